Context: an optimization exercise on an open-source flow, tuned for small area, a short achievable clock period and few clock cycles. The choices shown serve that exercise and are no tape-out recipe.
Only simulation tests tie the RTL to the original design; equivalence was not proved.
Order is by start time. A run may have started before the one above it ended, and the first run may already hold edits.
Not every run is shown, and edits may drop behaviour that the tests do not exercise.
No activity file was given, so power comes from the tool's default toggle rates.

`flow/design.v`:
```
module crc_fc_core (
    input  wire        clk,
    input  wire        rst,           
    input  wire        host_en,
    input  wire        host_we,
    input  wire [4:0]  host_addr,     
    input  wire [31:0] host_wdata,
    output reg  [31:0] host_rdata,    
    output reg         buf_en,
    output reg  [3:0]  buf_we,        
    output reg  [13:0] buf_addr,
    output reg  [31:0] buf_wdata,
    input  wire [31:0] buf_rdata,     
    output wire        irq
);
    localparam A_CMD    = 5'd0;
    localparam A_STATUS = 5'd1;
    localparam A_CTRL   = 5'd2;
    localparam A_CRC    = 5'd3;
    localparam A_DESCN  = 5'd4;
    localparam E_ILLEGAL = 4'd6;
    localparam E_RANGE   = 4'd7;
    localparam S_IDLE = 4'd0;
    localparam S_EXEC = 4'd1;
    localparam S_RD   = 4'd2;
    localparam S_WAIT = 4'd3;
    localparam S_LOAD = 4'd4;
    localparam S_STEP = 4'd5;
    localparam S_WR1  = 4'd6;
    localparam S_WR2  = 4'd7;
    localparam S_FIN  = 4'd8;
    reg [31:0] cmd;
    reg        busy, done, rej;
    reg [3:0]  errcode;
    reg        ie;
    reg [15:0] crc;
    reg [15:0] desc_count;
    reg [31:0] arg   [0:3];
    reg [31:0] res   [0:3];
    reg [31:0] field [0:15];
    reg [3:0]  state;
    reg [15:0] acc;         
    reg [16:0] addr;        
    reg [16:0] cnt;         
    reg [31:0] word;        
    reg        fin;         
    reg [15:0] flen;        
    assign irq = ie & done;
    function [15:0] crc_step;
        input [15:0] c;
        input [7:0]  b;
        reg   [15:0] t;
        integer i;
        begin
            t = {c[15:8] ^ b, 8'h00};
            for (i = 0; i < 8; i = i + 1)
                t = t[15] ? ((t << 1) ^ 16'h1021) : (t << 1);
            crc_step = {c[7:0], 8'h00} ^ t;
        end
    endfunction
    wire [7:0] opc = cmd[7:0];
    wire [3:0] sub = cmd[11:8];
    wire       hi_zero = (cmd[31:12] == 20'd0);
    localparam OP_CRC_SEED  = 8'h01;
    localparam OP_CRC_BYTE  = 8'h02;
    localparam OP_CRC_BLOCK = 8'h03;
    localparam OP_BF_PACK   = 8'h10;
    localparam OP_BF_UNPACK = 8'h11;
    localparam OP_PH_ENC    = 8'h20;
    localparam OP_PH_DEC    = 8'h21;
    localparam OP_SC_ENC    = 8'h22;
    localparam OP_SC_DEC    = 8'h23;
    localparam OP_FR_FIN    = 8'h32;
    reg legal;
    always @(*) begin
        case (opc)
            OP_CRC_SEED, OP_CRC_BYTE, OP_CRC_BLOCK, OP_FR_FIN:
                legal = hi_zero && (sub == 4'd0);
            OP_BF_PACK, OP_BF_UNPACK:
                legal = hi_zero && !sub[3];
            OP_PH_ENC, OP_PH_DEC, OP_SC_ENC, OP_SC_DEC:
                legal = hi_zero;
            default:
                legal = 1'b0;
        endcase
    end
    reg [31:0] pack_word;
    always @(*) begin
        case (sub[2:0])
            3'd0: pack_word = {16'd0, field[0][7:0], field[1][0], field[2][2:0], field[3][3:0]};
            3'd1: pack_word = {field[0][0], field[1][0], field[2][0], field[3][0],
                            field[4][3:0], field[5][23:0]};
            3'd2: pack_word = {16'd0, field[0][1:0], field[1][0], field[2][0], field[3][0],
                            field[4][0], field[5][0], field[6][2:0], field[7][1:0],
                            field[8][3:0]};
            3'd3: pack_word = {16'd0, field[0][11:0], field[1][0], field[2][0], field[3][0],
                            field[4][0]};
            3'd4: pack_word = {field[0][7:0], field[1][23:0]};
            3'd5: pack_word = {field[0][7:0], field[1][23:0]};
            3'd6: pack_word = {field[0][15:0], field[1][15:0]};
            default: pack_word = {16'd0, field[0][14:0], field[1][0]};
        endcase
    end
    reg [31:0] unpacked [0:15];
    reg [15:0] unpack_we;
    integer u;
    always @(*) begin
        for (u = 0; u < 16; u = u + 1)
            unpacked[u] = 32'd0;
        unpack_we = 16'd0;
        case (sub[2:0])
            3'd0: begin
                unpacked[0] = {24'd0, arg[0][15:8]};
                unpacked[1] = {31'd0, arg[0][7]};
                unpacked[2] = {29'd0, arg[0][6:4]};
                unpacked[3] = {28'd0, arg[0][3:0]};
                unpack_we   = 16'h000F;
            end
            3'd1: begin
                unpacked[0] = {31'd0, arg[0][31]};
                unpacked[1] = {31'd0, arg[0][30]};
                unpacked[2] = {31'd0, arg[0][29]};
                unpacked[3] = {31'd0, arg[0][28]};
                unpacked[4] = {28'd0, arg[0][27:24]};
                unpacked[5] = {8'd0,  arg[0][23:0]};
                unpack_we   = 16'h003F;
            end
            3'd2: begin
                unpacked[0] = {30'd0, arg[0][15:14]};
                unpacked[1] = {31'd0, arg[0][13]};
                unpacked[2] = {31'd0, arg[0][12]};
                unpacked[3] = {31'd0, arg[0][11]};
                unpacked[4] = {31'd0, arg[0][10]};
                unpacked[5] = {31'd0, arg[0][9]};
                unpacked[6] = {29'd0, arg[0][8:6]};
                unpacked[7] = {30'd0, arg[0][5:4]};
                unpacked[8] = {28'd0, arg[0][3:0]};
                unpack_we   = 16'h01FF;
            end
            3'd3: begin
                unpacked[0] = {20'd0, arg[0][15:4]};
                unpacked[1] = {31'd0, arg[0][3]};
                unpacked[2] = {31'd0, arg[0][2]};
                unpacked[3] = {31'd0, arg[0][1]};
                unpacked[4] = {31'd0, arg[0][0]};
                unpack_we   = 16'h001F;
            end
            3'd4, 3'd5: begin
                unpacked[0] = {24'd0, arg[0][31:24]};
                unpacked[1] = {8'd0,  arg[0][23:0]};
                unpack_we   = 16'h0003;
            end
            3'd6: begin
                unpacked[0] = {16'd0, arg[0][31:16]};
                unpacked[1] = {16'd0, arg[0][15:0]};
                unpack_we   = 16'h0003;
            end
            default: begin
                unpacked[0] = {17'd0, arg[0][15:1]};
                unpacked[1] = {31'd0, arg[0][0]};
                unpack_we   = 16'h0003;
            end
        endcase
    end
    wire [32:0] blk_end   = {1'b0, arg[0]} + {1'b0, arg[1]};
    wire        blk_range = (blk_end > 33'd65536);
    wire        fin_range = (arg[0] < 32'd16) || (arg[0] > 32'd65535);
    reg [7:0] cur_byte;
    always @(*) begin
        case (addr[1:0])
            2'd0: cur_byte = word[31:24];
            2'd1: cur_byte = word[23:16];
            2'd2: cur_byte = word[15:8];
            default: cur_byte = word[7:0];
        endcase
    end
    wire [15:0] acc_next  = crc_step(acc, cur_byte);
    wire [15:0] byte_step = crc_step(crc, arg[0][7:0]);
    wire [15:0] tpos = flen - 16'd2;
    wire hw = host_en && host_we;
    wire hr = host_en && !host_we;
    integer k;
    always @(posedge clk) begin
        if (rst) begin
            cmd        <= 32'd0;
            busy       <= 1'b0;
            done       <= 1'b0;
            rej        <= 1'b0;
            errcode    <= 4'd0;
            ie         <= 1'b0;
            crc        <= 16'hFFFF;
            desc_count <= 16'd0;
            for (k = 0; k < 4; k = k + 1) begin
                arg[k] <= 32'd0;
                res[k] <= 32'd0;
            end
            for (k = 0; k < 16; k = k + 1)
                field[k] <= 32'd0;
            state      <= S_IDLE;
            acc        <= 16'd0;
            addr       <= 17'd0;
            cnt        <= 17'd0;
            fin        <= 1'b0;
            flen       <= 16'd0;
            host_rdata <= 32'd0;
            buf_en     <= 1'b0;
            buf_we     <= 4'd0;
            buf_addr   <= 14'd0;
            buf_wdata  <= 32'd0;
        end else begin
            buf_en <= 1'b0;
            buf_we <= 4'd0;
            if (hr) begin
                case (host_addr)
                    A_CMD:    host_rdata <= cmd;
                    A_STATUS: host_rdata <= {24'd0, errcode, 1'b0, rej, done, busy};
                    A_CTRL:   host_rdata <= {31'd0, ie};
                    A_CRC:    host_rdata <= {16'd0, crc};
                    A_DESCN:  host_rdata <= {16'd0, desc_count};
                    5'd8, 5'd9, 5'd10, 5'd11:
                        host_rdata <= arg[host_addr[1:0]];
                    5'd12, 5'd13, 5'd14, 5'd15:
                        host_rdata <= res[host_addr[1:0]];
                    default:
                        if (host_addr[4]) host_rdata <= field[host_addr[3:0]];
                        else              host_rdata <= 32'd0;
                endcase
            end
            if (hw) begin
                case (host_addr)
                    A_CMD:
                        if (busy) rej <= 1'b1;
                        else begin
                            cmd     <= host_wdata;
                            busy    <= 1'b1;
                            done    <= 1'b0;
                            errcode <= 4'd0;
                            state   <= S_EXEC;
                        end
                    A_STATUS: begin
                        if (host_wdata[1]) begin
                            done    <= 1'b0;
                            errcode <= 4'd0;
                        end
                        if (host_wdata[2]) rej <= 1'b0;
                    end
                    A_CTRL:  ie <= host_wdata[0];
                    A_CRC:   crc <= host_wdata[15:0];
                    A_DESCN: desc_count <= host_wdata[15:0];
                    5'd8, 5'd9, 5'd10, 5'd11:
                        arg[host_addr[1:0]] <= host_wdata;
                    default:
                        if (host_addr[4]) field[host_addr[3:0]] <= host_wdata;
                endcase
            end
            case (state)
                S_EXEC: begin
                    state <= S_IDLE;
                    busy  <= 1'b0;
                    done  <= 1'b1;
                    if (!legal) begin
                        errcode <= E_ILLEGAL;
                    end else begin
                        case (opc)
                            OP_CRC_SEED: begin
                                crc    <= arg[0][15:0];
                                res[0] <= {16'd0, arg[0][15:0]};
                            end
                            OP_CRC_BYTE: begin
                                crc    <= byte_step;
                                res[0] <= {16'd0, byte_step};
                            end
                            OP_CRC_BLOCK: begin
                                if (blk_range) begin
                                    errcode <= E_RANGE;
                                end else if (arg[1] == 32'd0) begin
                                    res[0] <= {16'd0, crc};
                                end else begin
                                    busy  <= 1'b1;
                                    done  <= 1'b0;
                                    acc   <= crc;
                                    addr  <= arg[0][16:0];
                                    cnt   <= arg[1][16:0];
                                    fin   <= 1'b0;
                                    state <= S_RD;
                                end
                            end
                            OP_FR_FIN: begin
                                if (fin_range) begin
                                    errcode <= E_RANGE;
                                end else begin
                                    buf_en    <= 1'b1;
                                    buf_we    <= 4'b0011;
                                    buf_addr  <= 14'd0;
                                    buf_wdata <= {16'd0, arg[0][15:0]};
                                    busy  <= 1'b1;
                                    done  <= 1'b0;
                                    acc   <= 16'hFFFF;
                                    addr  <= 17'd0;
                                    cnt   <= {1'b0, arg[0][15:0]} - 17'd2;
                                    flen  <= arg[0][15:0];
                                    fin   <= 1'b1;
                                    state <= S_RD;
                                end
                            end
                            OP_BF_PACK: begin
                                res[0] <= pack_word;
                            end
                            OP_BF_UNPACK: begin
                                for (k = 0; k < 16; k = k + 1)
                                    if (unpack_we[k]) field[k] <= unpacked[k];
                            end
                            OP_PH_ENC: begin
                                if (!sub[1]) begin
                                    res[0] <= {arg[0][15:0], arg[1][15:0]};
                                    res[1] <= 32'd0;
                                    res[2] <= 32'd4;
                                end else begin
                                    res[0] <= arg[0];
                                    res[1] <= arg[1];
                                    res[2] <= 32'd8;
                                end
                            end
                            OP_PH_DEC: begin
                                if (!sub[1]) begin
                                    if (!sub[0]) res[0] <= {{16{arg[0][31]}}, arg[0][31:16]};
                                    else         res[0] <= {16'd0, arg[0][31:16]};
                                    res[1] <= {{16{arg[0][15]}}, arg[0][15:0]};
                                    res[2] <= 32'd4;
                                end else begin
                                    res[0] <= arg[0];
                                    res[1] <= arg[1];
                                    res[2] <= 32'd8;
                                end
                            end
                            OP_SC_ENC: begin
                                if (!sub[0]) begin
                                    res[0] <= {16'd0, arg[0][15:0]};
                                    res[2] <= 32'd2;
                                end else begin
                                    res[0] <= arg[0];
                                    res[2] <= 32'd4;
                                end
                            end
                            default: begin  
                                if (!sub[0]) begin
                                    res[0] <= {{16{arg[0][15]}}, arg[0][15:0]};
                                    res[2] <= 32'd2;
                                end else begin
                                    res[0] <= arg[0];
                                    res[2] <= 32'd4;
                                end
                            end
                        endcase
                    end
                end
                S_RD: begin
                    buf_en   <= 1'b1;
                    buf_addr <= addr[15:2];
                    state    <= S_WAIT;
                end
                S_WAIT: begin
                    state <= S_LOAD;
                end
                S_LOAD: begin
                    word  <= buf_rdata;
                    state <= S_STEP;
                end
                S_STEP: begin
                    acc  <= acc_next;
                    addr <= addr + 17'd1;
                    cnt  <= cnt - 17'd1;
                    if (cnt == 17'd1) begin
                        if (fin) begin
                            state <= S_WR1;
                        end else begin
                            crc    <= acc_next;
                            res[0] <= {16'd0, acc_next};
                            busy   <= 1'b0;
                            done   <= 1'b1;
                            state  <= S_IDLE;
                        end
                    end else if (addr[1:0] == 2'd3) begin
                        state <= S_RD;
                    end
                end
                S_WR1: begin
                    buf_en   <= 1'b1;
                    buf_addr <= tpos[15:2];
                    case (tpos[1:0])
                        2'd0: begin buf_we <= 4'b1100; buf_wdata <= {acc, 16'd0};      end
                        2'd1: begin buf_we <= 4'b0110; buf_wdata <= {8'd0, acc, 8'd0}; end
                        2'd2: begin buf_we <= 4'b0011; buf_wdata <= {16'd0, acc};      end
                        default: begin buf_we <= 4'b0001; buf_wdata <= {24'd0, acc[15:8]}; end
                    endcase
                    if (tpos[1:0] == 2'd3) state <= S_WR2;
                    else                   state <= S_FIN;
                end
                S_WR2: begin
                    buf_en    <= 1'b1;
                    buf_addr  <= tpos[15:2] + 14'd1;
                    buf_we    <= 4'b1000;
                    buf_wdata <= {acc[7:0], 24'd0};
                    state     <= S_FIN;
                end
                S_FIN: begin
                    res[1] <= {16'd0, flen};
                    res[3] <= {16'd0, acc};
                    busy   <= 1'b0;
                    done   <= 1'b1;
                    state  <= S_IDLE;
                end
                default: ;
            endcase
        end
    end
endmodule
```
`flow/constraint.sdc`:
```
create_clock -name core_clock -period 10.0 [get_ports {clk}]
set_input_delay 2.0000 -clock core_clock [delete_from_list [all_inputs] [get_ports {clk}]]
set_output_delay 2.0000 -clock core_clock [all_outputs]
set_load 0.01 [all_outputs]
```
`flow/run.sh`:
```
#!/bin/bash
# synth_recipe.tcl (not shown) runs the flow's synth.tcl, then flattens the netlist and writes it again
# the make line also repeats each setting of config.mk as NAME=value (left out here)
make -C /OpenROAD-flow-scripts/flow DESIGN_CONFIG=/design/flow/config.mk WORK_HOME=/design/flow/orfs CLKGATE_MAP_FILE= SYNTH_SCRIPT=/design/flow/synth_recipe.tcl finish
```
`flow/config.mk`:
```
export PLATFORM = sky130hd
export DESIGN_NAME = crc_fc_core
export DESIGN_NICKNAME = crc_fc_core
export VERILOG_FILES = /design/flow/design.v
export SDC_FILE = /design/flow/constraint.sdc
export NUM_CORES = 4
export LEC_CHECK = 0
export CAP_MARGIN = 20
export CORE_MARGIN = 2
export CORE_UTILIZATION = 40
export SLEW_MARGIN = 20
```
==> results of run 1 <==
## critical path, delay by kind of cell (launching register included)
| family | cells | cell delay, ns |
|---|---|---|
| and+or+nand+nor | 4 | 2.44 |
| AOI/OAI and AO/OA | 6 | 1.77 |
| DFF | 1 | 0.73 |
| adders and majority gates | 1 | 0.55 |
## synthesized netlist by cell type, drive strengths merged, types with 10 or more instances
cell type	count
inv	58
a41oi	10
nor4	42
nor2b	28
mux2	40
a221oi	77
clkbuf	385
a22o	85
nor2	356
mux4	200
nand3	70
o221ai	49
xor2	49
a311oi	18
nor3	100
a21oi	350
or3	19
a21o	20
nand4	30
or4	12
dfxtp	308
and2	457
ha	45
o211ai	12
buf	75
a31oi	68
nand2	466
a211oi	73
edfxtp	672
a22oi	113
nand2b	14
mux2i	52
and3	55
o21ai	213
xnor2	66
## final cells by class
| type | count | area, um^2 |
|---|---|---|
| diodes | 3 | 7.51 |
| clock buffers | 132 | 2780 |
| clock inverters | 56 | 567 |
| fillers | 11773 | 69600 |
| inverters | 60 | 225 |
| multi-input cells | 3308 | 23600 |
| flip-flops and latches | 980 | 26400 |
| well taps | 1662 | 2080 |
| repair buffers | 291 | 2610 |
## layer usage
metal / GRT usage (%) / up-vias
li1: - / 17809
met5: 0 / -
met2: 43.5 / 2723
met1: 40.7 / 20619
met4: 14.5 / 10
met3: 7.99 / 594
## power by group through the flow
stage / Combinational (mW) / Clock, mW / Sequential (mW)
after floorplan: 0.962 / 0 / 4.71
after global placement: 1.52 / 0 / 4.82
after detailed placement: 1.52 / 0 / 4.83
after CTS: 1.53 / 3.94 / 4.74
after global routing: 1.65 / 4.09 / 4.76
final: 1.57 / 3.91 / 4.76
## state kept, by name, indices dropped and copies added, names as in the netlist, 17 cells and up
register    flops
arg           128
buf_wdata      32
cmd            32
cnt            17
field         512
host_rdata     32
res            83
word           32
## cell usage in the layout (no fill, tap or decap), types with 18 or more instances in the layout
cell type and instances:
a211oi_1 69, a21o_1 20, a21oi_1 348, a221oi_1 77
a22o_1 85, a22oi_1 113, a311oi_1 18, a31oi_1 66
and2_1 455, and3_1 55, buf_4 132, clkbuf_1 21
clkbuf_16 104, clkdlybuf4s50_1 148, clkinv_2 23, dfxtp_1 305
edfxtp_1 672, ha_1 45, inv_1 56, mux2_2 32
mux2i_1 52, mux4_2 200, nand2_1 465, nand3_1 70
nand4_1 29, nor2_1 336, nor2_2 18, nor2b_1 26
nor3_1 91, nor4_1 37, o21ai_0 196, o221ai_1 47
xnor2_1 66, xor2_1 49
## cell families (layout without fill, tap and decap cells)
kind of cell | Yosys count | after routing | synth area share (%)
buf+inv | 520 | 539 | 3.90
mux | 292 | 292 | 10.7
flops | 980 | 980 | 51.0
simple gates | 1683 | 1683 | 16.3
xor+xnor | 115 | 115 | 1.95
fa+ha+maj | 46 | 46 | 1.13
compound gates | 1172 | 1172 | 15.1
other cells | 0 | 3 | 0
## metrics by stage
step	cell area [um^2]	worst slack, ns	hold slack (ns)	utilization (%)	instances
floorplan	51600	3.53	0.429	-	4808
global placement	54800	4.02	0.438	42.9	6300
detailed placement	54900	4.10	0.443	42.9	6301
CTS	58200	4.60	0.452	45.5	6489
global route	58200	4.19	0.470	45.5	6489
finish	58200	4.45	0.452	45.5	6492
## worst max path at each step
stage / slack (ns) / end / start
finish: 4.45 / cnt[10]$_SDFFE_PP0P_ / arg[0][22]$_SDFFCE_PN0P_
global placement: 4.02 / field[3][29]$_SDFFCE_PN0P_ / host_addr[1]
floorplan: 3.53 / field[13][0]$_SDFFCE_PN0P_ / host_addr[0]
detailed placement: 4.10 / field[2][23]$_SDFFCE_PN0P_ / host_addr[1]
CTS: 4.60 / field[8][30]$_SDFFCE_PN0P_ / cmd[9]$_SDFFE_PP0P_
global route: 4.19 / cnt[10]$_SDFFE_PP0P_ / arg[0][22]$_SDFFCE_PN0P_
==> flow_summary.ini, run 1 <==
[outcome]
status = complete, no violations

[clock_tree]
postCtsSetupBuffers = 0
cts.repair.resized = 0
clk_pin_slew_ns = 0.06
clock_latency_ns = 0.77
cts_root_buf = clkbuf_16
cts_max_level = 3
cts_tree = done
cts_hold_buf = 0
clockBufferDepth = 3
cts_sinks = 980
numCtsBuffers = 104

[setup_path]
crit_path_top_delay_cell = and4_1
startpoint_type = register
path_max_fanout = 25
required_ns = 10.65
path_cells = ha_1 > a21oi_1 > o21ai_0 > a211oi_1 > and2_1 > a2111oi_0 > nand4_1 > nor3b_1 > and4_1 > o21ai_0 > a211oi_1
end_kind = register
arrival_ns = 6.20
r2r-end = cnt[10]$_SDFFE_PP0P_
worstReg2RegStart = arg[0][22]$_SDFFCE_PN0P_
critPathMaxStageDelay_ns = 1.05
ff2ff_setup_slack_ns = 4.45
reg2reg_depth = 11
critical_path_class = register to register

[yosys]
yosys_warnings = 3
seq_area_frac_synth_pct = 51.0
synth_area_leaders = edfxtp_1, dfxtp_1, mux4_2
ys.flop_type = edfxtp_1
yosys_register_bits = 980
avgSynthCellArea_um2 = 10.7
syn_inst = 4808
async_flop_share_pct = 0
synth_nets = 4927
synth_top_cell_by_area = edfxtp_1
netlist.area_leader.share_pct = 39.1
ys_types = 95
synth_enable_flop_cells = 672
syn_area_um2 = 51600

[die]
die_area_um2 = 132000
core.rowCount = 131
ios = 157
design.core.area_um2 = 128000
die_w_um = 363
die_y_um = 363
floorplan.initialDensity_pct = 40.4

[global_route]
grt_max_degree = 205
grt_pass1_wl_um = 287000
antenna_found_initial = 12
grt.total_usage_pct = 29.7
grt_remaining_overflow = 0
grt_pass1_vias = 39553

[detailed_routing]
via_per_inst = 6.43
ant_nets = 0
m1WireLength_um = 79000
dr_total_vias = 41755
drcViolationCount = 0
drt_iter0_drc = 6291
wire_per_inst_um = 30.6
wl_um = 199000
route.met3.wl_um = 24100
highest_layer = met5
wl_met2_um = 84800
drtPass1Iterations = 6

[run]
cap_violations = 0

[power_and_ir_drop]
seq_power_share_pct = 46.5
switching_share_pct = 29.1
power.total_mw = 10.2
p_comb_share_pct = 15.3
intPower_mw = 7.26
pwr_density_cell_nw_per_um2 = 176
p_sw_mw = 2.97
peakVddDrop_mv = 0.132
clkPwrFrac_pct = 38.2
p_leak_nw = 20.0

[sta]
clock_skew_ns = 0.0538
timing.fmax_mhz = 180
tns_ns = 0
slew_headroom_pct = 18.9
finalHoldViolations = 0
period_minus_slack_ns = 5.55
fin_crit_sh_pct = 55.5
setup_viol = 0
rsz0062_at_grt = no
worst_slew_pin_slew_ns = 1.22
drv_slew = 0

[min_path]
min-delay-start = res[3][9]$_SDFFE_PP0P_
hold_class = register to register
hold_depth = 2
min_to = res[3][9]$_SDFFE_PP0P_

[layout]
syn_to_final_growth_pct = 12.7
final_layout_size_suffix_gt1_share_pct = 13.2
nNetsFinal = 4864

[placement]
routabilityCongestion = 1.00
io_buffer_count = 156
hpwl_um = 131000
Testbench counts, summed over its fixed seeds: cycles 71,681.
==> inputs of run 2 (changes only) <==
==> flow/design.v (replaced) <==
module crc_fc_core (
    input  wire        clk,
    input  wire        rst,           
    input  wire        host_en,
    input  wire        host_we,
    input  wire [4:0]  host_addr,     
    input  wire [31:0] host_wdata,
    output reg  [31:0] host_rdata,    
    output reg         buf_en,
    output reg  [3:0]  buf_we,        
    output reg  [13:0] buf_addr,
    output wire [31:0] buf_wdata,
    input  wire [31:0] buf_rdata,     
    output wire        irq
);
    reg [31:0] cmd;
    reg        busy, done, rej;
    reg        err_any, err_rng;      
    reg        ie;
    reg [15:0] crc;
    reg [15:0] desc_count;
    reg [31:0] arg0, arg1, arg2, arg3;
    reg [31:0] res0, res1;
    reg [3:1]  res2;                  
    reg [15:0] res3;
    reg [31:0] field [0:15];
    reg        ex;                    
    reg        rd;                    
    reg        d1_v, d1_first, d1_last;    
    reg        w_v, w_last;           
    reg [1:0]  w_sp;                  
    reg [31:0] word;                  
    reg        tw1, tw2;              
    reg [7:0]  wa, wb;                
    assign buf_wdata = {wa, wb, wa, wb};
    assign irq = ie & done;
    wire [3:0] errcode = {1'b0, err_any, err_any, err_rng};
    function [15:0] crc32in;
        input [31:0] w;
        reg   [15:0] c;
        integer i;
        begin
            c = 16'd0;
            for (i = 31; i >= 0; i = i - 1)
                c = (c[15] ^ w[i]) ? ((c << 1) ^ 16'h1021) : (c << 1);
            crc32in = c;
        end
    endfunction
    wire hw     = host_en & host_we;
    wire wr_cmd = hw & (host_addr == 5'd0);
    wire accept = wr_cmd & ~busy;
    wire [31:0] wdm = host_wdata & {32{~rst}};    
    wire [7:0] opc = cmd[7:0];
    wire [3:0] sub = cmd[11:8];
    wire       hz  = (cmd[31:12] == 20'd0);
    wire op_seed  = (opc == 8'h01);
    wire op_byte  = (opc == 8'h02);
    wire op_blk   = (opc == 8'h03);
    wire op_pack  = (opc == 8'h10);
    wire op_unpk  = (opc == 8'h11);
    wire op_phenc = (opc == 8'h20);
    wire op_phdec = (opc == 8'h21);
    wire op_scenc = (opc == 8'h22);
    wire op_scdec = (opc == 8'h23);
    wire op_fin   = (opc == 8'h32);
    wire sub0     = (sub == 4'd0);
    wire legal = hz & ((sub0 & (op_seed | op_byte | op_blk | op_fin)) |
                       (~sub[3] & (op_pack | op_unpk)) |
                       op_phenc | op_phdec | op_scenc | op_scdec);
    wire fsel = cmd[5];
    wire [17:0] e_sum = {1'b0, arg0[16:0]} + {1'b0, (fsel ? 17'h1FFFE : arg1[16:0])};
    wire [14:0] e_w = e_sum[16:2];
    wire [1:0]  e_r = e_sum[1:0];
    wire blk_rng = (|arg0[31:17]) | (|arg1[31:17]) | e_sum[17] | (e_sum[16] & (|e_sum[15:0]));
    wire n_zero  = (arg1[16:0] == 17'd0);
    wire fin_rng = (|arg0[31:16]) | (arg0[15:4] == 12'd0);
    wire ok      = ex & legal;
    wire go_blk  = ok & op_blk & ~blk_rng & ~n_zero;
    wire go_fin  = ok & op_fin & ~fin_rng;
    wire go      = go_blk | go_fin;
    wire rng_err = ok & ((op_blk & blk_rng) | (op_fin & fin_rng));
    wire        sr      = (ex & go) | rd;               
    wire [14:0] ba_inc  = {1'b0, buf_addr} + 15'd1;
    wire        last_rd = (e_r == 2'd0) ? (ba_inc == e_w) : ({1'b0, buf_addr} == e_w);
    wire [1:0] s_eff = (d1_first & ~fsel) ? arg0[1:0] : 2'd0;
    wire [1:0] t_eff = d1_last ? (e_r - 2'd1) : 2'd3;
    wire [1:0] shr   = 2'd3 - t_eff;
    wire [1:0] sp    = s_eff + shr;
    wire [31:0] rdat = {buf_rdata[31:16], ((d1_first & fsel) ? arg0[15:0] : buf_rdata[15:0])};
    wire [31:0] shd  = rdat >> {shr, 3'b000};
    wire [31:0] aligned = {shd[31:24] & {8{sp == 2'd0}},
                           shd[23:16] & {8{sp[1] == 1'b0}},
                           shd[15:8]  & {8{sp != 2'd3}},
                           shd[7:0]};
    wire [15:0] c_in = fsel ? res3 : crc;
    wire [31:0] c_sh = (w_sp == 2'd0) ? {c_in, 16'd0} :
                       (w_sp == 2'd1) ? {8'd0, c_in, 8'd0} :
                       (w_sp == 2'd2) ? {16'd0, c_in} : {24'd0, c_in[15:8]};
    wire [15:0] fold = crc32in(word ^ c_sh) ^ ((w_sp == 2'd3) ? {c_in[7:0], 8'd0} : 16'd0);
    reg [31:0] pack_word;
    always @(*) begin
        case (sub[2:0])
            3'd0: pack_word = {16'd0, field[0][7:0], field[1][0], field[2][2:0], field[3][3:0]};
            3'd1: pack_word = {field[0][0], field[1][0], field[2][0], field[3][0],
                               field[4][3:0], field[5][23:0]};
            3'd2: pack_word = {16'd0, field[0][1:0], field[1][0], field[2][0], field[3][0],
                               field[4][0], field[5][0], field[6][2:0], field[7][1:0],
                               field[8][3:0]};
            3'd3: pack_word = {16'd0, field[0][11:0], field[1][0], field[2][0], field[3][0],
                               field[4][0]};
            3'd4, 3'd5: pack_word = {field[0][7:0], field[1][23:0]};
            3'd6: pack_word = {field[0][15:0], field[1][15:0]};
            default: pack_word = {16'd0, field[0][14:0], field[1][0]};
        endcase
    end
    reg [31:0] unpacked [0:8];
    reg [8:0]  unpack_we;
    integer u;
    always @(*) begin
        for (u = 0; u < 9; u = u + 1)
            unpacked[u] = 32'd0;
        unpack_we = 9'd0;
        case (sub[2:0])
            3'd0: begin
                unpacked[0] = {24'd0, arg0[15:8]};
                unpacked[1] = {31'd0, arg0[7]};
                unpacked[2] = {29'd0, arg0[6:4]};
                unpacked[3] = {28'd0, arg0[3:0]};
                unpack_we   = 9'h00F;
            end
            3'd1: begin
                unpacked[0] = {31'd0, arg0[31]};
                unpacked[1] = {31'd0, arg0[30]};
                unpacked[2] = {31'd0, arg0[29]};
                unpacked[3] = {31'd0, arg0[28]};
                unpacked[4] = {28'd0, arg0[27:24]};
                unpacked[5] = {8'd0,  arg0[23:0]};
                unpack_we   = 9'h03F;
            end
            3'd2: begin
                unpacked[0] = {30'd0, arg0[15:14]};
                unpacked[1] = {31'd0, arg0[13]};
                unpacked[2] = {31'd0, arg0[12]};
                unpacked[3] = {31'd0, arg0[11]};
                unpacked[4] = {31'd0, arg0[10]};
                unpacked[5] = {31'd0, arg0[9]};
                unpacked[6] = {29'd0, arg0[8:6]};
                unpacked[7] = {30'd0, arg0[5:4]};
                unpacked[8] = {28'd0, arg0[3:0]};
                unpack_we   = 9'h1FF;
            end
            3'd3: begin
                unpacked[0] = {20'd0, arg0[15:4]};
                unpacked[1] = {31'd0, arg0[3]};
                unpacked[2] = {31'd0, arg0[2]};
                unpacked[3] = {31'd0, arg0[1]};
                unpacked[4] = {31'd0, arg0[0]};
                unpack_we   = 9'h01F;
            end
            3'd4, 3'd5: begin
                unpacked[0] = {24'd0, arg0[31:24]};
                unpacked[1] = {8'd0,  arg0[23:0]};
                unpack_we   = 9'h003;
            end
            3'd6: begin
                unpacked[0] = {16'd0, arg0[31:16]};
                unpacked[1] = {16'd0, arg0[15:0]};
                unpack_we   = 9'h003;
            end
            default: begin
                unpacked[0] = {17'd0, arg0[15:1]};
                unpacked[1] = {31'd0, arg0[0]};
                unpack_we   = 9'h003;
            end
        endcase
    end
    wire unpk_go = ok & op_unpk & ~rst;
    wire [31:0] hsel = hw ? (32'd1 << host_addr) : 32'd0;
    integer k;
    always @(posedge clk) begin
        for (k = 0; k < 16; k = k + 1) begin
            if (k < 9) begin
                if (unpk_go & unpack_we[k])
                    field[k] <= unpacked[k];
                else if (rst | hsel[16 + k])
                    field[k] <= wdm;
            end else begin
                if (rst | hsel[16 + k])
                    field[k] <= wdm;
            end
        end
        if (rst | hsel[8])  arg0 <= wdm;
        if (rst | hsel[9])  arg1 <= wdm;
        if (rst | hsel[10]) arg2 <= wdm;
        if (rst | hsel[11]) arg3 <= wdm;
        if (rst | hsel[4])  desc_count <= wdm[15:0];
        if (rst | (accept)) cmd <= wdm;
    end
    always @(posedge clk) begin
        case (host_addr)
            5'd0:  host_rdata <= cmd;
            5'd1:  host_rdata <= {24'd0, errcode, 1'b0, rej, done, busy};
            5'd2:  host_rdata <= {31'd0, ie};
            5'd3:  host_rdata <= {16'd0, crc};
            5'd4:  host_rdata <= {16'd0, desc_count};
            5'd8:  host_rdata <= arg0;
            5'd9:  host_rdata <= arg1;
            5'd10: host_rdata <= arg2;
            5'd11: host_rdata <= arg3;
            5'd12: host_rdata <= res0;
            5'd13: host_rdata <= res1;
            5'd14: host_rdata <= {28'd0, res2, 1'b0};
            5'd15: host_rdata <= {16'd0, res3};
            5'd5, 5'd6, 5'd7: host_rdata <= 32'd0;
            default: host_rdata <= field[host_addr[3:0]];
        endcase
    end
    always @(posedge clk) begin
        if (accept) begin
            word <= {24'd0, arg0[7:0]};
            w_sp <= 2'd3;
        end else begin
            word <= aligned;
            w_sp <= sp;
        end
        w_last   <= d1_last;
        d1_first <= ex;
        d1_last  <= last_rd;
        if (rst) begin
            busy    <= 1'b0;
            done    <= 1'b0;
            rej     <= 1'b0;
            err_any <= 1'b0;
            err_rng <= 1'b0;
            ie      <= 1'b0;
            crc     <= 16'hFFFF;
            res0    <= 32'd0;
            res1    <= 32'd0;
            res2    <= 3'd0;
            res3    <= 16'd0;
            ex      <= 1'b0;
            rd      <= 1'b0;
            d1_v    <= 1'b0;
            w_v     <= 1'b0;
            tw1     <= 1'b0;
            tw2     <= 1'b0;
            buf_en  <= 1'b0;
        end else begin
            ex   <= accept;
            d1_v <= sr;
            w_v  <= d1_v;
            if (wr_cmd) begin
                if (busy) rej <= 1'b1;
                else begin
                    busy    <= 1'b1;
                    done    <= 1'b0;
                    err_any <= 1'b0;
                    err_rng <= 1'b0;
                end
            end
            if (hsel[1]) begin
                if (host_wdata[1]) begin
                    done    <= 1'b0;
                    err_any <= 1'b0;
                    err_rng <= 1'b0;
                end
                if (host_wdata[2]) rej <= 1'b0;
            end
            if (hsel[2]) ie  <= host_wdata[0];
            if (hsel[3]) crc <= host_wdata[15:0];
            buf_en <= 1'b0;
            buf_we <= 4'd0;
            if (accept) begin
                buf_en   <= 1'b1;
                buf_addr <= host_wdata[5] ? 14'd0 : arg0[15:2];
            end
            if (sr) begin
                if (!last_rd) begin
                    buf_en   <= 1'b1;
                    buf_addr <= ba_inc[13:0];
                    rd       <= 1'b1;
                end else begin
                    rd <= 1'b0;
                    if (fsel) begin
                        buf_en   <= 1'b1;
                        buf_we   <= 4'b0011;
                        buf_addr <= 14'd0;
                        wa       <= arg0[15:8];
                        wb       <= arg0[7:0];
                    end
                end
            end
            if (w_v) begin
                if (fsel) res3 <= fold;
                else      crc  <= fold;
                if (w_last) begin
                    if (fsel) begin
                        tw1      <= 1'b1;
                        tw2      <= (e_r == 2'd3);
                        buf_en   <= 1'b1;
                        buf_addr <= e_w[13:0];
                        case (e_r)
                            2'd0: buf_we <= 4'b1100;
                            2'd1: buf_we <= 4'b0110;
                            2'd2: buf_we <= 4'b0011;
                            default: buf_we <= 4'b0001;
                        endcase
                        wa <= e_r[0] ? fold[7:0]  : fold[15:8];
                        wb <= e_r[0] ? fold[15:8] : fold[7:0];
                    end else begin
                        res0 <= {16'd0, fold};
                        busy <= 1'b0;
                        done <= 1'b1;
                    end
                end
            end
            if (tw1) begin
                if (tw2) begin
                    tw2      <= 1'b0;
                    buf_en   <= 1'b1;
                    buf_addr <= ba_inc[13:0];
                    buf_we   <= 4'b1000;
                end else begin
                    tw1  <= 1'b0;
                    busy <= 1'b0;
                    done <= 1'b1;
                end
            end
            if (ex && !go) begin
                busy <= 1'b0;
                done <= 1'b1;
                if (!legal) begin
                    err_any <= 1'b1;
                end else if (rng_err) begin
                    err_any <= 1'b1;
                    err_rng <= 1'b1;
                end else begin
                    if (op_seed) begin
                        crc  <= arg0[15:0];
                        res0 <= {16'd0, arg0[15:0]};
                    end
                    if (op_byte) begin
                        crc  <= fold;
                        res0 <= {16'd0, fold};
                    end
                    if (op_blk)    
                        res0 <= {16'd0, crc};
                    if (op_pack)
                        res0 <= pack_word;
                    if (op_phenc | op_phdec) begin
                        if (sub[1]) begin
                            res0 <= arg0;
                            res1 <= arg1;
                            res2 <= 3'b100;
                        end else begin
                            if (op_phenc) begin
                                res0 <= {arg0[15:0], arg1[15:0]};
                                res1 <= 32'd0;
                            end else begin
                                res0 <= {{16{arg0[31] & ~sub[0]}}, arg0[31:16]};
                                res1 <= {{16{arg0[15]}}, arg0[15:0]};
                            end
                            res2 <= 3'b010;
                        end
                    end
                    if (op_scenc | op_scdec) begin
                        if (sub[0]) begin
                            res0 <= arg0;
                            res2 <= 3'b010;
                        end else begin
                            res0 <= {{16{arg0[15] & op_scdec}}, arg0[15:0]};
                            res2 <= 3'b001;
                        end
                    end
                end
            end
            if (go_fin) begin
                res1 <= {16'd0, arg0[15:0]};
                res3 <= 16'hFFFF;
            end
        end
    end
endmodule
==> run 2 against run 1 <==
Against the previous run:
- critical path depth up 1
- combinational power is 110% higher
- critical path type unchanged
- largest cell class unchanged
- clock power down 3%
- global-route usage is 3.6 points higher
- highest routed layer unchanged
- maximum frequency down 12%
==> flow_summary.ini, run 2 <==
[clock_tree]
cts_max_level = 3
cts_hold_buf = 0
clk_pin_slew_ns = 0.06
numCtsBuffers = 95
cts.repair.resized = 0
cts_tree = done
cts_sinks = 903
clockBufferDepth = 3
postCtsSetupBuffers = 0
clock_latency_ns = 0.73
cts_root_buf = clkbuf_16

[layout]
largest_reg_flops = 512
nNetsFinal = 4130
final_cell_mix = edfxtp_1, a21oi_1, nand2_1, nor2_1, a22oi_1
final_layout_size_suffix_gt1_share_pct = 10.8
mostFrequentLayoutCell = edfxtp_1
regMostFlops = field
fillCellCount = 10009
syn_to_final_growth_pct = 15.6

[power_and_ir_drop]
switching_share_pct = 34.4
seq_power_share_pct = 39.3
peakVddDrop_mv = 0.249
p_comb_share_pct = 27.9
intPower_mw = 7.56
p_sw_mw = 3.97
p_leak_nw = 17.8
power.total_mw = 11.5
clkPwrFrac_pct = 32.8
pwr_density_cell_nw_per_um2 = 226

[min_path]
min_to = w_last$_DFF_P_
hold_class = register to register
min-delay-start = d1_last$_DFF_P_
hold_depth = 0

[yosys]
netlist.area_leader.share_pct = 49.2
synth_area_leaders = edfxtp_1, dfxtp_1, a22oi_1
syn_area_um2 = 44100
synth_enable_flop_cells = 722
avgSynthCellArea_um2 = 11.1
yosys_register_bits = 903
yosys_warnings = 3
synthTopCellsByCount = edfxtp_1, a21oi_1, nand2_1
synth_top_cell_by_area = edfxtp_1
synth_nets = 4072
yosysMostFrequentCell = edfxtp_1
async_flop_share_pct = 0
ys_types = 75
seq_area_frac_synth_pct = 57.4
ys.flop_type = edfxtp_1
syn_inst = 3975

[sta]
fin_hold_ws_ns = 0.397
rsz0062_at_grt = no
slew_headroom_pct = 21.0
period_minus_slack_ns = 6.33
drv_slew = 0
setup_viol = 0
fin_crit_sh_pct = 63.3
timing.fmax_mhz = 158
worst_slew_pin_slew_ns = 1.19
finalHoldViolations = 0
clock_skew_ns = 0.0703
tns_ns = 0

[setup_path]
cp_num_buf_inv = 1
end_kind = register
path_delay_family = simple AND/OR/NAND/NOR gates
startpoint_type = register
arrival_ns = 6.83
ff2ff_setup_slack_ns = 3.67
path_common_cell = ha_1
r2r-end = crc[2]$_SDFF_PP1_
critPathMaxStageDelay_ns = 0.93
critical_path_class = register to register
required_ns = 10.50
reg2reg_depth = 12
path_cells = nor2b_1 > ha_1 > inv_1 > ha_1 > o2111ai_1 > or4_1 > or4b_1 > a2111o_1 > o2111a_1 > or3_4 > nor2_1 > o21ai_0
path_max_fanout = 39
worstReg2RegStart = arg1[0]$_DFFE_PP_
crit_path_top_delay_cell = nor2_1

[global_route]
grt_pass1_vias = 35288
antenna_found_initial = 19
grt_max_degree = 138
grt_remaining_overflow = 0
grt_pass1_wl_um = 269000
grt.total_usage_pct = 33.3

[die]
die_y_um = 336
design.core.area_um2 = 109000
die_area_um2 = 113000
core.rowCount = 121
ios = 157
die_w_um = 336
floorplan.initialDensity_pct = 40.4

[detailed_routing]
drtPass1Iterations = 9
drt_iter0_drc = 5956
wl_um = 192000
ant_nets = 0
wire_per_inst_um = 34.7
via_per_inst = 6.76
dr_total_vias = 37369
drcViolationCount = 0

[placement]
routabilityCongestion = 1.02
hpwl_um = 125000
io_buffer_count = 156

[run]
cap_violations = 0

[outcome]
status = complete, no violations
## run 2: changes by cell type in the layout (fill, tap and decap cells not counted), moves of 50 or more
cell      before  now
a22o_1        85   16
and2_1       455   75
nor2_1       336  260
edfxtp_1     672  722
a22oi_1      113  251
dfxtp_1      305  181
nand2_1      465  302
o22ai_1        8   61
nor3_1        91   33
mux4_2       200   16
## run 2: layer usage
layer  GRT usage, %  share of wire, %  vias to the layer above
met5              0             0.096                        -
met4           18.9               6.8                       24
met3           9.48                13                      697
met2           50.3                44                     2861
met1           42.9                37                    18425
li1               -                 -                    15362
## run 2: power by group through the flow
| stage | Combinational (mW) | Clock [mW] | Sequential, mW |
|---|---|---|---|
| after global placement | 3.12 | 0 | 4.60 |
| final | 3.22 | 3.78 | 4.54 |
| after CTS | 3.16 | 3.78 | 4.53 |
| after floorplan | 1.82 | 0 | 4.53 |
| after global routing | 3.32 | 3.94 | 4.55 |
| after detailed placement | 3.14 | 0 | 4.61 |
## run 2: logic make-up after synthesis
family	Yosys count	synth area share, %
XOR/XNOR	173	4.36
multiplexers	115	3.17
AND/OR/NAND/NOR	1068	11.6
flip-flops	903	57.4
AO/OA/AOI/OAI	1270	19.0
adder cells (fa/ha/maj)	24	0.698
buffers and inverters	422	3.79
## run 2: worst max path at each step
stage,startpoint,to,slack (ns),cells after the start
after floorplan,host_addr[4],field[12][0]$_DFFE_PP_,3.10,5
after global placement,arg1[0]$_DFFE_PP_,crc[5]$_SDFF_PP1_,3.86,12
after detailed placement,arg1[0]$_DFFE_PP_,crc[15]$_SDFF_PP1_,3.77,12
after CTS,arg1[0]$_DFFE_PP_,crc[15]$_SDFF_PP1_,3.76,12
after global routing,arg1[0]$_DFFE_PP_,crc[8]$_SDFF_PP1_,3.32,12
final,arg1[0]$_DFFE_PP_,crc[2]$_SDFF_PP1_,3.67,12
## run 2: cell type report
cell class / instances / area, um^2 / area share, %
flip-flops and latches: 903 / 25300 / 49.7
inverters: 77 / 292 / 0.572
well taps: 1414 / 1770 / 3.47
diodes: 2 / 5.00 / 0.00982
clock buffers: 133 / 2690 / 5.29
multi-input cells: 2650 / 17500 / 34.4
clock inverters: 45 / 603 / 1.18
repair buffers: 306 / 2770 / 5.43
## run 2: per-stage QoR
step                      utilization (%)  area, um^2  worst slack (ns)  instances
after floorplan                         -       44100              3.10       3975
after CTS                            46.7       50900              3.76       5527
after global routing                 46.8       51000              3.32       5530
final                                46.8       51000              3.67       5530
after global placement               43.6       47500              3.86       5344
after detailed placement             43.7       47600              3.77       5349
Testbench counts for the RTL of run 2, summed over its fixed seeds: cycles 14,693.
==> inputs of run 3 (changes only) <==
--- a/flow/design.v
+++ b/flow/design.v
@@ -13,3 +13,3 @@
     input  wire [31:0] buf_rdata,     
-    output wire        irq
+    output reg         irq
 );
@@ -25,2 +25,3 @@
     reg [15:0] res3;
+    reg        r0c;                   
     reg [31:0] field [0:15];
@@ -35,3 +36,2 @@
     assign buf_wdata = {wa, wb, wa, wb};
-    assign irq = ie & done;
     wire [3:0] errcode = {1'b0, err_any, err_any, err_rng};
@@ -52,26 +52,40 @@
     wire [31:0] wdm = host_wdata & {32{~rst}};    
-    wire [7:0] opc = cmd[7:0];
+    wire [7:0] h_opc = host_wdata[7:0];
+    wire [3:0] h_sub = host_wdata[11:8];
+    wire       h_hz  = (host_wdata[31:12] == 20'd0);
+    wire       h_s0  = (h_sub == 4'd0);
+    reg op_seed, op_byte, op_blk, op_pack, op_unpk, op_ph, op_sc, op_fin, legal;
+    always @(posedge clk) begin
+        op_seed <= (h_opc == 8'h01);
+        op_byte <= (h_opc == 8'h02);
+        op_blk  <= (h_opc == 8'h03);
+        op_pack <= (h_opc == 8'h10);
+        op_unpk <= (h_opc == 8'h11);
+        op_ph   <= (h_opc == 8'h20) | (h_opc == 8'h21);
+        op_sc   <= (h_opc == 8'h22) | (h_opc == 8'h23);
+        op_fin  <= (h_opc == 8'h32);
+        legal   <= h_hz & ((h_s0 & ((h_opc == 8'h01) | (h_opc == 8'h02) |
+                                    (h_opc == 8'h03) | (h_opc == 8'h32))) |
+                           (~h_sub[3] & ((h_opc == 8'h10) | (h_opc == 8'h11))) |
+                           (h_opc[7:2] == 6'b001000));
+    end
     wire [3:0] sub = cmd[11:8];
-    wire       hz  = (cmd[31:12] == 20'd0);
-    wire op_seed  = (opc == 8'h01);
-    wire op_byte  = (opc == 8'h02);
-    wire op_blk   = (opc == 8'h03);
-    wire op_pack  = (opc == 8'h10);
-    wire op_unpk  = (opc == 8'h11);
-    wire op_phenc = (opc == 8'h20);
-    wire op_phdec = (opc == 8'h21);
-    wire op_scenc = (opc == 8'h22);
-    wire op_scdec = (opc == 8'h23);
-    wire op_fin   = (opc == 8'h32);
-    wire sub0     = (sub == 4'd0);
-    wire legal = hz & ((sub0 & (op_seed | op_byte | op_blk | op_fin)) |
-                       (~sub[3] & (op_pack | op_unpk)) |
-                       op_phenc | op_phdec | op_scenc | op_scdec);
+    wire       dec = cmd[0];         
     wire fsel = cmd[5];
-    wire [17:0] e_sum = {1'b0, arg0[16:0]} + {1'b0, (fsel ? 17'h1FFFE : arg1[16:0])};
-    wire [14:0] e_w = e_sum[16:2];
-    wire [1:0]  e_r = e_sum[1:0];
-    wire blk_rng = (|arg0[31:17]) | (|arg1[31:17]) | e_sum[17] | (e_sum[16] & (|e_sum[15:0]));
-    wire n_zero  = (arg1[16:0] == 17'd0);
-    wire fin_rng = (|arg0[31:16]) | (arg0[15:4] == 12'd0);
+    reg  [17:0] e_sum;
+    reg         a_hi, n_hi, n_zero, fin_rng;
+    always @(posedge clk) begin
+        e_sum   <= {1'b0, arg0[16:0]} + {1'b0, arg1[16:0]};
+        a_hi    <= |arg0[31:17];
+        n_hi    <= |arg1[31:17];
+        n_zero  <= (arg1[16:0] == 17'd0);
+        fin_rng <= (|arg0[31:16]) | (arg0[15:4] == 12'd0);
+    end
+    wire blk_rng = a_hi | n_hi | e_sum[17] | (e_sum[16] & (|e_sum[15:0]));
+    wire one_word = (arg1[16:3] == 14'd0) & ({1'b0, arg1[2:0]} + {2'b0, arg0[1:0]} <= 4'd4);
+    reg  [13:0] lastw;
+    reg  [1:0]  tq;
+    wire [13:0] lw_base = fsel ? arg0[15:2] : e_sum[15:2];
+    wire        lw_dec  = fsel ? (arg0[1:0] != 2'd3) : (e_sum[1:0] == 2'd0);
+    wire [13:0] lw1     = lastw + 14'd1;
     wire ok      = ex & legal;
@@ -82,6 +96,6 @@
     wire        sr      = (ex & go) | rd;               
-    wire [14:0] ba_inc  = {1'b0, buf_addr} + 15'd1;
-    wire        last_rd = (e_r == 2'd0) ? (ba_inc == e_w) : ({1'b0, buf_addr} == e_w);
+    wire [13:0] ba_inc  = buf_addr + 14'd1;
+    wire        last_rd = ex ? (one_word & ~fsel) : (buf_addr == lastw);
     wire [1:0] s_eff = (d1_first & ~fsel) ? arg0[1:0] : 2'd0;
-    wire [1:0] t_eff = d1_last ? (e_r - 2'd1) : 2'd3;
+    wire [1:0] t_eff = d1_last ? tq : 2'd3;
     wire [1:0] shr   = 2'd3 - t_eff;
@@ -94,3 +108,3 @@
                            shd[7:0]};
-    wire [15:0] c_in = fsel ? res3 : crc;
+    wire [15:0] c_in = crc;
     wire [31:0] c_sh = (w_sp == 2'd0) ? {c_in, 16'd0} :
@@ -209,3 +223,3 @@
             5'd11: host_rdata <= arg3;
-            5'd12: host_rdata <= res0;
+            5'd12: host_rdata <= r0c ? {16'd0, crc} : res0;
             5'd13: host_rdata <= res1;
@@ -217,4 +231,9 @@
     end
+    wire complete = (w_v & w_last & ~fsel) | (tw1 & ~tw2) | (ex & ~go);
+    wire done_n = rst ? 1'b0 :
+                  complete ? 1'b1 :
+                  (accept | (hsel[1] & host_wdata[1])) ? 1'b0 : done;
+    wire ie_n   = rst ? 1'b0 : hsel[2] ? host_wdata[0] : ie;
     always @(posedge clk) begin
-        if (accept) begin
+        if (!busy) begin
             word <= {24'd0, arg0[7:0]};
@@ -226,2 +245,6 @@
         w_last   <= d1_last;
+        if (ex) begin
+            lastw <= lw_base - {13'd0, lw_dec};
+            tq    <= fsel ? arg0[1:0] + 2'd1 : e_sum[1:0] - 2'd1;
+        end
         d1_first <= ex;
@@ -237,2 +260,3 @@
             res0    <= 32'd0;
+            r0c     <= 1'b0;
             res1    <= 32'd0;
@@ -247,4 +271,8 @@
             buf_en  <= 1'b0;
+            irq     <= 1'b0;
         end else begin
             ex   <= accept;
+            done <= done_n;
+            ie   <= ie_n;
+            irq  <= ie_n & done_n;
             d1_v <= sr;
@@ -255,3 +283,2 @@
                     busy    <= 1'b1;
-                    done    <= 1'b0;
                     err_any <= 1'b0;
@@ -262,3 +289,2 @@
                 if (host_wdata[1]) begin
-                    done    <= 1'b0;
                     err_any <= 1'b0;
@@ -268,8 +294,13 @@
             end
-            if (hsel[2]) ie  <= host_wdata[0];
-            if (hsel[3]) crc <= host_wdata[15:0];
+            if (hsel[3]) begin
+                crc <= host_wdata[15:0];
+                if (r0c) begin
+                    res0 <= {16'd0, crc};
+                    r0c  <= 1'b0;
+                end
+            end
             buf_en <= 1'b0;
             buf_we <= 4'd0;
-            if (accept) begin
-                buf_en   <= 1'b1;
+            if (!busy) begin
+                buf_en   <= accept;
                 buf_addr <= host_wdata[5] ? 14'd0 : arg0[15:2];
@@ -279,3 +310,3 @@
                     buf_en   <= 1'b1;
-                    buf_addr <= ba_inc[13:0];
+                    buf_addr <= ba_inc;
                     rd       <= 1'b1;
@@ -293,4 +324,3 @@
             if (w_v) begin
-                if (fsel) res3 <= fold;
-                else      crc  <= fold;
+                crc <= fold;
                 if (w_last) begin
@@ -298,17 +328,18 @@
                         tw1      <= 1'b1;
-                        tw2      <= (e_r == 2'd3);
+                        res3     <= fold;
+                        crc      <= res3;
+                        tw2      <= (tq == 2'd2);
                         buf_en   <= 1'b1;
-                        buf_addr <= e_w[13:0];
-                        case (e_r)
-                            2'd0: buf_we <= 4'b1100;
-                            2'd1: buf_we <= 4'b0110;
-                            2'd2: buf_we <= 4'b0011;
+                        buf_addr <= (tq == 2'd3) ? lw1 : lastw;
+                        case (tq)
+                            2'd3: buf_we <= 4'b1100;
+                            2'd0: buf_we <= 4'b0110;
+                            2'd1: buf_we <= 4'b0011;
                             default: buf_we <= 4'b0001;
                         endcase
-                        wa <= e_r[0] ? fold[7:0]  : fold[15:8];
-                        wb <= e_r[0] ? fold[15:8] : fold[7:0];
+                        wa <= tq[0] ? fold[15:8] : fold[7:0];
+                        wb <= tq[0] ? fold[7:0]  : fold[15:8];
                     end else begin
-                        res0 <= {16'd0, fold};
+                        r0c  <= 1'b1;
                         busy <= 1'b0;
-                        done <= 1'b1;
                     end
@@ -320,3 +351,3 @@
                     buf_en   <= 1'b1;
-                    buf_addr <= ba_inc[13:0];
+                    buf_addr <= lw1;
                     buf_we   <= 4'b1000;
@@ -325,3 +356,2 @@
                     busy <= 1'b0;
-                    done <= 1'b1;
                 end
@@ -330,3 +360,2 @@
                 busy <= 1'b0;
-                done <= 1'b1;
                 if (!legal) begin
@@ -339,3 +368,3 @@
                         crc  <= arg0[15:0];
-                        res0 <= {16'd0, arg0[15:0]};
+                        r0c  <= 1'b1;
                     end
@@ -343,9 +372,11 @@
                         crc  <= fold;
-                        res0 <= {16'd0, fold};
+                        r0c  <= 1'b1;
                     end
                     if (op_blk)    
-                        res0 <= {16'd0, crc};
+                        r0c  <= 1'b1;
+                    if (op_pack | op_ph | op_sc)
+                        r0c  <= 1'b0;
                     if (op_pack)
                         res0 <= pack_word;
-                    if (op_phenc | op_phdec) begin
+                    if (op_ph) begin
                         if (sub[1]) begin
@@ -355,3 +386,3 @@
                         end else begin
-                            if (op_phenc) begin
+                            if (!dec) begin
                                 res0 <= {arg0[15:0], arg1[15:0]};
@@ -365,3 +396,3 @@
                     end
-                    if (op_scenc | op_scdec) begin
+                    if (op_sc) begin
                         if (sub[0]) begin
@@ -370,3 +401,3 @@
                         end else begin
-                            res0 <= {{16{arg0[15] & op_scdec}}, arg0[15:0]};
+                            res0 <= {{16{arg0[15] & dec}}, arg0[15:0]};
                             res2 <= 3'b001;
@@ -378,3 +409,4 @@
                 res1 <= {16'd0, arg0[15:0]};
-                res3 <= 16'hFFFF;
+                res3 <= crc;
+                crc  <= 16'hFFFF;
             end
--- a/flow/config.mk
+++ b/flow/config.mk
@@ -10,2 +10,3 @@
 export CORE_UTILIZATION = 40
+export SETUP_SLACK_MARGIN = 5
 export SLEW_MARGIN = 20
==> run 3 against run 2 <==
Against the previous run:
- still clean on timing, DRC and antenna
- first-iteration DRC count is 8.2% higher
- combinational power fell by 65%
- sequential share of layout area increased by 1.3 points
- clock power increased by 3%
- sequential power grew 5.7%
- total power is 15% lower
- register-to-register slack gained 1.6 ns
- via count decreased by 0.94%
- routed wire length shrank 0.19%
- critical endpoint is now host_rdata[26]$_DFF_P_
- largest cell class unchanged
- largest power group unchanged
==> flow_summary.ini, run 3 <==
[outcome]
status = complete, no violations

[clock_tree]
cts_sinks = 952
clk_pin_slew_ns = 0.06
numCtsBuffers = 100
cts_tree = done
clock_latency_ns = 0.75
clockBufferDepth = 3
cts_root_buf = clkbuf_16
cts_max_level = 3

[setup_path]
critPathMaxStageDelay_ns = 0.83
critical_path_class = input port to register
end_kind = register
arrival_ns = 5.46
path_cells = dlygate4sd2_1 > nand2b_2 > nor2_4 > buf_4 > a22o_1 > a221oi_1 > nand3_1 > o22ai_1 > a32oi_1
reg2reg_depth = 12
cp_num_buf_inv = 2
cp-startpoint = host_addr[0]
ff2ff_setup_slack_ns = 5.26
crit_path_top_delay_cell = dlygate4sd2_1
worstReg2RegStart = e_sum[11]$_DFF_P_
r2r-end = res1[15]$_SDFFE_PP0P_
startpoint_type = input port
required_ns = 10.63
path_max_fanout = 25
path_delay_family = buffers and inverters

[yosys]
synth_top_cell_by_area = edfxtp_1
synth_nets = 4062
netlist.area_leader.share_pct = 49.3
yosys_register_bits = 952
ys.flop_type = edfxtp_1
synth_area_leaders = edfxtp_1, dfxtp_1, a22oi_1
synthTopCellsByCount = edfxtp_1, nand2_1, nor2_1
yosys_warnings = 3
syn_inst = 3960
avgSynthCellArea_um2 = 11.4
seq_area_frac_synth_pct = 58.8
syn_area_um2 = 45000
ys_types = 76
synth_enable_flop_cells = 738
async_flop_share_pct = 0
yosysMostFrequentCell = edfxtp_1

[layout]
syn_to_final_growth_pct = 15.5
nNetsFinal = 4112
final_layout_size_suffix_gt1_share_pct = 10.7
fin_area_um2 = 51900
mostFrequentLayoutCell = edfxtp_1
regMostFlops = field
final_cell_mix = edfxtp_1, nand2_1, nor2_1, a21oi_1, a22oi_1
final_util_pct = 46.7
largest_reg_flops = 512

[die]
floorplan.initialDensity_pct = 40.5
core.rowCount = 122
ios = 157
die_area_um2 = 115000
die_y_um = 339
design.core.area_um2 = 111000
die_w_um = 339

[sta]
worst_slew_pin_slew_ns = 1.14
clock_skew_ns = 0.0727
rsz0062_at_grt = no
slew_headroom_pct = 24.0
period_minus_slack_ns = 4.83
finalHoldViolations = 0
tns_ns = 0
fin_crit_sh_pct = 48.3
drv_slew = 0
timing.fmax_mhz = 207
fin_hold_ws_ns = 0.391
setup_viol = 0

[global_route]
grt_max_degree = 70
antenna_found_initial = 14
grt.total_usage_pct = 32.1
grt_remaining_overflow = 0
grt_pass1_wl_um = 266000
grt_pass1_vias = 34297

[placement]
hpwl_um = 124000
io_buffer_count = 156
placed_cell_area_um2 = 48400
routabilityCongestion = 1.01

[power_and_ir_drop]
pwr_density_cell_nw_per_um2 = 189
p_sw_mw = 2.66
intPower_mw = 7.14
seq_power_share_pct = 48.9
p_leak_nw = 18.3
switching_share_pct = 27.1
clkPwrFrac_pct = 39.6
p_comb_share_pct = 11.5
peakVddDrop_mv = 0.140

[detailed_routing]
drcViolationCount = 0
drtPass1Iterations = 11
wire_per_inst_um = 34.3
wl_um = 192000
drt_iter0_drc = 6445
ant_nets = 0
via_per_inst = 6.62
dr_total_vias = 37018

[run]
cap_violations = 0

[min_path]
hold_class = register to register
min_to = w_last$_DFF_P_
hold_depth = 0
min-delay-start = d1_last$_DFF_P_
==> run 3: changes by cell type after synthesis, sizes merged, moves of 24 or more <==
cell    change
a22o       +60
a21oi      -51
a211oi     -48
nand3      -44
a221oi     +38
mux2i      +36
o21ai      -36
dfxtp      +33
a22oi      -30
nor2       +29
xnor2      +25
nor3       +24
==> run 3: how the worst max path moves through the flow <==
stage	to	slack, ns	cells after the start
2_1_floorplan	field[6][0]$_DFFE_PP_	4.36	5
3_3_place_gp	field[1][31]$_SDFFCE_PP0P_	4.10	7
3_5_place_dp	field[1][27]$_SDFFCE_PP0P_	4.03	7
4_1_cts	field[2][12]$_SDFFCE_PP0P_	4.99	7
5_1_grt	res1[15]$_SDFFE_PP0P_	5.10	14
6_report	host_rdata[26]$_DFF_P_	5.17	9
==> run 3: power groups by stage <==
stage / combinational, mW / sequential (mW) / clock (mW)
2_1_floorplan: 0.599 / 4.76 / 0
3_3_place_gp: 1.07 / 4.86 / 0
3_5_place_dp: 1.08 / 4.87 / 0
4_1_cts: 1.08 / 4.78 / 3.88
5_1_grt: 1.16 / 4.81 / 4.05
6_report: 1.13 / 4.80 / 3.88
==> run 3: cell families after synthesis <==
family / count (synthesis) / synth area share [%]
AOI/OAI and AO/OA: 1176 / 17.8
xor gates and xnor gates: 191 / 4.56
adders and majority gates: 29 / 0.824
buffers and inverters: 417 / 3.68
DFF: 952 / 58.8
muxes: 131 / 3.23
and+or+nand+nor: 1064 / 11.1
==> run 3: through the flow <==
| stage | power, mW | setup slack (ns) | std cells |
|---|---|---|---|
| 2_1_floorplan | 5.36 | 4.36 | 3960 |
| 4_1_cts | 9.75 | 4.99 | 5576 |
| 3_3_place_gp | 5.94 | 4.10 | 5387 |
| 3_5_place_dp | 5.95 | 4.03 | 5387 |
| 5_1_grt | 10.0 | 5.10 | 5584 |
| 6_report | 9.80 | 5.17 | 5590 |
==> run 3: routing by layer <==
metal	track usage, %	up-vias	share of wire, %
li1	-	15245	-
met1	41.9	18117	37
met2	46.9	2984	42
met3	12.2	662	14
met4	15.6	10	5.5
met5	0	-	0.051
==> run 3: layout make-up <==
type	count	area [um^2]
fillers	10181	59200
flip-flops and latches	952	26400
multi-input cells	2592	17300
clock buffers	137	2790
repair buffers	298	2630
well taps	1488	1860
clock inverters	51	597
inverters	66	250
diodes	6	15.0
==> run 3: worst register-to-register path, cell delays in order, from the launching register on <==
cell       delay (ns)
dfxtp_1          0.34
nor4_1           0.46
nand4_1          0.17
a2111oi_0        0.88
a2bb2oi_1        0.30
o21ai_0          0.16
nor2_2           0.11
buf_4            0.33
nand2_1          0.61
nand2_1          0.76
a21oi_1          0.13
a31oi_1          0.32
nor2_1           0.07
==> run 3: what timing repair did <==
action                                  4_1_cts  5_1_grt
gates cloned                                  1        0
endpoints found under the setup margin       28       72
setup buffers                                 0        8
pin swaps                                     1        3
hold buffers                                  0        0
resized for setup                             2        8
Testbench counts for the RTL of run 3, summed over its fixed seeds: cycles 14,693.
==> inputs of run 4 (changes only) <==
==> flow/flow/run.sh (new file) <==
#!/bin/bash
set -euo pipefail
export SETUP_SLACK_MARGIN=6.5
bash standard.sh > standard.log 2>&1
==> flow/standard.sh (new file) <==
#!/bin/bash
# synth_recipe.tcl (not shown) runs the flow's synth.tcl, then flattens the netlist and writes it again
# the make line also repeats each setting of config.mk as NAME=value (left out here)
make -C /OpenROAD-flow-scripts/flow DESIGN_CONFIG=/design/flow/config.mk WORK_HOME=/design/flow/orfs CLKGATE_MAP_FILE= SYNTH_SCRIPT=/design/flow/synth_recipe.tcl "${@:-finish}"
--- a/flow/config.mk
+++ b/flow/config.mk
@@ -10,3 +10,2 @@
 export CORE_UTILIZATION = 40
-export SETUP_SLACK_MARGIN = 5
 export SLEW_MARGIN = 20
removed: flow/run.sh
==> run 4 against run 3 <==
Against the previous run:
- still clean on timing, DRC and antenna
- global-route usage increased by 1.6 points
- first-iteration DRC count increased by 8.8%
- critical path depth decreased by 5
- sequential power about the same
- flip-flop and latch count unchanged
==> flow_summary.ini, run 4 <==
[clock_tree]
cts_sinks = 952
cts_tree = done
clock_latency_ns = 0.74
clockBufferDepth = 3
cts_hold_buf = 0
cts_root_buf = clkbuf_16
clk_pin_slew_ns = 0.07
numCtsBuffers = 99
cts_max_level = 3

[yosys]
yosysMostFrequentCell = edfxtp_1
ys_types = 76
synth_top_cell_by_area = edfxtp_1
synth_enable_flop_cells = 738
syn_area_um2 = 45000
netlist.area_leader.share_pct = 49.3
syn_inst = 3960
ys.flop_type = edfxtp_1
synth_nets = 4062
seq_area_frac_synth_pct = 58.8
avgSynthCellArea_um2 = 11.4
async_flop_share_pct = 0
yosys_warnings = 3
synth_area_leaders = edfxtp_1, dfxtp_1, a22oi_1
yosys_register_bits = 952
synthTopCellsByCount = edfxtp_1, nand2_1, nor2_1

[global_route]
grt_max_degree = 72
grt_pass1_vias = 35709
grt_remaining_overflow = 0
grt_pass1_wl_um = 278000
antenna_found_initial = 18
grt.total_usage_pct = 33.7

[layout]
largest_reg_flops = 512
mostFrequentLayoutCell = edfxtp_1
fin_cells = 5717
final_layout_size_suffix_gt1_share_pct = 16.2
nNetsFinal = 4236
final_cell_mix = edfxtp_1, nand2_1, nor2_1, a21oi_1, a22oi_1
regMostFlops = field
fin_area_um2 = 54300
syn_to_final_growth_pct = 20.9
fillCellCount = 9911

[placement]
routabilityCongestion = 1.01
dp.cells = 5382
placed_cell_area_um2 = 48500
hpwl_um = 123000
io_buffer_count = 156

[sta]
period_minus_slack_ns = 3.64
rsz0062_at_grt = yes
timing.fmax_mhz = 275
clock_skew_ns = 0.0821
setup_viol = 0
finalHoldViolations = 0
slew_headroom_pct = 19.2
drv_slew = 0
tns_ns = 0
fin_crit_sh_pct = 36.4
worst_slew_pin_slew_ns = 1.21

[die]
core.rowCount = 122
ios = 157
design.core.area_um2 = 111000
die_w_um = 339
die_y_um = 339
floorplan.initialDensity_pct = 40.5
die_area_um2 = 115000

[power_and_ir_drop]
pwr_density_cell_nw_per_um2 = 183
power.total_mw = 9.93
p_leak_nw = 19.5
peakVddDrop_mv = 0.143

[min_path]
hold_class = register to register
hold_depth = 0

[setup_path]
arrival_ns = 4.20
path_max_fanout = 16
reg2reg_depth = 11
end_kind = register
critical_path_class = input port to register
startpoint_type = input port
required_ns = 10.57

[detailed_routing]
dr_total_vias = 38093
wire_per_inst_um = 35.2
ant_nets = 0
wl_um = 201000
drtPass1Iterations = 10
drcViolationCount = 0
drt_iter0_drc = 7009
via_per_inst = 6.66

[run]
cap_violations = 0

[outcome]
status = complete, no violations
-- run 4: cell counts after synthesis --
Identical to the previous run, type by type.
-- run 4: critical path, stage by stage --
cell,delay (ns)
clkdlybuf4s50_1,1.11
nor2b_4,0.76
nand2_1,0.19
o21ai_0,0.13
-- run 4: cells by family (layout without fill, tap and decap cells) --
kind of cell    after synthesis  count (layout)  synth area share, %
buf+inv                     417             673                 3.68
mux                         131             131                 3.23
xor+xnor                    191             191                 4.56
simple gates               1064            1069                 11.1
flops                       952             952                 58.8
other cells                   0               8                    0
compound gates             1176            1176                 17.8
fa+ha+maj                    29              29                0.824
-- run 4: repair_timing --
item                                    4_1_cts  5_1_grt
resized for setup                           313       86
hold endpoints to repair                      0        0
setup buffers                                89       33
cloned                                       13        2
endpoints found under the setup margin     1245      195
pin swaps                                    36       21
-- run 4: final timing paths --
check,endpoint,startpoint,slack (ns)
setup reg to reg,wb[6]$_DFFE_PN_,crc[13]$_SDFF_PP1_,6.57
hold / removal,w_last$_DFF_P_,d1_last$_DFF_P_,0.40
hold reg to reg,w_last$_DFF_P_,d1_last$_DFF_P_,0.40
setup / recovery,field[7][0]$_DFFE_PP_,host_wdata[0],6.36
-- run 4: area by class of cell --
class | count | area [um^2] | share of cell area, %
inverters | 66 | 262 | 0.481
well taps | 1488 | 1860 | 3.43
clock buffers | 136 | 2760 | 5.08
clock inverters | 52 | 608 | 1.12
flip-flops and latches | 952 | 26500 | 48.8
diodes | 8 | 20.0 | 0.0368
multi-input cells | 2596 | 18200 | 33.4
repair buffers | 419 | 4160 | 7.65
-- run 4: where the power goes --
group	switching (mW)	internal [mW]	total [mW]
logic	0.840	0.438	1.28
clock network	1.67	2.19	3.86
registers	0.210	4.58	4.79
-- run 4: stage by stage --
stage / utilization (%) / setup slack, ns / hold slack, ns
5_1_grt: 48.9 / 6.43 / 0.407
6_report: 48.9 / 6.36 / 0.396
3_3_place_gp: 43.6 / 4.06 / 0.387
4_1_cts: 48.3 / 6.47 / 0.396
3_5_place_dp: 43.6 / 4.05 / 0.387
2_1_floorplan: - / 4.47 / 0.355
-- run 4: metal layers --
layer  global-route usage (%)  up-vias  wire [um]
met5                        0        -        185
met4                     21.1       20      15500
met3                     11.8      837      30100
met2                     48.5     3257      83100
met1                     43.4    18474      72400
li1                         -    15505          -
==> inputs of run 5 (changes only) <==
--- a/flow/design.v
+++ b/flow/design.v
@@ -245,6 +245,4 @@
         w_last   <= d1_last;
-        if (ex) begin
-            lastw <= lw_base - {13'd0, lw_dec};
-            tq    <= fsel ? arg0[1:0] + 2'd1 : e_sum[1:0] - 2'd1;
-        end
+        lastw <= lw_base - {13'd0, lw_dec};
+        tq    <= fsel ? arg0[1:0] + 2'd1 : e_sum[1:0] - 2'd1;
         d1_first <= ex;
==> flow/flow/run.sh (replaced) <==
#!/bin/bash
# The standard layout (standard.sh: ORFS synthesis, floorplan, place, CTS, route, finish)
# with the design's SDC unchanged. Only layout knobs differ from the defaults:
#  - every port still gets a buffer, but a plain buf_2 instead of a delay cell;
#  - CTS clusters up to 20 sinks within 100 um per leaf buffer and inserts no dummy loads.
set -euo pipefail
export SETUP_SLACK_MARGIN=6.5
export BUFFER_PORTS_ARGS="-buffer_cell sky130_fd_sc_hd__buf_2"
export CTS_ARGS="-sink_clustering_enable -repair_clock_nets -dont_use_dummy_load -sink_clustering_size 20 -sink_clustering_max_diameter 100"
bash standard.sh > standard.log 2>&1
==> run 5 against run 4 <==
Against the previous run:
- combinational power about the same
- synthesized cell count shrank 0.33%
- critical path type unchanged
- via count shrank 2.9%
- critical endpoint is now host_rdata[3]$_DFF_P_
- critical path depth rose by 5
- still clean
- total power shrank 16%
- clock power fell by 41%
- die area shrank 0.49%
- non-clock buffer count down 71
- sequential share of layout area up 3.2 points
- largest power group unchanged
==> flow_summary.ini, run 5 <==
[layout]
fin_area_um2 = 50600
syn_to_final_growth_pct = 13.1
final_layout_size_suffix_gt1_share_pct = 16.1
largest_reg_flops = 512
nNetsFinal = 4123
mostFrequentLayoutCell = edfxtp_1
final_cell_mix = edfxtp_1, nand2_1, nor2_1, a21oi_1, dfxtp_1
regMostFlops = field
fillCellCount = 10226
fin_cells = 5517

[yosys]
synth_enable_flop_cells = 722
synthTopCellsByCount = edfxtp_1, nand2_1, nor2_1
async_flop_share_pct = 0
syn_area_um2 = 44700
yosys_register_bits = 952
ys.flop_type = edfxtp_1
synth_top_cell_by_area = edfxtp_1
syn_inst = 3947
synth_area_leaders = edfxtp_1, dfxtp_1, a22oi_1
seq_area_frac_synth_pct = 58.8
yosysMostFrequentCell = edfxtp_1
synth_nets = 4049
yosys_warnings = 3
avgSynthCellArea_um2 = 11.3
netlist.area_leader.share_pct = 48.5
ys_types = 83

[setup_path]
r2r-end = res0[17]$_SDFF_PP0_
critical_path_class = input port to register
ff2ff_setup_slack_ns = 6.61
worstReg2RegStart = e_sum[0]$_DFF_P_
arrival_ns = 4.09
startpoint_type = input port
path_max_fanout = 21
end_kind = register
reg2reg_depth = 12
required_ns = 10.55
cp-startpoint = host_addr[2]

[detailed_routing]
via_per_inst = 6.70
wire_per_inst_um = 35.0
drt_iter0_drc = 6540
ant_nets = 0
wl_um = 193000
dr_total_vias = 36986
drcViolationCount = 0
drtPass1Iterations = 8

[clock_tree]
clock_latency_ns = 0.74
cts_max_level = 2
clk_pin_slew_ns = 0.09
cts_sinks = 952
cts_tree = done
clockBufferDepth = 3
numCtsBuffers = 54
cts_hold_buf = 0
cts_root_buf = clkbuf_16

[die]
core.rowCount = 122
die_area_um2 = 115000
floorplan.initialDensity_pct = 40.4
design.core.area_um2 = 111000
die_w_um = 338
ios = 157
die_y_um = 338

[min_path]
min_to = w_v$_SDFF_PP0_
hold_class = register to register
min-delay-start = d1_v$_SDFF_PP0_
hold_depth = 1

[placement]
dp.cells = 5369
io_buffer_count = 156
placed_cell_area_um2 = 47500
routabilityCongestion = 1.02
hpwl_um = 124000

[sta]
finalHoldViolations = 0
fin_hold_ws_ns = 0.442
clock_skew_ns = 0.106
drv_slew = 0
setup_viol = 0
timing.fmax_mhz = 283
tns_ns = 0
fin_crit_sh_pct = 35.4
slew_headroom_pct = 18.5
period_minus_slack_ns = 3.54
worst_slew_pin_slew_ns = 1.22
rsz0062_at_grt = yes

[outcome]
status = complete, no violations

[global_route]
grt_max_degree = 65
antenna_found_initial = 19
grt_pass1_wl_um = 265000
grt_remaining_overflow = 0
grt.total_usage_pct = 32.3
grt_pass1_vias = 33938

[power_and_ir_drop]
p_leak_nw = 17.7
pwr_density_cell_nw_per_um2 = 165
peakVddDrop_mv = 0.128

[run]
cap_violations = 0
run 5: area by class of cell:
class	count	area [um^2]	area share, %
tap	1488	1860	3.68
clock buffer	54	1350	2.67
inverter	82	327	0.645
sequential	952	26300	52.0
timing repair buffer	348	2750	5.44
antenna	10	25.0	0.0495
multi-input combinational	2583	18000	35.5
run 5: repair_timing:
| action | CTS | global route |
|---|---|---|
| setup buffers | 51 | 23 |
| gates cloned | 5 | 5 |
| resized for setup | 139 | 80 |
| pin swaps | 28 | 19 |
| setup endpoints to repair | 1030 | 262 |
run 5: per-layer routing:
metal / GRT usage, % / wire length [um] / up-vias
li1: - / - / 15116
met1: 42.1 / 69900 / 18073
met2: 47.5 / 82500 / 3047
met3: 9.83 / 26700 / 736
met4: 18.7 / 14200 / 14
met5: 0 / 99 / -
run 5: kinds of logic after synthesis:
| kind of cell | after synthesis | share of synthesized area, % |
|---|---|---|
| DFF | 952 | 58.8 |
| adders and majority gates | 29 | 0.828 |
| and+or+nand+nor | 1051 | 11.0 |
| muxes | 120 | 3.05 |
| buffers and inverters | 417 | 3.71 |
| AOI/OAI and AO/OA | 1181 | 18.1 |
| xor gates and xnor gates | 197 | 4.56 |
run 5: worst max-delay path by stage:
stage / slack [ns] / depth (start not counted) / endpoint
floorplan: 4.53 / 3 / arg0[0]$_DFFE_PP_
global placement: 4.57 / 7 / field[8][10]$_SDFFCE_PP0P_
detailed placement: 4.50 / 7 / field[8][4]$_SDFFCE_PP0P_
CTS: 6.50 / 14 / e_sum[16]$_DFF_P_
global route: 6.48 / 12 / res0[29]$_SDFF_PP0_
finish: 6.46 / 9 / host_rdata[3]$_DFF_P_
run 5: metrics by stage:
stage | power, mW | utilization, % | setup slack [ns]
global placement | 6.00 | 42.8 | 4.57
detailed placement | 6.01 | 42.8 | 4.50
floorplan | 5.44 | - | 4.53
global route | 8.52 | 45.6 | 6.48
CTS | 8.24 | 45.1 | 6.50
finish | 8.33 | 45.7 | 6.46
run 5: critical path, cell delays in order:
cell      delay [ns]
buf_12          0.15
nand2b_4        0.21
buf_4           0.16
nor2_4          0.10
buf_6           0.24
a222oi_1        0.39
nand4_1         0.12
a21oi_1         0.46
o21ai_0         0.21
run 5: power breakdown:
group	switching (mW)	internal, mW
logic	0.850	0.399
registers	0.240	4.58
clock network	1.31	0.956
total	2.40	5.93
Testbench counts for the RTL of run 5, summed over its fixed seeds: cycles 14,693.
==> inputs of run 6 (changes only) <==
--- a/flow/design.v
+++ b/flow/design.v
@@ -129,64 +129,38 @@
     end
-    reg [31:0] unpacked [0:8];
-    reg [8:0]  unpack_we;
-    integer u;
-    always @(*) begin
-        for (u = 0; u < 9; u = u + 1)
-            unpacked[u] = 32'd0;
-        unpack_we = 9'd0;
-        case (sub[2:0])
-            3'd0: begin
-                unpacked[0] = {24'd0, arg0[15:8]};
-                unpacked[1] = {31'd0, arg0[7]};
-                unpacked[2] = {29'd0, arg0[6:4]};
-                unpacked[3] = {28'd0, arg0[3:0]};
-                unpack_we   = 9'h00F;
-            end
-            3'd1: begin
-                unpacked[0] = {31'd0, arg0[31]};
-                unpacked[1] = {31'd0, arg0[30]};
-                unpacked[2] = {31'd0, arg0[29]};
-                unpacked[3] = {31'd0, arg0[28]};
-                unpacked[4] = {28'd0, arg0[27:24]};
-                unpacked[5] = {8'd0,  arg0[23:0]};
-                unpack_we   = 9'h03F;
-            end
-            3'd2: begin
-                unpacked[0] = {30'd0, arg0[15:14]};
-                unpacked[1] = {31'd0, arg0[13]};
-                unpacked[2] = {31'd0, arg0[12]};
-                unpacked[3] = {31'd0, arg0[11]};
-                unpacked[4] = {31'd0, arg0[10]};
-                unpacked[5] = {31'd0, arg0[9]};
-                unpacked[6] = {29'd0, arg0[8:6]};
-                unpacked[7] = {30'd0, arg0[5:4]};
-                unpacked[8] = {28'd0, arg0[3:0]};
-                unpack_we   = 9'h1FF;
-            end
-            3'd3: begin
-                unpacked[0] = {20'd0, arg0[15:4]};
-                unpacked[1] = {31'd0, arg0[3]};
-                unpacked[2] = {31'd0, arg0[2]};
-                unpacked[3] = {31'd0, arg0[1]};
-                unpacked[4] = {31'd0, arg0[0]};
-                unpack_we   = 9'h01F;
-            end
-            3'd4, 3'd5: begin
-                unpacked[0] = {24'd0, arg0[31:24]};
-                unpacked[1] = {8'd0,  arg0[23:0]};
-                unpack_we   = 9'h003;
-            end
-            3'd6: begin
-                unpacked[0] = {16'd0, arg0[31:16]};
-                unpacked[1] = {16'd0, arg0[15:0]};
-                unpack_we   = 9'h003;
-            end
-            default: begin
-                unpacked[0] = {17'd0, arg0[15:1]};
-                unpacked[1] = {31'd0, arg0[0]};
-                unpack_we   = 9'h003;
-            end
-        endcase
-    end
     wire unpk_go = ok & op_unpk & ~rst;
+    wire [7:0] ul = {8{unpk_go}} & (8'd1 << sub[2:0]);
+    wire [31:0] up [0:8];
+    assign up[0] = ({32{ul[0]}} & {24'd0, arg0[15:8]}) |
+                   ({32{ul[1]}} & {31'd0, arg0[31]}) |
+                   ({32{ul[2]}} & {30'd0, arg0[15:14]}) |
+                   ({32{ul[3]}} & {20'd0, arg0[15:4]}) |
+                   ({32{ul[4] | ul[5]}} & {24'd0, arg0[31:24]}) |
+                   ({32{ul[6]}} & {16'd0, arg0[31:16]}) |
+                   ({32{ul[7]}} & {17'd0, arg0[15:1]});
+    assign up[1] = ({32{ul[0]}} & {31'd0, arg0[7]}) |
+                   ({32{ul[1]}} & {31'd0, arg0[30]}) |
+                   ({32{ul[2]}} & {31'd0, arg0[13]}) |
+                   ({32{ul[3]}} & {31'd0, arg0[3]}) |
+                   ({32{ul[4] | ul[5]}} & {8'd0, arg0[23:0]}) |
+                   ({32{ul[6]}} & {16'd0, arg0[15:0]}) |
+                   ({32{ul[7]}} & {31'd0, arg0[0]});
+    assign up[2] = ({32{ul[0]}} & {29'd0, arg0[6:4]}) |
+                   ({32{ul[1]}} & {31'd0, arg0[29]}) |
+                   ({32{ul[2]}} & {31'd0, arg0[12]}) |
+                   ({32{ul[3]}} & {31'd0, arg0[2]});
+    assign up[3] = ({32{ul[0]}} & {28'd0, arg0[3:0]}) |
+                   ({32{ul[1]}} & {31'd0, arg0[28]}) |
+                   ({32{ul[2]}} & {31'd0, arg0[11]}) |
+                   ({32{ul[3]}} & {31'd0, arg0[1]});
+    assign up[4] = ({32{ul[1]}} & {28'd0, arg0[27:24]}) |
+                   ({32{ul[2]}} & {31'd0, arg0[10]}) |
+                   ({32{ul[3]}} & {31'd0, arg0[0]});
+    assign up[5] = ({32{ul[1]}} & {8'd0, arg0[23:0]}) |
+                   ({32{ul[2]}} & {31'd0, arg0[9]});
+    assign up[6] = {32{ul[2]}} & {29'd0, arg0[8:6]};
+    assign up[7] = {32{ul[2]}} & {30'd0, arg0[5:4]};
+    assign up[8] = {32{ul[2]}} & {28'd0, arg0[3:0]};
+    wire [8:0] uwe = {ul[2], ul[2], ul[2], ul[1] | ul[2], |ul[3:1], |ul[3:0], |ul[3:0],
+                      unpk_go, unpk_go};
+    wire [31:0] wdu = wdm & {32{~unpk_go}};     
     wire [31:0] hsel = hw ? (32'd1 << host_addr) : 32'd0;
@@ -196,6 +170,4 @@
             if (k < 9) begin
-                if (unpk_go & unpack_we[k])
-                    field[k] <= unpacked[k];
-                else if (rst | hsel[16 + k])
-                    field[k] <= wdm;
+                if (rst | hsel[16 + k] | uwe[k])
+                    field[k] <= up[k] | wdu;
             end else begin
@@ -231,3 +203,76 @@
     end
-    wire complete = (w_v & w_last & ~fsel) | (tw1 & ~tw2) | (ex & ~go);
+    wire r0_pack = ok & op_pack;
+    wire r0_a0   = ok & ((op_ph & sub[1]) | (op_sc & sub[0]));
+    wire r0_enc  = ok & op_ph & ~sub[1] & ~dec;
+    wire r0_dec  = ok & op_ph & ~sub[1] & dec;
+    wire r0_sc   = ok & op_sc & ~sub[0];
+    wire r0_crc  = hsel[3] & r0c;
+    wire [31:0] r0_val = ({32{r0_pack}} & pack_word) |
+                         ({32{r0_a0}}   & arg0) |
+                         ({32{r0_enc}}  & {arg0[15:0], arg1[15:0]}) |
+                         ({32{r0_dec}}  & {{16{arg0[31] & ~sub[0]}}, arg0[31:16]}) |
+                         ({32{r0_sc}}   & {{16{arg0[15] & dec}}, arg0[15:0]}) |
+                         ({32{r0_crc}}  & {16'd0, crc});
+    wire r0_we = rst | r0_pack | r0_a0 | r0_enc | r0_dec | r0_sc | r0_crc;
+    always @(posedge clk)
+        if (r0_we) res0 <= r0_val & {32{~rst}};
+    wire last_fold = w_v & w_last;                  
+    wire fin_end   = last_fold & fsel;              
+    wire blk_end   = last_fold & ~fsel;             
+    wire len_wr    = sr & last_rd & fsel;           
+    wire simple    = ok & ~rng_err;                 
+    wire c_host = hsel[3];
+    wire c_seed = simple & op_seed;
+    wire c_fold = (simple & op_byte) | (w_v & ~fin_end);
+    wire c_rest = fin_end;
+    wire c_init = go_fin;
+    wire c_we   = rst | c_host | c_seed | c_fold | c_rest | c_init;
+    wire [15:0] c_val = {16{rst | c_init}} |
+                        ({16{c_host}} & host_wdata[15:0]) |
+                        ({16{c_seed}} & arg0[15:0]) |
+                        ({16{c_fold}} & fold) |
+                        ({16{c_rest}} & res3);
+    always @(posedge clk)
+        if (c_we) crc <= c_val;
+    wire r1_a1  = simple & op_ph & sub[1];
+    wire r1_z   = simple & op_ph & ~sub[1] & ~dec;
+    wire r1_dec = simple & op_ph & ~sub[1] & dec;
+    wire r1_we  = rst | r1_a1 | r1_z | r1_dec | go_fin;
+    wire [31:0] r1_val = ({32{r1_a1}}  & arg1) |
+                         ({32{r1_dec}} & {{16{arg0[15]}}, arg0[15:0]}) |
+                         ({32{go_fin}} & {16'd0, arg0[15:0]});
+    always @(posedge clk)
+        if (r1_we) res1 <= r1_val & {32{~rst}};
+    wire r2_we = rst | (simple & (op_ph | op_sc));
+    always @(posedge clk)
+        if (r2_we) res2 <= {3{~rst}} & {op_ph & sub[1],
+                                        (op_ph & ~sub[1]) | (op_sc & sub[0]),
+                                        op_sc & ~sub[0]};
+    wire r3_we = rst | go_fin | fin_end;
+    always @(posedge clk)
+        if (r3_we) res3 <= {16{~rst}} & (({16{go_fin}} & crc) | ({16{fin_end}} & fold));
+    wire r0c_set = (simple & (op_seed | op_byte | op_blk)) | blk_end;
+    wire r0c_clr = rst | c_host | r0_pack | r0_a0 | r0_enc | r0_dec | r0_sc;
+    always @(posedge clk)
+        if (r0c_clr | r0c_set) r0c <= ~r0c_clr;
+    wire a_idle = ~busy;
+    wire a_next = sr & ~last_rd;
+    wire a_tr1  = fin_end;
+    wire a_tr2  = tw1 & tw2;
+    always @(posedge clk) begin
+        buf_addr <= ({14{a_idle & ~host_wdata[5]}} & arg0[15:2]) |
+                    ({14{a_next}} & ba_inc) |
+                    ({14{a_tr1 & (tq != 2'd3)}} & lastw) |
+                    ({14{(a_tr1 & (tq == 2'd3)) | a_tr2}} & lw1);
+        buf_we   <= ({4{len_wr}} & 4'b0011) |
+                    ({4{a_tr1}} & {tq == 2'd3, (tq == 2'd3) | (tq == 2'd0),
+                                   (tq == 2'd0) | (tq == 2'd1), tq[1] & ~tq[0] | (tq == 2'd1)}) |
+                    ({4{a_tr2}} & 4'b1000);
+        wa <= ({8{len_wr}} & arg0[15:8]) |
+              ({8{a_tr1}} & (tq[0] ? fold[15:8] : fold[7:0])) |
+              ({8{a_tr2}} & res3[7:0]);
+        wb <= ({8{len_wr}} & arg0[7:0]) |
+              ({8{a_tr1}} & (tq[0] ? fold[7:0] : fold[15:8]));
+    end
+    wire complete = blk_end | (tw1 & ~tw2) | (ex & ~go);
     wire done_n = rst ? 1'b0 :
@@ -256,8 +301,2 @@
             ie      <= 1'b0;
-            crc     <= 16'hFFFF;
-            res0    <= 32'd0;
-            r0c     <= 1'b0;
-            res1    <= 32'd0;
-            res2    <= 3'd0;
-            res3    <= 16'd0;
             ex      <= 1'b0;
@@ -271,8 +310,10 @@
         end else begin
-            ex   <= accept;
-            done <= done_n;
-            ie   <= ie_n;
-            irq  <= ie_n & done_n;
-            d1_v <= sr;
-            w_v  <= d1_v;
+            ex     <= accept;
+            done   <= done_n;
+            ie     <= ie_n;
+            irq    <= ie_n & done_n;
+            d1_v   <= sr;
+            w_v    <= d1_v;
+            rd     <= a_next;
+            buf_en <= (a_idle & accept) | a_next | len_wr | a_tr1 | a_tr2;
             if (wr_cmd) begin
@@ -292,66 +333,12 @@
             end
-            if (hsel[3]) begin
-                crc <= host_wdata[15:0];
-                if (r0c) begin
-                    res0 <= {16'd0, crc};
-                    r0c  <= 1'b0;
-                end
-            end
-            buf_en <= 1'b0;
-            buf_we <= 4'd0;
-            if (!busy) begin
-                buf_en   <= accept;
-                buf_addr <= host_wdata[5] ? 14'd0 : arg0[15:2];
-            end
-            if (sr) begin
-                if (!last_rd) begin
-                    buf_en   <= 1'b1;
-                    buf_addr <= ba_inc;
-                    rd       <= 1'b1;
-                end else begin
-                    rd <= 1'b0;
-                    if (fsel) begin
-                        buf_en   <= 1'b1;
-                        buf_we   <= 4'b0011;
-                        buf_addr <= 14'd0;
-                        wa       <= arg0[15:8];
-                        wb       <= arg0[7:0];
-                    end
-                end
-            end
-            if (w_v) begin
-                crc <= fold;
-                if (w_last) begin
-                    if (fsel) begin
-                        tw1      <= 1'b1;
-                        res3     <= fold;
-                        crc      <= res3;
-                        tw2      <= (tq == 2'd2);
-                        buf_en   <= 1'b1;
-                        buf_addr <= (tq == 2'd3) ? lw1 : lastw;
-                        case (tq)
-                            2'd3: buf_we <= 4'b1100;
-                            2'd0: buf_we <= 4'b0110;
-                            2'd1: buf_we <= 4'b0011;
-                            default: buf_we <= 4'b0001;
-                        endcase
-                        wa <= tq[0] ? fold[15:8] : fold[7:0];
-                        wb <= tq[0] ? fold[7:0]  : fold[15:8];
-                    end else begin
-                        r0c  <= 1'b1;
-                        busy <= 1'b0;
-                    end
-                end
+            if (fin_end) begin
+                tw1 <= 1'b1;
+                tw2 <= (tq == 2'd2);
             end
             if (tw1) begin
-                if (tw2) begin
-                    tw2      <= 1'b0;
-                    buf_en   <= 1'b1;
-                    buf_addr <= lw1;
-                    buf_we   <= 4'b1000;
-                end else begin
-                    tw1  <= 1'b0;
-                    busy <= 1'b0;
-                end
+                if (tw2) tw2 <= 1'b0;
+                else     tw1 <= 1'b0;
             end
+            if (blk_end | (tw1 & ~tw2))
+                busy <= 1'b0;
             if (ex && !go) begin
@@ -363,49 +350,4 @@
                     err_rng <= 1'b1;
-                end else begin
-                    if (op_seed) begin
-                        crc  <= arg0[15:0];
-                        r0c  <= 1'b1;
-                    end
-                    if (op_byte) begin
-                        crc  <= fold;
-                        r0c  <= 1'b1;
-                    end
-                    if (op_blk)    
-                        r0c  <= 1'b1;
-                    if (op_pack | op_ph | op_sc)
-                        r0c  <= 1'b0;
-                    if (op_pack)
-                        res0 <= pack_word;
-                    if (op_ph) begin
-                        if (sub[1]) begin
-                            res0 <= arg0;
-                            res1 <= arg1;
-                            res2 <= 3'b100;
-                        end else begin
-                            if (!dec) begin
-                                res0 <= {arg0[15:0], arg1[15:0]};
-                                res1 <= 32'd0;
-                            end else begin
-                                res0 <= {{16{arg0[31] & ~sub[0]}}, arg0[31:16]};
-                                res1 <= {{16{arg0[15]}}, arg0[15:0]};
-                            end
-                            res2 <= 3'b010;
-                        end
-                    end
-                    if (op_sc) begin
-                        if (sub[0]) begin
-                            res0 <= arg0;
-                            res2 <= 3'b010;
-                        end else begin
-                            res0 <= {{16{arg0[15] & dec}}, arg0[15:0]};
-                            res2 <= 3'b001;
-                        end
-                    end
                 end
             end
-            if (go_fin) begin
-                res1 <= {16'd0, arg0[15:0]};
-                res3 <= crc;
-                crc  <= 16'hFFFF;
-            end
         end
==> run 6 against run 5 <==
Against the previous run:
- die area shrank 5.9%
- cell count shrank 13%
- flip-flop and latch count is the same
- worst setup slack lost 0.037 ns
- register-to-register slack lost 0.13 ns
- cell area shrank 5.4%
- synthesized cell count shrank 17%
==> flow_summary.ini, run 6 <==
[outcome]
status = complete, no violations

[layout]
regArea_um2 = 27000
syn_to_final_growth_pct = 13.8
final_layout_size_suffix_gt1_share_pct = 17.6
fillCellCount = 9215
multi_input_area_um2 = 15300
fin_area_um2 = 47900
mostFrequentLayoutCell = edfxtp_1
largest_reg_flops = 512
nNetsFinal = 3495
regMostFlops = field
final_cell_mix = edfxtp_1, a22oi_1, nand2_1, a21oi_1, dfxtp_1

[clock_tree]
cts_sinks = 952
clockBufferDepth = 3
clk_pin_slew_ns = 0.09
cts_root_buf = clkbuf_16
numCtsBuffers = 54
cts_tree = done
cts_max_level = 2
clock_latency_ns = 0.68

[global_route]
grt_remaining_overflow = 0
grt_pass1_vias = 30112
grt_pass1_wl_um = 235000
antenna_found_initial = 9
grt_max_degree = 69
grt.total_usage_pct = 30.7

[setup_path]
startpoint_type = input port
crit_path_top_delay_cell = or2_2
arrival_ns = 3.88
path_delay_family = simple AND/OR/NAND/NOR gates
required_ns = 10.31
path_cells = buf_4 > nand2_1 > nor4_4 > buf_4 > or2_2
path_max_fanout = 24
cp_num_buf_inv = 2
critPathMaxStageDelay_ns = 0.55
critical_path_class = input port to register
path_common_cell = buf_4
end_kind = register

[placement]
routabilityCongestion = 1.00
io_buffer_count = 156
hpwl_um = 105000
placed_cell_area_um2 = 44700

[sta]
tns_ns = 0
timing.fmax_mhz = 280
fin_hold_ws_ns = 0.408
clock_skew_ns = 0.0817
slew_headroom_pct = 19.7
fin_crit_sh_pct = 35.8
period_minus_slack_ns = 3.58
drv_slew = 0
setup_viol = 0
rsz0062_at_grt = yes
worst_slew_pin_slew_ns = 1.20
finalHoldViolations = 0

[die]
core.rowCount = 118
design.core.area_um2 = 104000
ios = 157
floorplan.initialDensity_pct = 40.5
die_y_um = 328
die_area_um2 = 108000
die_w_um = 328

[detailed_routing]
drcViolationCount = 0
wl_um = 172000
dr_total_vias = 32715
wire_per_inst_um = 35.9
drt_iter0_drc = 5627
ant_nets = 0
drtPass1Iterations = 13
via_per_inst = 6.84

[yosys]
seq_area_frac_synth_pct = 64.0
netlist.area_leader.share_pct = 56.2
synth_nets = 3375
ys.flop_type = edfxtp_1
syn_area_um2 = 42100
async_flop_share_pct = 0
ys_types = 71
yosysMostFrequentCell = edfxtp_1
syn_inst = 3273
synth_top_cell_by_area = edfxtp_1
synth_area_leaders = edfxtp_1, dfxtp_1, a22oi_1
yosys_register_bits = 952
yosys_warnings = 2
avgSynthCellArea_um2 = 12.9
synth_enable_flop_cells = 788
synthTopCellsByCount = edfxtp_1, a22oi_1, clkbuf_1

[power_and_ir_drop]
p_leak_nw = 16.9
pwr_density_cell_nw_per_um2 = 172
power.total_mw = 8.24
peakVddDrop_mv = 0.129

[min_path]
hold_class = register to register

[run]
cap_violations = 0
run 6: cell types whose count changed after synthesis, moves of 74 or more:
cell     before  now
a22oi_1     214  288
a21oi_1     262  168
nand2_1     309  184
o21ai_0     193  100
nor2_1      283  166
run 6: worst register-to-register path, delay by kind of cell (launching register included):
| kind | cells | cell delay (ns) |
|---|---|---|
| simple gates | 4 | 1.90 |
| compound gates | 1 | 0.23 |
| flops | 1 | 0.38 |
| buf+inv | 2 | 0.87 |
run 6: final cells by class:
type	count	area share, %
clock buffer	54	2.82
tap	1380	3.61
sequential	952	56.3
antenna	11	0.0575
multi-input combinational	2023	31.9
timing repair buffer	319	4.93
inverter	43	0.337
run 6: cell families (layout without fill, tap and decap cells):
kind of cell    after synthesis  in the layout  synth area share (%)
buf+inv                     312            416                  2.95
simple gates                749            755                  8.86
mux                          78             78                  2.17
other cells                   0             11                     0
flops                       952            952                  64.0
compound gates              980            988                  16.8
fa+ha+maj                    29             29                 0.880
xor+xnor                    173            173                  4.26
run 6: repair_timing:
item                                    4_1_cts  5_1_grt
pin swaps                                    18       24
endpoints found under the setup margin     1145      387
hold buffers                                  0        0
resized for setup                           123       73
cloned                                       13        4
setup buffers                                38       30
run 6: metal layers:
layer  part of all wire (%)  up-vias  GRT usage [%]
met5                 0.0087        -          0.222
met4                    6.5        4           15.8
met3                     15      623           11.0
met2                     42     2853           44.4
met1                     37    16141           40.6
li1                       -    13094              -
run 6: worst paths after layout:
check / start / end / slack [ns] / cells after the start
setup / recovery: host_we / cmd[23]$_DFFE_PP_ / 6.42 / 5
hold reg to reg: d1_last$_DFF_P_ / w_last$_DFF_P_ / 0.41 / 0
setup reg to reg: cmd[9]$_DFFE_PP_ / field[0][4]$_DFFE_PP_ / 6.48 / 7
hold / removal: d1_last$_DFF_P_ / w_last$_DFF_P_ / 0.41 / 0
run 6: metrics by stage:
step           utilization (%)  cells  setup slack [ns]
2_1_floorplan                -   3273              5.67
3_3_place_gp              43.0   4631              4.83
3_5_place_dp              43.0   4631              4.73
4_1_cts                   45.3   4736              6.50
5_1_grt                   46.0   4773              6.43
6_report                  46.1   4782              6.42
run 6: report_power, final:
part	switching, mW	leakage [nW]	internal (mW)
clock	1.27	0.666	0.957
combinational	0.764	7.12	0.390
sequential	0.245	9.14	4.62
total	2.28	16.9	5.96
Testbench counts for the RTL of run 6, summed over its fixed seeds: cycles 14,693.
==> inputs of run 7 (changes only) <==
--- a/flow/flow/run.sh
+++ b/flow/flow/run.sh
@@ -6,3 +6,3 @@
 set -euo pipefail
-export SETUP_SLACK_MARGIN=6.5
+export SETUP_SLACK_MARGIN=6.6
 export BUFFER_PORTS_ARGS="-buffer_cell sky130_fd_sc_hd__buf_2"
--- a/flow/config.mk
+++ b/flow/config.mk
@@ -9,3 +9,3 @@
 export CORE_MARGIN = 2
-export CORE_UTILIZATION = 40
+export CORE_UTILIZATION = 50
 export SLEW_MARGIN = 20
==> run 7 against run 6 <==
Against the previous run:
- still clean on timing, DRC and antenna
- worst hold slack better by 0.020 ns
- clock-buffer cell count stayed put
- flip-flop and latch count stayed put
- combinational power is 7% higher
- first-iteration DRC count is 3.5% lower
- worst setup slack better by 0.11 ns
- non-clock buffer count is 32 higher
- routed wire length is 2.1% higher
- clock skew is 0.011 ns lower
- core utilization is 12 points higher
- critical endpoint is now field[4][31]$_DFFE_PP_
- largest cell class unchanged
==> flow_summary.ini, run 7 <==
[clock_tree]
clockBufferDepth = 3
cts_hold_buf = 0
cts_max_level = 2
cts_root_buf = clkbuf_16
clock_latency_ns = 0.70
cts_tree = done
numCtsBuffers = 54
cts_sinks = 952
clk_pin_slew_ns = 0.09

[global_route]
grt_max_degree = 62
grt_pass1_vias = 30985
grt_pass1_wl_um = 238000
grt_remaining_overflow = 0
antenna_found_initial = 9
grt.total_usage_pct = 39.4

[yosys]
async_flop_share_pct = 0
synthTopCellsByCount = edfxtp_1, a22oi_1, clkbuf_1
yosys_warnings = 2
yosys_register_bits = 952
avgSynthCellArea_um2 = 12.9
syn_inst = 3273
netlist.area_leader.share_pct = 56.2
synth_enable_flop_cells = 788
synth_nets = 3375
syn_area_um2 = 42100
ys.flop_type = edfxtp_1
synth_top_cell_by_area = edfxtp_1
yosysMostFrequentCell = edfxtp_1
synth_area_leaders = edfxtp_1, dfxtp_1, a22oi_1
ys_types = 71
seq_area_frac_synth_pct = 64.0

[layout]
final_layout_size_suffix_gt1_share_pct = 19.2
nNetsFinal = 3528
mostFrequentLayoutCell = edfxtp_1
fin_cells = 4509
syn_to_final_growth_pct = 14.8
final_cell_mix = edfxtp_1, a22oi_1, nand2_1, a21oi_1, dfxtp_1
regMostFlops = field
largest_reg_flops = 512

[sta]
finalHoldViolations = 0
setup_viol = 0
timing.fmax_mhz = 289
drv_slew = 0
clock_skew_ns = 0.0705
fin_crit_sh_pct = 34.6
slew_headroom_pct = 20.1
tns_ns = 0
worst_slew_pin_slew_ns = 1.20
period_minus_slack_ns = 3.46
rsz0062_at_grt = yes

[placement]
routabilityCongestion = 0.980
dp.cells = 4326
hpwl_um = 105000
io_buffer_count = 156

[die]
floorplan.initialDensity_pct = 50.4
design.core.area_um2 = 83400
core.rowCount = 106
ios = 157
die_y_um = 294
die_w_um = 294
die_area_um2 = 86500

[min_path]
hold_class = register to register

[power_and_ir_drop]
peakVddDrop_mv = 0.159
p_leak_nw = 17.3
pwr_density_cell_nw_per_um2 = 172

[detailed_routing]
wl_um = 175000
dr_total_vias = 32837
ant_nets = 0
via_per_inst = 7.28
drtPass1Iterations = 19
drcViolationCount = 0
drt_iter0_drc = 5428
wire_per_inst_um = 38.9

[setup_path]
cp-startpoint = rst
path_common_cell = buf_4
crit_path_top_delay_cell = or2_2
path_cells = buf_16 > or2_2 > nor3_2 > buf_4 > a41oi_2 > nand3b_1 > buf_4 > buf_6
startpoint_type = input port
reg2reg_depth = 11
ff2ff_setup_slack_ns = 6.55
path_max_fanout = 54
r2r-end = wa[4]$_DFF_P_
worstReg2RegStart = crc[15]$_DFFE_PP_
required_ns = 10.36
critical_path_class = input port to register
end_kind = register
arrival_ns = 3.83
worstSetupEndpoint = field[4][31]$_DFFE_PP_
critPathMaxStageDelay_ns = 0.41

[outcome]
status = complete, no violations

[run]
cap_violations = 0
## run 7: final cells by class
type	instances	area, um^2
timing repair buffer	351	2900
tap	1080	1350
multi-input combinational	2024	15600
antenna	5	12.5
clock buffer	54	1350
fill	6749	35100
sequential	952	27000
inverter	43	161
## run 7: logic make-up (layout without fill, tap and decap cells)
family	count (synthesis)	count (layout)	synth area share (%)
xor gates and xnor gates	173	173	4.26
other	0	5	0
AOI/OAI and AO/OA	980	990	16.8
DFF	952	952	64.0
buffers and inverters	312	448	2.95
and+or+nand+nor	749	754	8.86
muxes	78	78	2.17
adders and majority gates	29	29	0.880
## run 7: per-stage QoR
stage / power [mW] / hold slack, ns / utilization, % / area [um^2] / worst slack (ns)
2_1_floorplan: 5.43 / 0.355 / - / 42800 / 5.67
3_3_place_gp: 5.92 / 0.407 / 53.1 / 44300 / 4.98
3_5_place_dp: 5.94 / 0.418 / 53.1 / 44300 / 4.91
4_1_cts: 8.20 / 0.425 / 56.8 / 47400 / 6.42
5_1_grt: 8.48 / 0.443 / 57.9 / 48300 / 6.52
6_report: 8.31 / 0.428 / 57.9 / 48300 / 6.54
## run 7: worst min-delay path by stage
stage | startpoint | end | depth (start not counted)
2_1_floorplan | d1_last$_DFF_P_ | w_last$_DFF_P_ | 0
3_3_place_gp | d1_last$_DFF_P_ | w_last$_DFF_P_ | 0
3_5_place_dp | d1_last$_DFF_P_ | w_last$_DFF_P_ | 0
4_1_cts | d1_last$_DFF_P_ | w_last$_DFF_P_ | 0
5_1_grt | d1_last$_DFF_P_ | w_last$_DFF_P_ | 0
6_report | d1_last$_DFF_P_ | w_last$_DFF_P_ | 0
## run 7: what timing repair did
item,CTS,global route
endpoints found under the setup margin,953,320
resized for setup,170,89
endpoints found under the hold margin,0,0
cloned,17,5
setup buffers,62,40
pin swaps,36,38
## run 7: power by group
group,switching [mW],total (mW),internal (mW)
Sequential,0.232,4.85,4.62
Combinational,0.808,1.23,0.423
Clock,1.27,2.23,0.956
## run 7: worst max-delay path: cells and delay by family
| family | cells | cell delay [ns] |
|---|---|---|
| AND/OR/NAND/NOR | 3 | 0.69 |
| buffers and inverters | 4 | 1.01 |
| AO/OA/AOI/OAI | 1 | 0.07 |
## run 7: layer usage
metal  vias to the layer above  global-route usage (%)  routed length, um
li1                      13140                       -                  -
met1                     16324                    51.3              62000
met2                      2753                    59.6              77100
met3                       616                    10.3              23500
met4                         4                    23.3              12700
met5                         -                       0                 27
==> inputs of run 8 (changes only) <==
--- a/flow/flow/run.sh
+++ b/flow/flow/run.sh
@@ -6,3 +6,3 @@
 set -euo pipefail
-export SETUP_SLACK_MARGIN=6.6
+export SETUP_SLACK_MARGIN=6.7
 export BUFFER_PORTS_ARGS="-buffer_cell sky130_fd_sc_hd__buf_2"
==> run 8 against run 7 <==
Against the previous run:
- still clean on timing, DRC and antenna
- sequential share of layout area fell by 2.2 points
- clock power barely moved
- via count rose by 2.6%
- worst setup slack got worse by 0.020 ns
- synthesized cell count did not move
- register-to-register slack got worse by 0.03 ns
- first-iteration DRC count rose by 4.7%
- cell count rose by 2.0%
- routed wire length rose by 5.5%
- largest cell class unchanged
==> flow_summary.ini, run 8 <==
[clock_tree]
cts_sinks = 952
cts_tree = done
cts_max_level = 2
clk_pin_slew_ns = 0.09
numCtsBuffers = 53
cts_root_buf = clkbuf_16
clock_latency_ns = 0.69
clockBufferDepth = 3
cts_hold_buf = 0

[layout]
mostFrequentLayoutCell = edfxtp_1
regMostFlops = field
fin_cells = 4597
final_layout_size_suffix_gt1_share_pct = 23.2
syn_to_final_growth_pct = 19.5
final_cell_mix = edfxtp_1, a22oi_1, nand2_1, buf_4, a21oi_1
fin_area_um2 = 50300
final_util_pct = 60.3
largest_reg_flops = 512
nNetsFinal = 3615
fillCellCount = 6458

[die]
floorplan.initialDensity_pct = 50.4
ios = 157
design.core.area_um2 = 83400
die_area_um2 = 86500
die_w_um = 294
die_y_um = 294
core.rowCount = 106

[power_and_ir_drop]
switching_share_pct = 28.3
pwr_density_cell_nw_per_um2 = 168
peakVddDrop_mv = 0.133
intPower_mw = 6.08
clkPwrFrac_pct = 26.2
power.total_mw = 8.47
p_sw_mw = 2.39
p_comb_share_pct = 16.5
p_leak_nw = 18.2
seq_power_share_pct = 57.3

[setup_path]
r2r-end = wa[4]$_DFF_P_
path_max_fanout = 4
startpoint_type = register
required_ns = 10.53
end_kind = register
reg2reg_depth = 11
arrival_ns = 4.01
worstReg2RegStart = crc[15]$_DFFE_PP_
critical_path_class = register to register
ff2ff_setup_slack_ns = 6.52

[yosys]
ys.flop_type = edfxtp_1
avgSynthCellArea_um2 = 12.9
synth_top_cell_by_area = edfxtp_1
netlist.area_leader.share_pct = 56.2
ys_types = 71
async_flop_share_pct = 0
syn_area_um2 = 42100
synth_nets = 3375
synth_enable_flop_cells = 788
yosys_register_bits = 952
synth_area_leaders = edfxtp_1, dfxtp_1, a22oi_1
seq_area_frac_synth_pct = 64.0
synthTopCellsByCount = edfxtp_1, a22oi_1, clkbuf_1
yosys_warnings = 2
syn_inst = 3273
yosysMostFrequentCell = edfxtp_1

[min_path]
hold_depth = 0
min_to = w_last$_DFF_P_
hold_class = register to register
min-delay-start = d1_last$_DFF_P_

[detailed_routing]
via_per_inst = 7.33
ant_nets = 0
drtPass1Iterations = 9
drcViolationCount = 0
wire_per_inst_um = 40.2
dr_total_vias = 33678
drt_iter0_drc = 5684
wl_um = 185000

[sta]
setup_viol = 0
worst_slew_pin_slew_ns = 1.26
period_minus_slack_ns = 3.48
rsz0062_at_grt = yes
finalHoldViolations = 0
tns_ns = 0
clock_skew_ns = 0.0723
slew_headroom_pct = 16.1
drv_slew = 0
timing.fmax_mhz = 287
fin_crit_sh_pct = 34.8

[global_route]
antenna_found_initial = 10
grt.total_usage_pct = 40.6
grt_remaining_overflow = 0
grt_max_degree = 54
grt_pass1_wl_um = 245000
grt_pass1_vias = 31342

[outcome]
status = complete, no violations

[run]
cap_violations = 0

[placement]
routabilityCongestion = 0.961
io_buffer_count = 156
hpwl_um = 105000
placed_cell_area_um2 = 44300
dp.cells = 4324
-- run 8: cell counts after synthesis --
No cell type changed its count.
-- run 8: layer usage --
metal / global-route usage [%] / routed length (um) / part of all wire [%] / vias up
met5: 0 / 53 / 0.029 / -
met4: 23.1 / 13200 / 7.1 / 8
met3: 10.9 / 26000 / 14 / 669
met2: 61.8 / 81000 / 44 / 2857
met1: 52.7 / 64600 / 35 / 16823
li1: - / - / - / 13321
-- run 8: metrics by stage --
step,hold slack (ns),setup slack [ns]
finish,0.427,6.52
global route,0.434,6.43
CTS,0.438,6.45
detailed placement,0.429,4.83
global placement,0.428,4.93
floorplan,0.355,5.67
-- run 8: logic make-up (layout without fill, tap and decap cells) --
| kind of cell | count (synthesis) | count (layout) | synth area share [%] |
|---|---|---|---|
| AOI/OAI and AO/OA | 980 | 991 | 16.8 |
| DFF | 952 | 952 | 64.0 |
| and+or+nand+nor | 749 | 754 | 8.86 |
| buffers and inverters | 312 | 534 | 2.95 |
| xor gates and xnor gates | 173 | 173 | 4.26 |
| muxes | 78 | 78 | 2.17 |
| adders and majority gates | 29 | 29 | 0.880 |
| other | 0 | 6 | 0 |
-- run 8: worst max-delay path by stage --
stage	from	to	slack, ns	cells past startpoint
final	crc[15]$_DFFE_PP_	wa[4]$_DFF_P_	6.52	11
after global routing	crc[12]$_DFFE_PP_	wa[4]$_DFF_P_	6.43	10
after CTS	crc[12]$_DFFE_PP_	wa[4]$_DFF_P_	6.45	10
after detailed placement	rst	crc[2]$_DFFE_PP_	4.83	5
after global placement	rst	crc[4]$_DFFE_PP_	4.93	5
after floorplan	host_addr[3]	field[4][0]$_DFFE_PP_	5.67	8
-- run 8: power by group through the flow --
| stage | Combinational [mW] | Sequential (mW) | Clock, mW |
|---|---|---|---|
| 3_3_place_gp | 1.00 | 4.93 | 0 |
| 2_1_floorplan | 0.605 | 4.82 | 0 |
| 3_5_place_dp | 1.01 | 4.94 | 0 |
| 4_1_cts | 1.23 | 4.84 | 2.21 |
| 6_report | 1.40 | 4.85 | 2.22 |
| 5_1_grt | 1.43 | 4.87 | 2.34 |
-- run 8: repair_timing --
item	in CTS	in global routing
pin swaps	58	106
gates cloned	25	10
setup endpoints to repair	1013	421
hold endpoints to repair	0	0
setup buffers	99	80
resized for setup	236	174
-- run 8: final cells by class --
| type | instances | area [um^2] | area share [%] |
|---|---|---|---|
| inverter | 43 | 161 | 0.321 |
| clock buffer | 53 | 1330 | 2.64 |
| multi-input combinational | 2025 | 16200 | 32.2 |
| antenna | 6 | 15.0 | 0.0299 |
| sequential | 952 | 27000 | 53.6 |
| tap | 1080 | 1350 | 2.69 |
| timing repair buffer | 438 | 4310 | 8.56 |
-- run 8: critical path, stage by stage, from the launching register on --
cell and delay (ns):
edfxtp_1 0.52, buf_6 0.18, xor2_2 0.14, nand2_2 0.14
xor2_4 0.19, xnor3_2 0.37, xnor3_2 0.46, xnor2_4 0.22
xnor3_2 0.38, xnor2_4 0.35, a211oi_2 0.12, a221o_1 0.30
==> inputs of run 9 (changes only) <==
--- a/flow/design.v
+++ b/flow/design.v
@@ -184,21 +184,24 @@
     end
-    always @(posedge clk) begin
-        case (host_addr)
-            5'd0:  host_rdata <= cmd;
-            5'd1:  host_rdata <= {24'd0, errcode, 1'b0, rej, done, busy};
-            5'd2:  host_rdata <= {31'd0, ie};
-            5'd3:  host_rdata <= {16'd0, crc};
-            5'd4:  host_rdata <= {16'd0, desc_count};
-            5'd8:  host_rdata <= arg0;
-            5'd9:  host_rdata <= arg1;
-            5'd10: host_rdata <= arg2;
-            5'd11: host_rdata <= arg3;
-            5'd12: host_rdata <= r0c ? {16'd0, crc} : res0;
-            5'd13: host_rdata <= res1;
-            5'd14: host_rdata <= {28'd0, res2, 1'b0};
-            5'd15: host_rdata <= {16'd0, res3};
-            5'd5, 5'd6, 5'd7: host_rdata <= 32'd0;
-            default: host_rdata <= field[host_addr[3:0]];
-        endcase
+    wire [31:0] ra = 32'd1 << host_addr;
+    reg  [31:0] rmux;
+    integer r;
+    always @(*) begin
+        rmux = ({32{ra[0]}}  & cmd) |
+               ({32{ra[1]}}  & {24'd0, errcode, 1'b0, rej, done, busy}) |
+               ({32{ra[2]}}  & {31'd0, ie}) |
+               ({32{ra[3]}}  & {16'd0, crc}) |
+               ({32{ra[4]}}  & {16'd0, desc_count}) |
+               ({32{ra[8]}}  & arg0) |
+               ({32{ra[9]}}  & arg1) |
+               ({32{ra[10]}} & arg2) |
+               ({32{ra[11]}} & arg3) |
+               ({32{ra[12]}} & (r0c ? {16'd0, crc} : res0)) |
+               ({32{ra[13]}} & res1) |
+               ({32{ra[14]}} & {28'd0, res2, 1'b0}) |
+               ({32{ra[15]}} & {16'd0, res3});
+        for (r = 0; r < 16; r = r + 1)
+            rmux = rmux | ({32{ra[16 + r]}} & field[r]);
     end
+    always @(posedge clk)
+        host_rdata <= rmux;
     wire r0_pack = ok & op_pack;
--- a/flow/flow/run.sh
+++ b/flow/flow/run.sh
@@ -6,3 +6,3 @@
 set -euo pipefail
-export SETUP_SLACK_MARGIN=6.7
+export SETUP_SLACK_MARGIN=6.6
 export BUFFER_PORTS_ARGS="-buffer_cell sky130_fd_sc_hd__buf_2"
==> run 9 against run 8 <==
Against the previous run:
- register-to-register slack about the same
- combinational power shrank 12%
- non-clock buffer count shrank 56
- synthesized cell count grew 1.4%
- synthesized area barely moved
- worst hold slack got worse by 0.013 ns
- first-iteration DRC count is 12% higher
- sequential power up 0.8%
- critical endpoint is now field[0][9]$_DFFE_PP_
==> flow_summary.ini, run 9 <==
[outcome]
status = complete, no violations

[detailed_routing]
drtPass1Iterations = 10
dr_total_vias = 33857
via_per_inst = 7.35
wl_um = 188000
wire_per_inst_um = 40.8
drcViolationCount = 0
ant_nets = 0
drt_iter0_drc = 6349

[sta]
setup_ws_ns = 6.50
tns_ns = 0
fin_crit_sh_pct = 35.0
fin_hold_ws_ns = 0.414
finalHoldViolations = 0
drv_slew = 0
setup_viol = 0
worst_slew_pin_slew_ns = 1.12
clock_skew_ns = 0.0924
period_minus_slack_ns = 3.50
rsz0062_at_grt = yes
slew_headroom_pct = 25.6
timing.fmax_mhz = 286

[power_and_ir_drop]
p_comb_share_pct = 14.7
p_leak_nw = 17.4
peakVddDrop_mv = 0.133
clkPwrFrac_pct = 26.7
power.total_mw = 8.35
intPower_mw = 6.02
p_sw_mw = 2.33
pwr_density_cell_nw_per_um2 = 172
switching_share_pct = 27.9
seq_power_share_pct = 58.5

[setup_path]
startpoint_type = input port
path_cells = clkbuf_4 > or2_4 > buf_4 > nor2_4 > buf_6 > nand2_4 > nand2_8
critical_path_class = input port to register
required_ns = 10.31
cp-startpoint = host_addr[0]
crit_path_top_delay_cell = buf_6
arrival_ns = 3.81
path_max_fanout = 33
critPathMaxStageDelay_ns = 0.49
end_kind = register
worstReg2RegStart = crc[11]$_DFFE_PP_

[yosys]
synth_top_cell_by_area = edfxtp_1
synth-simple-area-share_pct = 9.63
synth-adder-area-share_pct = 0.880
ys_types = 74
synth_compound_area_share_pct = 15.8
avgSynthCellArea_um2 = 12.7
synth-xor-area-share_pct = 4.30
synthTopCellsByCount = edfxtp_1, a22oi_1, nand2_1
synth_comb_area_leader = compound AO/OA/AOI/OAI gates
yosysMostFrequentCell = edfxtp_1
synth_area_leaders = edfxtp_1, dfxtp_1, a22oi_1
syn_area_um2 = 42100
yosys_register_bits = 952
ys.flop_type = edfxtp_1
seq_area_frac_synth_pct = 64.0
yosys_warnings = 2
netlist.area_leader.share_pct = 56.2
synth_enable_flop_cells = 788
synth_nets = 3422
async_flop_share_pct = 0
synthMuxAreaShare_pct = 2.35
syn_inst = 3320

[min_path]
hold_class = register to register
min-delay-start = d1_last$_DFF_P_

[layout]
syn_to_final_growth_pct = 15.6
final_cell_mix = edfxtp_1, a22oi_1, nand2_1, nor2_1, dfxtp_1
largest_reg_flops = 512
final_layout_size_suffix_gt1_share_pct = 19.2
regMostFlops = field
nNetsFinal = 3621
mostFrequentLayoutCell = edfxtp_1

[placement]
pre_cts_ws_ns = 4.83
io_buffer_count = 156
hpwl_um = 106000
routabilityCongestion = 0.964

[global_route]
grt.total_usage_pct = 42.6
use_met1_pct = 56.6
grt_use_met2_pct = 61.1
grt_pass1_wl_um = 254000
grt_max_degree = 66
grt_pass1_vias = 31468
antenna_found_initial = 13
use_met3_pct = 15.8
grt_remaining_overflow = 0
grt-busiest-layer = met2

[die]
ios = 157
design.core.area_um2 = 83600
die_w_um = 294
die_area_um2 = 86500
floorplan.initialDensity_pct = 50.4
core.rowCount = 106
die_y_um = 294

[clock_tree]
numCtsBuffers = 54
cts_hold_buf = 0
clockBufferDepth = 3
clk_pin_slew_ns = 0.08
cts_sinks = 952
cts_max_level = 2
cts_tree = done
cts_root_buf = clkbuf_16
clock_latency_ns = 0.67

[run]
cap_violations = 0
## run 9: changes by cell type after synthesis, sizes merged, moves of 12 or more
cell	change
nor3	-20
xnor3	-12
a22oi	+19
a21oi	-34
o22ai	-12
xnor2	+22
o221ai	-24
nand2	+77
nor2	+47
## run 9: per-layer routing
| layer | share of wire (%) | vias up |
|---|---|---|
| met5 | 0.16 | - |
| li1 | - | 13230 |
| met4 | 6.1 | 14 |
| met3 | 16 | 632 |
| met2 | 42 | 3154 |
| met1 | 36 | 16827 |
## run 9: power groups by stage
stage	Sequential (mW)	Combinational (mW)	Clock [mW]
2_1_floorplan	4.85	0.580	0
3_3_place_gp	4.96	0.958	0
3_5_place_dp	4.97	0.970	0
4_1_cts	4.87	1.11	2.22
5_1_grt	4.90	1.26	2.35
6_report	4.89	1.23	2.23
## run 9: path summary, 6_finish.rpt
path | endpoint | slack (ns) | cells after the start
hold reg to reg | w_last$_DFF_P_ | 0.41 | 0
setup reg to reg | crc[5]$_DFFE_PP_ | 6.53 | 11
hold / removal | w_last$_DFF_P_ | 0.41 | 0
setup / recovery | field[0][9]$_DFFE_PP_ | 6.50 | 7
## run 9: final cells by class
cell class	count	area (um^2)
repair buffers	382	3450
multi-input cells	2085	15400
flip-flops and latches	952	27000
fillers	6647	34900
diodes	7	17.5
well taps	1080	1350
clock buffers	54	1350
inverters	44	174
## run 9: cells by family (layout without fill, tap and decap cells)
group                    count (synthesis)  after routing
buffers and inverters                  307            480
adder cells (fa/ha/maj)                 29             29
AND/OR/NAND/NOR                        846            859
multiplexers                            91             91
other                                    0              7
flip-flops                             952            952
XOR/XNOR                               182            182
AO/OA/AOI/OAI                          913            924
## run 9: per-stage QoR
stage / utilization (%) / instances / cell area, um^2
3_3_place_gp: 53.0 / 4366 / 44300
6_report: 58.2 / 4604 / 48700
5_1_grt: 58.2 / 4597 / 48700
3_5_place_dp: 53.0 / 4366 / 44300
2_1_floorplan: - / 3320 / 43000
4_1_cts: 57.1 / 4552 / 47700
## run 9: timing repair
action / 4_1_cts / 5_1_grt
endpoints found under the setup margin: 1338 / 279
setup buffers: 107 / 42
pin swaps: 45 / 37
gates resized for setup: 141 / 89
gates cloned: 25 / 2
## run 9: critical path: cells and delay by family
family	cells	cell delay (ns)
and+or+nand+nor	4	0.94
buffers and inverters	3	0.82
Testbench counts for the RTL of run 9, summed over its fixed seeds: cycles 14,693.

[static timing again, ports no longer ideal]
Ports are ideal in the flow. The routed layouts listed here were re-timed in OpenROAD. Step 1 assumes that a clkbuf_16 drives the clock port and a buf_2 every other input. Step 2 times the ports against the registers' clock, not the clock port: input delays grow and output delays shrink by t, the midpoint of the rising clock arrivals with the driver on. Slacks: no drivers / after step 1 / after step 2; pairs: no drivers / after step 1.
run | t (ns) | slack for setup (ns) | worst setup path at the end
run 1 | 0.814 | 4.452 / 4.452 / 3.935 | input to register
run 2 | 0.772 | 3.672 / 3.672 / 3.672 | register to register
run 3 | 0.795 | 5.170 / 5.192 / 4.397 | input to register
run 4 | 0.777 | 6.364 / 6.352 / 5.575 | input to register
run 5 | 0.754 | 6.462 / 6.402 / 5.648 | input to register
run 6 | 0.699 | 6.425 / 6.424 / 5.725 | input to register
run 7 | 0.728 | 6.536 / 6.394 / 5.666 | input to register
run 8 | 0.726 | 6.516 / 6.516 / 5.806 | input to register
run 9 | 0.695 | 6.501 / 6.381 / 5.686 | input to register
After both steps every run listed still meets setup and hold. For run 7, which loses most, drivers alone change the setup slack by -0.142 ns; drivers and shift together by -0.870 ns.
